Source: an optimization exercise on an open RTL-to-GDS flow (aim: small area, a short achievable clock period and few clock cycles). Production flows keep margins and buffers that such runs may drop. In this exercise RTL edits were held to simulation tests only and were not proved equivalent to the original. Order is by start time. A run may have started before the one above it ended, and the first run may already hold edits. The series may have gaps, and a smaller design here may also do less where the tests do not look. Power and IR drop assume default switching activity.

[design.v]
module qvm_core (
    input             clk,
    input             rst,
    input             start,
    input      [31:0] start_csx,
    input      [31:0] start_len,
    output            idle,
    output reg        mem_req,
    output reg        mem_we,
    output reg [15:0] mem_addr,
    output reg  [7:0] mem_wdata,
    input             mem_ready,
    input       [7:0] mem_rdata,
    output reg        ev_valid,
    output reg  [3:0] ev_kind,
    output reg [31:0] ev_data,
    output            in_req,
    output      [3:0] in_sel,
    input             in_valid,
    input      [31:0] in_data,
    output reg        halt_valid,
    output reg  [2:0] halt_reason,
    output reg [31:0] ec
);
    localparam [7:0] R_X0  = 8'd0;
    localparam [7:0] R_X1  = 8'd1;
    localparam [7:0] R_CSX = 8'd16;
    localparam [7:0] R_IPX = 8'd17;
    localparam [7:0] R_CLX = 8'd18;
    localparam [7:0] R_SSX = 8'd19;
    localparam [7:0] R_SPX = 8'd20;
    localparam [7:0] R_SLX = 8'd21;
    localparam [7:0] R_AX  = 8'd22;
    localparam [7:0] R_SX  = 8'd23;
    localparam [7:0] R_FX  = 8'd24;
    localparam [2:0] H_EXIT    = 3'd1;
    localparam [2:0] H_ABORT   = 3'd2;
    localparam [2:0] H_DIVZERO = 3'd3;
    localparam [2:0] H_INVALID = 3'd4;
    localparam [2:0] H_EOC     = 3'd5;
    localparam [3:0] S_IDLE  = 4'd0;
    localparam [3:0] S_FETCH = 4'd1;
    localparam [3:0] S_EXEC  = 4'd2;
    localparam [3:0] S_DIV   = 4'd3;
    localparam [3:0] S_STORE = 4'd4;
    localparam [3:0] S_LOAD  = 4'd5;
    localparam [3:0] S_STR   = 4'd6;
    localparam [3:0] S_IN    = 4'd7;
    localparam [3:0] S_PUSH  = 4'd8;
    localparam [3:0] S_NEXT  = 4'd9;
    localparam [3:0] S_HANG  = 4'd10;
    reg  [3:0]  state;
    reg  [31:0] rf [0:24];
    reg  [31:0] ir;
    reg  [1:0]  fbyte;         
    reg  [2:0]  term;          
    reg  [7:0]  dest;          
    reg  [31:0] cnt;           
    reg         in_line;       
    reg  [7:0]  push_byte;
    reg  [5:0]  div_i;
    reg  [31:0] div_q;
    reg  [31:0] div_r;
    reg  [31:0] div_d;
    wire [7:0]  op    = ir[31:24];
    wire [7:0]  fb    = ir[23:16];
    wire [7:0]  fc    = ir[15:8];
    wire [7:0]  fd    = ir[7:0];
    wire [31:0] imm16 = {16'd0, ir[15:0]};
    wire [31:0] imm24 = {8'd0, ir[23:0]};
    wire [31:0] off16 = {16'd0, ir[23:8]};
    wire [31:0] rb = (fb < 8'd25) ? rf[fb[4:0]] : 32'd0;
    wire [31:0] rc = (fc < 8'd25) ? rf[fc[4:0]] : 32'd0;
    wire [31:0] rd = (fd < 8'd25) ? rf[fd[4:0]] : 32'd0;
    wire [31:0] csx = rf[16];
    wire [31:0] ipx = rf[17];
    wire [31:0] clx = rf[18];
    wire [31:0] spx = rf[20];
    wire [31:0] ax  = rf[22];
    wire [31:0] sx  = rf[23];
    wire [31:0] fx  = rf[24];
    wire [31:0] x0  = rf[0];
    wire [31:0] x1  = rf[1];
    wire [31:0] faddr = ipx + {30'd0, fbyte};
    wire        f_in  = (faddr[31:16] == 16'd0);
    wire [31:0] cmp_bc = (rb < rc) ? 32'd1 : (rb == rc) ? 32'd2 : 32'd4;
    wire [31:0] cmp_bi = (rb < imm16) ? 32'd1 : (rb == imm16) ? 32'd2 : 32'd4;
    wire [31:0] sub_v  = (fb == R_FX) ? cmp_bc : rb;
    wire [31:0] sub_w  = (fc == R_FX) ? cmp_bc : rc;
    wire [31:0] slx_new  = (op == 8'h01) ? imm16 : rc;
    wire [32:0] code_end = {1'b0, csx} + {1'b0, clx};
    wire        roll_any = (slx_new == 32'd0) || (clx == 32'd0) || !code_end[32];
    wire        roll_zero = (slx_new <= csx);
    wire [31:0] roll_ssx = roll_any ? code_end[31:0] : 32'd0;
    wire        roll_hang = !roll_any && !roll_zero;
    wire [31:0] saddr = x0 + cnt;
    wire        s_in  = (saddr[31:16] == 16'd0);
    wire [31:0] ipx_next = ipx + 32'd4;
    wire [31:0] bound    = csx + clx;
    wire [31:0] trap_t = (op == 8'h06) ? imm24 : rb;
    wire [31:0] mul_res = rb * ((op == 8'h14) ? imm16 : rc);
    wire [32:0] div_sh  = {div_r, div_q[31]};
    wire [32:0] div_sub = div_sh - {1'b0, div_d};
    assign idle   = (state == S_IDLE);
    assign in_req = (state == S_IN);
    assign in_sel = in_line ? 4'hF : sx[3:0];
    always @(*) begin
        mem_req   = 1'b0;
        mem_we    = 1'b0;
        mem_addr  = 16'd0;
        mem_wdata = 8'd0;
        case (state)
            S_FETCH: begin
                mem_req  = f_in;
                mem_addr = faddr[15:0];
            end
            S_STORE: begin
                mem_req   = 1'b1;
                mem_we    = 1'b1;
                mem_addr  = ax[15:0];
                mem_wdata = (op == 8'h03) ? fb : rb[7:0];
            end
            S_LOAD: begin
                mem_req  = 1'b1;
                mem_addr = ax[15:0];
            end
            S_STR: begin
                mem_req  = (cnt != x1) && s_in;
                mem_addr = saddr[15:0];
            end
            S_PUSH: begin
                mem_req   = (spx[31:16] == 16'd0);
                mem_we    = 1'b1;
                mem_addr  = spx[15:0];
                mem_wdata = push_byte;
            end
            default: ;
        endcase
    end
    integer i;
    always @(posedge clk) begin
        ev_valid   <= 1'b0;
        halt_valid <= 1'b0;
        if (rst) begin
            state   <= S_IDLE;
            ec      <= 32'd1;
            in_line <= 1'b0;
        end else begin
            case (state)
                S_IDLE: begin
                    if (start && start_len != 32'd0 && start_len[1:0] == 2'b00) begin
                        for (i = 0; i < 25; i = i + 1)
                            rf[i] <= 32'd0;
                        rf[16] <= start_csx;
                        rf[17] <= start_csx;
                        rf[18] <= start_len;
                        fbyte  <= 2'd0;
                        state  <= S_FETCH;
                    end
                end
                S_FETCH: begin
                    if (!f_in || mem_ready) begin
                        case (fbyte)
                            2'd0: ir[31:24] <= f_in ? mem_rdata : 8'd0;
                            2'd1: ir[23:16] <= f_in ? mem_rdata : 8'd0;
                            2'd2: ir[15:8]  <= f_in ? mem_rdata : 8'd0;
                            default: ir[7:0] <= f_in ? mem_rdata : 8'd0;
                        endcase
                        fbyte <= fbyte + 2'd1;
                        if (fbyte == 2'd3) begin
                            term  <= 3'd0;
                            state <= S_EXEC;
                        end
                    end
                end
                S_EXEC: begin
                    state <= S_NEXT;
                    case (op)
                        8'h00: ;
                        8'h01, 8'h02: begin
                            if (fb < 8'd25) rf[fb[4:0]] <= slx_new;
                            if (fb == R_SLX) begin
                                if (roll_hang)
                                    state <= S_HANG;
                                else
                                    rf[19] <= roll_ssx;
                            end
                        end
                        8'h03, 8'h04: begin
                            if (ax[31:16] == 16'd0) state <= S_STORE;
                        end
                        8'h05: begin
                            dest <= fb;
                            if (ax[31:16] == 16'd0)
                                state <= S_LOAD;
                            else if (fb < 8'd25)
                                rf[fb[4:0]] <= 32'd0;
                        end
                        8'h06, 8'h07: begin
                            if (trap_t == 32'd1) begin
                                if (sx == 32'd1) begin
                                    ec   <= x0;
                                    term <= H_EXIT;
                                end else if (sx == 32'd2) begin
                                    ec   <= 32'hFFFFFFFF;
                                    term <= H_ABORT;
                                end
                            end else if (trap_t == 32'd2) begin
                                if (sx >= 32'd1 && sx <= 32'd4) begin
                                    ev_valid <= 1'b1;
                                    ev_kind  <= sx[3:0];
                                    ev_data  <= (sx == 32'd1) ? {24'd0, x0[7:0]} : x0;
                                end else if (sx == 32'd5) begin
                                    cnt   <= 32'd0;
                                    state <= S_STR;
                                end else if (sx >= 32'd6 && sx <= 32'd10) begin
                                    in_line <= 1'b0;
                                    state   <= S_IN;
                                end else if (sx == 32'd11) begin
                                    ev_valid <= 1'b1;
                                    ev_kind  <= 4'd11;
                                    ev_data  <= 32'd0;
                                end
                            end
                        end
                        8'h08, 8'h09, 8'h0A, 8'h0B: begin
                            case (op)
                                8'h08: if (fx == {24'd0, fd}) rf[17] <= csx + off16;
                                8'h09: if (fx == rd)          rf[17] <= csx + off16;
                                8'h0A: if (fx == imm16)       rf[17] <= csx + rb;
                                default: if (fx == rc)        rf[17] <= csx + rb;
                            endcase
                        end
                        8'h0C, 8'h0D, 8'h0E, 8'h0F: begin
                            case (op)
                                8'h0C: if (fx != {24'd0, fd}) rf[17] <= csx + off16;
                                8'h0D: if (fx != rd)          rf[17] <= csx + off16;
                                default: if (fx != rc)        rf[17] <= csx + rb;
                            endcase
                        end
                        8'h10: if (fb < 8'd25) rf[fb[4:0]] <= rb + imm16;
                        8'h11: if (fb < 8'd25) rf[fb[4:0]] <= rb + rc;
                        8'h12: begin
                            rf[24] <= cmp_bc;
                            if (fb < 8'd25) rf[fb[4:0]] <= sub_v - imm16;
                        end
                        8'h13: begin
                            rf[24] <= cmp_bc;
                            if (fb < 8'd25) rf[fb[4:0]] <= sub_v - sub_w;
                        end
                        8'h14, 8'h15: if (fb < 8'd25) rf[fb[4:0]] <= mul_res;
                        8'h16, 8'h17: begin
                            if (((op == 8'h16) ? imm16 : rc) == 32'd0) begin
                                term <= H_DIVZERO;
                            end else begin
                                dest  <= fb;
                                div_q <= rb;
                                div_r <= 32'd0;
                                div_d <= (op == 8'h16) ? imm16 : rc;
                                div_i <= 6'd0;
                                state <= S_DIV;
                            end
                        end
                        8'h18: if (fb < 8'd25) rf[fb[4:0]] <= rb & imm16;
                        8'h19: if (fb < 8'd25) rf[fb[4:0]] <= rb & rc;
                        8'h1A: if (fb < 8'd25) rf[fb[4:0]] <= rb | imm16;
                        8'h1B: if (fb < 8'd25) rf[fb[4:0]] <= rb | rc;
                        8'h1C: if (fb < 8'd25) rf[fb[4:0]] <= rb ^ imm16;
                        8'h1D: if (fb < 8'd25) rf[fb[4:0]] <= rb ^ rc;
                        8'h1E: if (fb < 8'd25) rf[fb[4:0]] <= rb << imm16[4:0];
                        8'h1F: if (fb < 8'd25) rf[fb[4:0]] <= rb << rc[4:0];
                        8'h20: if (fb < 8'd25) rf[fb[4:0]] <= rb >> imm16[4:0];
                        8'h21: if (fb < 8'd25) rf[fb[4:0]] <= rb >> rc[4:0];
                        8'h22: if (fb < 8'd25) rf[fb[4:0]] <= ~rb;
                        8'h23: rf[24] <= cmp_bi;
                        8'h24: rf[24] <= cmp_bc;
                        default: term <= H_INVALID;
                    endcase
                end
                S_DIV: begin
                    if (div_i == 6'd32) begin
                        if (dest < 8'd25) rf[dest[4:0]] <= div_q;
                        state <= S_NEXT;
                    end else begin
                        if (!div_sub[32]) begin
                            div_r <= div_sub[31:0];
                            div_q <= {div_q[30:0], 1'b1};
                        end else begin
                            div_r <= div_sh[31:0];
                            div_q <= {div_q[30:0], 1'b0};
                        end
                        div_i <= div_i + 6'd1;
                    end
                end
                S_STORE: begin
                    if (mem_ready) state <= S_NEXT;
                end
                S_LOAD: begin
                    if (mem_ready) begin
                        if (dest < 8'd25) rf[dest[4:0]] <= {24'd0, mem_rdata};
                        state <= S_NEXT;
                    end
                end
                S_STR: begin
                    if (cnt == x1) begin
                        ev_valid <= 1'b1;
                        ev_kind  <= 4'd12;
                        ev_data  <= x1;
                        state    <= S_NEXT;
                    end else if (!s_in || mem_ready) begin
                        ev_valid <= 1'b1;
                        ev_kind  <= 4'd5;
                        ev_data  <= {24'd0, s_in ? mem_rdata : 8'd0};
                        cnt      <= cnt + 32'd1;
                    end
                end
                S_IN: begin
                    if (in_valid) begin
                        if (!in_line) begin
                            rf[0] <= in_data;
                            if (sx == 32'd10 && in_data != 32'd0) begin
                                cnt     <= in_data;
                                in_line <= 1'b1;
                            end else begin
                                state <= S_NEXT;
                            end
                        end else begin
                            rf[20]    <= spx + 32'd1;
                            push_byte <= in_data[7:0];
                            cnt       <= cnt - 32'd1;
                            state     <= S_PUSH;
                        end
                    end
                end
                S_PUSH: begin
                    if (spx[31:16] != 16'd0 || mem_ready) begin
                        if (cnt == 32'd0) begin
                            in_line <= 1'b0;
                            state   <= S_NEXT;
                        end else begin
                            state <= S_IN;
                        end
                    end
                end
                S_NEXT: begin
                    rf[17] <= ipx_next;
                    fbyte  <= 2'd0;
                    if (term != 3'd0) begin
                        halt_valid  <= 1'b1;
                        halt_reason <= term;
                        state       <= S_IDLE;
                    end else if (ipx_next >= bound) begin
                        halt_valid  <= 1'b1;
                        halt_reason <= H_EOC;
                        state       <= S_IDLE;
                    end else begin
                        state <= S_FETCH;
                    end
                end
                S_HANG: ;
                default: state <= S_IDLE;
            endcase
        end
    end
endmodule
[run.sh]
#!/bin/bash
# synth_recipe.tcl (not shown) runs the flow's synth.tcl, then flattens the netlist and writes it again
# the make line also repeats each setting of config.mk as NAME=value (left out here)
make -C /OpenROAD-flow-scripts/flow DESIGN_CONFIG=/design/flow/config.mk WORK_HOME=/design/flow/orfs CLKGATE_MAP_FILE= SYNTH_SCRIPT=/design/flow/synth_recipe.tcl finish
[config.mk]
export PLATFORM = sky130hd
export DESIGN_NAME = qvm_core
export DESIGN_NICKNAME = qvm_core
export VERILOG_FILES = /design/flow/design.v
export SDC_FILE = /design/flow/constraint.sdc
export NUM_CORES = 4
export LEC_CHECK = 0
export CAP_MARGIN = 20
export CELL_PAD_IN_SITES_DETAIL_PLACEMENT = 1
export CELL_PAD_IN_SITES_GLOBAL_PLACEMENT = 2
export CORE_MARGIN = 2
export CORE_UTILIZATION = 35
export SLEW_MARGIN = 20
[constraint.sdc]
create_clock -name core_clock -period 15.0 [get_ports {clk}]
set_input_delay 3.0000 -clock core_clock [delete_from_list [all_inputs] [get_ports {clk}]]
set_output_delay 3.0000 -clock core_clock [all_outputs]
set_load 0.01 [all_outputs]
==> summary.txt, run 1 <==
status finished clean; Finished Core Util 40.1%; Post-CTS Setup Bufs 0; remaining antenna violation count after routing 0; asr flop ratio synth 0%; CP max FO 37; Final nets 13720; DR vias/cell 7.00; fmax 74.1 MHz; Yosys warning count 1; Die Y 593 um; maximum root-to-sink buffer count 4; Core ar. between 300000 and 400000 um^2; Root Buffer clkbuf_16; post-CTS resize count 0; # Max-Cap Violations 0; wire per inst 49.6 um; vias roughly 120k; Rows 216; Final Max Tran Viols 0; CP Capture Type flop; Final min period 13.50 ns; CTS tree built; Pwr Total 12000 uW; Die Width 593 um; Placed Cells 17053; TritonRoute pass-1 iters 8; IO Pins 214; Clock Skews 0.101 ns; Synth cell types 110; CP Class flop to flop; Max stage delay on crit path 0.87 ns; Synth Register Bits 1304; Seq/Total Area, Yosys 31.8%; Final Wtd Congestion between 1 and 1.5; final-report hold violation count 0; Worst Path Arrival 14.07 ns; VDD IR max around 0.00011 V; DRC viols 0; Synth Cell Area 122000 um^2; FF-to-FF setup slack approximately 1.5 ns; Crit path required time 15.57 ns; LEAKAGE roughly 0.053 uW; setup TNS 0 ns; Hold WC Path Type flop to flop; Syn Area/Cell 9.85 um^2; port bufs 213; final WL 865000 um; Syn-to-layout area delta 14.0%; first-pass GRT wire length 1140000 um; Syn Inst Count 12335; RSZ-0062 raised after global routing no; most used cell, CP inv_1; Cell Count, Final, Fillers Out 17464; vias in the first global route 118292; die area 352000 um^2; relative slew slack about 8%; final setup vio count 0; Tot GR Track Use 48.3%; Post-synth EDFFs between 1000 and 1500; final period utilization 90.0%; Startpoint Class flop; Skew-Pair Late Insertion Delay ~0.96 ns; largest net degree at the start of global routing 133; initial DRC count a little under 20000; global route total overflow 0; antenna violations before repair 125; CTS Sinks 1304; Pwr Density ~87 nW/um^2; slowest CP cell dfxtp_4; share of layout cells above drive strength 1 around 16%; Hold WS roughly 0.5 ns; Initial Utilization a little over a third; clock transition at the registers of the reported paths 0.07 ns; H-tree level count 4; Top FF cell, synth edfxtp_1; Slew @ Worst Pin 1.34 ns; CTS Buf Count ~170; DP HPWL 659000 um; cts hold-fix bufs 0
per-layer routing:
layer  vias to the layer above  track usage, %  wire length [um]  part of all wire, %
met1                     63325            56.3            302000                   35
li1                      46001               -                 -                    -
met5                         -               0               378                0.044
met3                      3054            14.6             95600                   11
met2                      9769            71.6            368000                   42
met4                        50            43.9             99500                   11
final cells by class:
| cell class | count | area (um^2) |
|---|---|---|
| Fill cell | 38632 | 207000 |
| Sequential cell | 1304 | 38700 |
| Antenna cell | 94 | 235 |
| Inverter | 763 | 2870 |
| Tap cell | 4578 | 5730 |
| Multi-Input combinational cell | 9494 | 77500 |
| Timing Repair Buffer | 925 | 8020 |
| Clock buffer | 210 | 4490 |
| Clock inverter | 96 | 1090 |
critical path: cells and delay by family, from the launching register on:
family	cells	cell delay, ns
DFF	1	0.87
AOI/OAI and AO/OA	12	3.92
buffers and inverters	11	2.38
and+or+nand+nor	4	1.82
adders and majority gates	9	3.84
layout by cell type (no fill, tap or decap), types with 67 or more instances in the layout:
master | Yosys | final
o22ai_1 | 168 | 167
ha_1 | 536 | 536
xnor2_1 | 359 | 358
o21ai_0 | 576 | 570
nand4_1 | 137 | 137
a22oi_1 | 230 | 222
diode_2 | 0 | 94
a211oi_1 | 104 | 102
o211ai_1 | 67 | 67
nor4_1 | 111 | 105
a221oi_1 | 76 | 75
a21o_1 | 141 | 140
a21oi_1 | 531 | 526
fa_1 | 418 | 418
and3_1 | 69 | 68
clkdlybuf4s50_1 | 0 | 212
nand2_1 | 1076 | 1050
nor2_1 | 1661 | 1642
buf_4 | 47 | 663
clkbuf_16 | 0 | 171
mux4_2 | 717 | 717
xor2_1 | 169 | 169
a22o_1 | 83 | 80
nor3_1 | 256 | 236
edfxtp_1 | 1250 | 1250
nand2b_1 | 73 | 73
mux2i_1 | 443 | 439
nand3_1 | 287 | 284
conb_1 | 1 | 224
inv_1 | 738 | 733
path summary, 6_finish.rpt:
kind / start / endpoint / depth (start not counted)
max: flop / rf[28][29] / 36
min: ec[31] / ec[31] / 2
max reg2reg: flop / rf[28][29] / 36
min reg2reg: ec[31] / ec[31] / 2
power breakdown:
group	leakage [uW]	total [uW]	internal, uW	switching, uW
clock	0.00273	4320	2460	1860
combinational	0.0375	3290	1040	2250
sequential	0.0126	4370	4140	233
cells by family (layout without fill, tap and decap cells):
logic type | after synthesis | count (layout) | synth area share, %
and+or+nand+nor | 3961 | 3961 | 14.4
AOI/OAI and AO/OA | 2607 | 2607 | 14.2
buffers and inverters | 1760 | 1994 | 5.93
DFF | 1304 | 1304 | 31.8
muxes | 1214 | 1214 | 17.4
adders and majority gates | 955 | 955 | 12.4
xor gates and xnor gates | 533 | 533 | 3.90
other | 1 | 318 | 0.00309
cells in the mapped netlist, types with 172 or more instances:
cell type,instances,area [um^2]
nor2_1,1661,6230
fa_1,418,8370
a22oi_1,230,1730
xnor2_1,359,3140
a21oi_1,531,2660
edfxtp_1,1250,37500
inv_1,738,2770
buf_2,172,861
mux4_2,717,16100
o21ai_0,576,2880
ha_1,536,6710
mux2i_1,443,4430
nand3_1,287,1440
clkbuf_1,641,2410
nor3_1,256,1280
nand2_1,1076,4040
registers in the layout, summed over array words and instances (netlist names), 32 cells and up, named ones only:
| signal | flops |
|---|---|
| ev_data | 32 |
| ec | 32 |
| div_q | 32 |
| ir | 32 |
| cnt | 32 |
| div_r | 32 |
| rf | 1024 |
| div_d | 32 |
metrics by stage:
stage	worst slack (ns)	area [um^2]
4_1_cts	2.19	138000
3_3_place_gp	1.69	132000
6_report	1.50	139000
5_1_grt	1.46	138000
2_1_floorplan	4.19	122000
3_5_place_dp	2.25	133000
Testbench counts, summed over its fixed seeds: cycles 432,633.
==> inputs of run 2 (changes only) <==
==> design.v (replaced) <==
module qvm_core (
    input             clk,
    input             rst,
    input             start,
    input      [31:0] start_csx,
    input      [31:0] start_len,
    output            idle,
    output reg        mem_req,
    output reg        mem_we,
    output reg [15:0] mem_addr,
    output reg  [7:0] mem_wdata,
    input             mem_ready,
    input       [7:0] mem_rdata,
    output reg        ev_valid,
    output reg  [3:0] ev_kind,
    output reg [31:0] ev_data,
    output            in_req,
    output      [3:0] in_sel,
    input             in_valid,
    input      [31:0] in_data,
    output reg        halt_valid,
    output reg  [2:0] halt_reason,
    output reg [31:0] ec
);
    localparam [2:0] H_EXIT    = 3'd1;
    localparam [2:0] H_ABORT   = 3'd2;
    localparam [2:0] H_DIVZERO = 3'd3;
    localparam [2:0] H_INVALID = 3'd4;
    localparam [2:0] H_EOC     = 3'd5;
    localparam [9:0] S_IDLE = 10'd1;
    localparam [9:0] S_F    = 10'd2;      
    localparam [9:0] S_X    = 10'd4;      
    localparam [9:0] S_MUL  = 10'd8;
    localparam [9:0] S_DIV  = 10'd16;
    localparam [9:0] S_STR  = 10'd32;
    localparam [9:0] S_IN   = 10'd64;
    localparam [9:0] S_PUSH = 10'd128;
    localparam [9:0] S_FIX  = 10'd256;    
    localparam [9:0] S_HANG = 10'd512;
    localparam DI    = 0;    
    localparam DADD  = 1;    
    localparam DSUB  = 2;    
    localparam DAND  = 3;    
    localparam DOR   = 4;    
    localparam DXOR  = 5;    
    localparam DSHL  = 6;    
    localparam DSHR  = 7;    
    localparam DNOT  = 8;    
    localparam DMOV  = 9;    
    localparam DMUL  = 10;   
    localparam DDIV  = 11;   
    localparam DCMP  = 12;   
    localparam DST   = 13;   
    localparam DSTI  = 14;   
    localparam DLD   = 15;   
    localparam DTRAP = 16;   
    localparam DTRI  = 17;   
    localparam DJMP  = 18;   
    localparam DJD   = 19;   
    localparam DJXD  = 20;   
    localparam DJ16  = 21;   
    localparam DJNEG = 22;   
    localparam DJREG = 23;   
    localparam DINV  = 24;   
    localparam DOP12 = 25;   
    localparam DOP13 = 26;   
    localparam DALU  = 27;   
    function [27:0] decode(input [7:0] o);
        begin
            decode = 28'd0;
            decode[DI]    = (o == 8'h01) || (o == 8'h10) || (o == 8'h12) || (o == 8'h14) ||
                            (o == 8'h16) || (o == 8'h18) || (o == 8'h1A) || (o == 8'h1C) ||
                            (o == 8'h1E) || (o == 8'h20) || (o == 8'h23);
            decode[DADD]  = (o == 8'h10) || (o == 8'h11);
            decode[DSUB]  = (o == 8'h12) || (o == 8'h13);
            decode[DAND]  = (o == 8'h18) || (o == 8'h19);
            decode[DOR]   = (o == 8'h1A) || (o == 8'h1B);
            decode[DXOR]  = (o == 8'h1C) || (o == 8'h1D);
            decode[DSHL]  = (o == 8'h1E) || (o == 8'h1F);
            decode[DSHR]  = (o == 8'h20) || (o == 8'h21);
            decode[DNOT]  = (o == 8'h22);
            decode[DMOV]  = (o == 8'h01) || (o == 8'h02);
            decode[DMUL]  = (o == 8'h14) || (o == 8'h15);
            decode[DDIV]  = (o == 8'h16) || (o == 8'h17);
            decode[DCMP]  = (o == 8'h23) || (o == 8'h24);
            decode[DST]   = (o == 8'h03) || (o == 8'h04);
            decode[DSTI]  = (o == 8'h03);
            decode[DLD]   = (o == 8'h05);
            decode[DTRAP] = (o == 8'h06) || (o == 8'h07);
            decode[DTRI]  = (o == 8'h06);
            decode[DJMP]  = (o[7:3] == 5'b00001);
            decode[DJD]   = (o == 8'h08) || (o == 8'h0C);
            decode[DJXD]  = (o == 8'h09) || (o == 8'h0D);
            decode[DJ16]  = (o == 8'h0A);
            decode[DJNEG] = (o[7:2] == 6'b000011);
            decode[DJREG] = (o == 8'h0A) || (o == 8'h0B) || (o == 8'h0E) || (o == 8'h0F);
            decode[DINV]  = (o >= 8'h25);
            decode[DOP12] = (o == 8'h12);
            decode[DOP13] = (o == 8'h13);
            decode[DALU]  = (o == 8'h10) || (o == 8'h11) || (o >= 8'h18 && o <= 8'h22);
        end
    endfunction
    function [32:0] padd(input [31:0] a, input [31:0] b, input cin);
        reg [31:0] g, p, gg, pp;
        integer l, i, j;
        begin
            g = a & b;
            p = a ^ b;
            gg = g;
            pp = p;
            gg[0] = g[0] | (p[0] & cin);
            for (l = 0; l < 5; l = l + 1)
                for (i = 0; i < 32; i = i + 1)
                    if ((i >> l) & 1) begin
                        j = ((i >> l) << l) - 1;
                        gg[i] = gg[i] | (pp[i] & gg[j]);
                        pp[i] = pp[i] & pp[j];
                    end
            padd = {gg[31], p ^ {gg[30:0], cin}};
        end
    endfunction
    reg  [9:0]   state;
    reg          idle_r;
    reg  [799:0] rfv;          
    reg  [7:0]   op, fb, fc, fd;
    reg  [27:0]  dq;           
    reg  [1:0]   fbyte;
    reg  [15:0]  fa;           
    reg          fin;          
    reg          x2;           
    reg  [31:0]  opa, opb, acc;
    reg  [4:0]   cnt;
    reg          in_line;
    reg  [7:0]   push_byte;
    reg          pf;           
    reg          chkj;         
    reg  [511:0] icd;          
    reg  [159:0] ict;          
    reg  [15:0]  icv;          
    assign idle = idle_r;
    wire [31:0] imm16 = {16'd0, fc, fd};
    wire [31:0] imm24 = {8'd0, fb, fc, fd};
    wire [31:0] csx = rfv[16*32 +: 32];
    wire [31:0] ipx = rfv[17*32 +: 32];
    wire [31:0] clx = rfv[18*32 +: 32];
    wire [31:0] spx = rfv[20*32 +: 32];
    wire [31:0] ax  = rfv[22*32 +: 32];
    wire [31:0] sx  = rfv[23*32 +: 32];
    wire [31:0] fx  = rfv[24*32 +: 32];
    wire [31:0] x0  = rfv[0*32 +: 32];
    wire [31:0] x1  = rfv[1*32 +: 32];
    wire st_idle = state[0];
    wire st_f    = state[1];
    wire st_x    = state[2];
    wire st_mul  = state[3];
    wire st_div  = state[4];
    wire st_str  = state[5];
    wire st_in   = state[6];
    wire st_push = state[7];
    wire st_fix  = state[8];
    wire st_hang = state[9];
    wire [3:0]  ici = fa[5:2];
    reg  [31:0] icw;
    reg  [9:0]  ictw;
    integer ci;
    always @(*) begin
        icw = 32'd0; ictw = 10'd0;
        for (ci = 0; ci < 16; ci = ci + 1) begin
            icw  = icw  | ({32{ici == ci}} & icd[ci*32 +: 32]);
            ictw = ictw | ({10{ici == ci}} & ict[ci*10 +: 10]);
        end
    end
    wire        ic_hit = fin && (fa[1:0] == 2'b00) && icv[ici] && (ictw == fa[15:6]);
    wire [7:0]  icb = icw[23:16];
    wire [7:0]  icc = icw[15:8];
    wire        ic_hz = (icb >= 8'd16 && icb <= 8'd24) || (icc >= 8'd16 && icc <= 8'd24);
    wire [7:0]  ra_idx = (st_f && fbyte == 2'd2) ? fb : icb;
    wire [7:0]  rb_idx = (st_f && fbyte == 2'd3) ? fc : (st_x && dq[DJXD]) ? fd : icc;
    reg  [31:0] rporta, rportb;
    integer ri;
    always @(*) begin
        rporta = 32'd0; rportb = 32'd0;
        for (ri = 0; ri < 25; ri = ri + 1) begin
            rporta = rporta | ({32{ra_idx == ri}} & rfv[ri*32 +: 32]);
            rportb = rportb | ({32{rb_idx == ri}} & rfv[ri*32 +: 32]);
        end
    end
    wire [31:0] b2 = opb;
    wire [31:0] b3 = acc;
    wire [32:0] cmp_s = padd(opa, ~b3, 1'b1);
    wire        lt    = !cmp_s[32];
    wire        eq    = (opa == b3);
    wire [31:0] cmp32 = lt ? 32'd1 : eq ? 32'd2 : 32'd4;
    wire sub_fix = !x2 && ((dq[DOP13] && (fb == 8'd24 || fc == 8'd24)) ||
                           (dq[DOP12] && (fb == 8'd24)));
    wire [32:0] off4s = padd({16'd0, fb, fc}, 32'd4, 1'b0);
    wire [16:0] off4 = off4s[16:0];
    reg  [31:0] ad_x, ad_y;
    reg         ad_sub;
    always @(*) begin
        ad_x = opa; ad_y = b2; ad_sub = 1'b0;
        if (st_x) begin
            if (dq[DJMP]) begin
                ad_x = csx;
                ad_y = dq[DJREG] ? opa : {15'd0, off4};
            end else begin
                ad_sub = dq[DSUB];
            end
        end else if (st_div) begin
            ad_y = opb; ad_sub = 1'b1;
        end else if (st_str) begin
            ad_y = 32'd1;
        end else if (st_in || st_push) begin
            ad_x = spx; ad_y = 32'd1;
        end
    end
    wire [32:0] ad_s = padd(ad_x, ad_y ^ {32{ad_sub}}, ad_sub);
    wire [31:0] ad_r = ad_s[31:0];
    wire [32:0] bnd  = padd(csx, clx, 1'b0);
    wire [31:0] ipx4 = padd(ipx, 32'd4, 1'b0);
    wire        eoc_seq = padd(ipx4, ~bnd[31:0], 1'b1) >> 32;    
    wire        eoc_cur = padd(ipx, ~bnd[31:0], 1'b1) >> 32;     
    function [31:0] rev32(input [31:0] v);
        integer k;
        begin
            for (k = 0; k < 32; k = k + 1) rev32[k] = v[31-k];
        end
    endfunction
    function [4:0] msb32(input [31:0] v);
        integer k;
        begin
            msb32 = 5'd0;
            for (k = 0; k < 32; k = k + 1) if (v[k]) msb32 = k;
        end
    endfunction
    wire [4:0]  dshift = msb32(opa) - msb32(b2);
    wire        sh_r   = dq[DSHR];
    wire [31:0] sh_src = dq[DDIV] ? b2 : opa;
    wire [4:0]  sh_amt = dq[DDIV] ? dshift : b2[4:0];
    wire [31:0] sh_a   = sh_r ? rev32(sh_src) : sh_src;
    wire [31:0] sh_b   = sh_a << sh_amt;
    wire [31:0] sh_res = sh_r ? rev32(sh_b) : sh_b;
    wire [31:0] pp0 = opb[0] ? opa : 32'd0;
    wire [31:0] pp1 = opb[1] ? {opa[30:0], 1'b0} : 32'd0;
    wire [31:0] pp2 = opb[2] ? {opa[29:0], 2'b0} : 32'd0;
    wire [31:0] pp3 = opb[3] ? {opa[28:0], 3'b0} : 32'd0;
    wire [31:0] macc = st_x ? 32'd0 : acc;
    wire [31:0] cs1s = macc ^ pp0 ^ pp1;
    wire [31:0] cs1c = {((macc & pp0) | (macc & pp1) | (pp0 & pp1)), 1'b0};
    wire [31:0] cs2s = cs1s ^ cs1c ^ pp2;
    wire [31:0] cs2c = {((cs1s & cs1c) | (cs1s & pp2) | (cs1c & pp2)), 1'b0};
    wire [31:0] cs3s = cs2s ^ cs2c ^ pp3;
    wire [31:0] cs3c = {((cs2s & cs2c) | (cs2s & pp3) | (cs2c & pp3)), 1'b0};
    wire [32:0] mul_a = padd(cs3s, cs3c, 1'b0);
    wire [31:0] mul_s = mul_a[31:0];
    wire        mul_last = (opb[31:4] == 28'd0);
    wire        div_ge = ad_s[32];                    
    wire [31:0] div_q  = {acc[30:0], div_ge};
    wire [31:0] alu = ({32{dq[DMOV]}} & b2) |
                      ({32{dq[DAND]}} & (opa & b2)) |
                      ({32{dq[DOR]}}  & (opa | b2)) |
                      ({32{dq[DXOR]}} & (opa ^ b2)) |
                      ({32{dq[DSHL] | dq[DSHR]}} & sh_res) |
                      ({32{dq[DNOT]}} & ~opa) |
                      ({32{dq[DADD] | dq[DSUB]}} & ad_r);
    wire        roll_any  = (b2 == 32'd0) || (clx == 32'd0) || !bnd[32];
    wire        roll_zero = padd(csx, ~b2, 1'b1) >> 32;           
    wire [31:0] roll_ssx  = roll_any ? bnd[31:0] : 32'd0;
    wire [31:0] trap_t = dq[DTRI] ? imm24 : opa;
    wire        t1 = trap_t == 32'd1;
    wire        t2 = trap_t == 32'd2;
    wire        j_eq_f   = dq[DJD]  ? (fx == {24'd0, fd}) :
                           dq[DJ16] ? (fx == imm16) : (fx == opb);
    wire        j_take_f = dq[DJNEG] ^ j_eq_f;
    wire        ax_in  = (ax[31:16] == 16'd0);
    wire        spx_in = (spx[31:16] == 16'd0);
    wire        str_in = (opa[31:16] == 16'd0);
    wire        opb_z  = (opb == 32'd0);
    wire [31:0] opb_m1 = padd(opb, 32'hFFFFFFFF, 1'b0);
    wire x_st = st_x && dq[DST] && ax_in;
    wire x_ld = st_x && dq[DLD] && ax_in;
    always @(*) begin
        mem_req   = !idle_r && !st_hang && !st_fix;
        mem_we    = x_st || (st_push && spx_in);
        mem_addr  = fa;
        mem_wdata = st_push ? push_byte : dq[DSTI] ? fb : opa[7:0];
        if (x_st || x_ld) mem_addr = ax[15:0];
        else if (st_push) mem_addr = spx[15:0];
        else if (st_str && !opb_z) mem_addr = opa[15:0];
    end
    wire fdat_ok = !fin || mem_ready;
    wire [32:0] fa1 = padd({16'd0, fa}, 32'd1, 1'b0);
    wire [32:0] fa4 = padd({16'd0, fa}, 32'd4, 1'b0);
    wire [7:0] fdat = fin ? mem_rdata : 8'd0;
    assign in_req = st_in;
    assign in_sel = in_line ? 4'hF : sx[3:0];
    reg        wen;
    reg [7:0]  widx;
    reg [31:0] wdata;
    reg        fx_we;
    reg        ssx_we;
    reg        spx_we;
    reg        ipx_we;  reg [31:0] ipx_d;
    reg        clr;      
    reg        cmpl;        
    reg        cf;          
    reg        redirect;    
    reg        fix;         
    reg        lk;          
    reg        lk_hit;      
    wire st_conf = (x_st && ax[5:2] == ici) || (st_push && spx[5:2] == ici);
    wire fwd = wen && (widx < 8'd25);
    wire [27:0] dnx = decode(icw[31:24]);
    wire [31:0] xc_fwd = (fwd && widx == icc) ? wdata : rportb;
    reg  [9:0] nstate;
    reg        hlt;
    reg  [2:0] hlt_r;
    always @(*) begin
        wen = 1'b0; widx = fb; wdata = alu;
        fx_we = 1'b0;
        ssx_we = 1'b0; spx_we = 1'b0;
        ipx_we = 1'b0; ipx_d = ipx4;
        clr = 1'b0;
        cmpl = 1'b0; cf = 1'b0; redirect = 1'b0; fix = 1'b0; lk = 1'b0; lk_hit = 1'b0;
        nstate = state;
        hlt = 1'b0; hlt_r = H_EOC;
        case (1'b1)
            st_idle: begin
                if (start && start_len != 32'd0 && start_len[1:0] == 2'b00) begin
                    clr = 1'b1;
                    nstate = S_F;
                end
            end
            st_f: begin
                if (chkj && eoc_cur) hlt = 1'b1;
                if (fbyte == 2'd0 && ic_hit) begin
                    lk_hit = 1'b1;
                    nstate = S_X;
                end else if (fdat_ok && fbyte == 2'd3) begin
                    nstate = S_X;
                end
            end
            st_x: begin
                cmpl = 1'b1; cf = 1'b1; lk = 1'b1;
                if (dq[DMOV]) begin
                    wen = 1'b1;
                    if (fb == 8'd21) begin
                        if (!roll_any && !roll_zero) begin
                            cmpl = 1'b0; nstate = S_HANG;
                        end else
                            ssx_we = 1'b1;
                    end
                end else if (dq[DST]) begin
                    if (ax_in) begin
                        cf = 1'b0;
                        cmpl = mem_ready;
                    end
                end else if (dq[DLD]) begin
                    wen = !ax_in || mem_ready;
                    wdata = ax_in ? {24'd0, mem_rdata} : 32'd0;
                    if (ax_in) begin
                        cf = 1'b0;
                        cmpl = mem_ready;
                    end
                end else if (dq[DTRAP]) begin
                    if (t1) begin
                        if (sx == 32'd1) begin
                            hlt = 1'b1; hlt_r = H_EXIT; cmpl = 1'b0;
                        end else if (sx == 32'd2) begin
                            hlt = 1'b1; hlt_r = H_ABORT; cmpl = 1'b0;
                        end
                    end else if (t2) begin
                        if (sx == 32'd5) begin
                            cmpl = 1'b0; nstate = S_STR;
                        end else if (sx >= 32'd6 && sx <= 32'd10) begin
                            cmpl = 1'b0; nstate = S_IN;
                        end
                    end
                end else if (dq[DJMP]) begin
                    if (dq[DJXD] && !x2) begin
                        cmpl = 1'b0;
                    end else if (j_take_f) begin
                        cf = 1'b0; lk = 1'b0;
                        ipx_we = 1'b1; ipx_d = ad_r;
                        if (dq[DJREG]) fix = 1'b1;
                        else redirect = 1'b1;
                    end else if (dq[DJXD]) begin
                        cf = 1'b0; lk = 1'b0;
                    end
                end else if (dq[DALU]) begin
                    wen = 1'b1;
                end else if (dq[DSUB]) begin
                    if (sub_fix) begin
                        fx_we = 1'b1;
                        cmpl = 1'b0;
                    end else begin
                        fx_we = !x2;
                        wen = 1'b1;
                    end
                end else if (dq[DMUL]) begin
                    if (mul_last) begin
                        wen = 1'b1; wdata = mul_s;
                    end else begin
                        cmpl = 1'b0; nstate = S_MUL;
                    end
                end else if (dq[DDIV]) begin
                    if (b2 == 32'd0) begin
                        hlt = 1'b1; hlt_r = H_DIVZERO; cmpl = 1'b0;
                    end else if (lt) begin
                        wen = 1'b1; wdata = 32'd0;
                    end else begin
                        cmpl = 1'b0; nstate = S_DIV;
                    end
                end else if (dq[DCMP]) begin
                    fx_we = 1'b1;
                end else if (dq[DINV]) begin
                    hlt = 1'b1; hlt_r = H_INVALID; cmpl = 1'b0;
                end
            end
            st_mul: begin
                if (mul_last) begin
                    wen = 1'b1; wdata = mul_s;
                    cmpl = 1'b1; cf = 1'b1; lk = 1'b1;
                end
            end
            st_div: begin
                if (cnt == 5'd0) begin
                    wen = 1'b1; wdata = div_q;
                    cmpl = 1'b1; cf = 1'b1; lk = 1'b1;
                end
            end
            st_str: begin
                if (opb_z) begin
                    cmpl = 1'b1; cf = 1'b1; lk = 1'b1;
                end
            end
            st_in: begin
                if (in_valid) begin
                    if (!in_line) begin
                        wen = 1'b1; widx = 8'd0; wdata = in_data;
                        if (!(sx == 32'd10 && in_data != 32'd0)) begin
                            cmpl = 1'b1; cf = 1'b1;
                        end
                    end else begin
                        spx_we = 1'b1;
                        nstate = S_PUSH;
                    end
                end
            end
            st_push: begin
                if (!spx_in || mem_ready) begin
                    if (opb_z) begin
                        cmpl = 1'b1; lk = 1'b1;
                    end else begin
                        nstate = S_IN;
                    end
                end
            end
            st_fix: begin
                ipx_we = 1'b1; ipx_d = ipx4;
                redirect = 1'b1;
                nstate = S_F;
                if (eoc_seq) hlt = 1'b1;
            end
            default: ;
        endcase
        if (cmpl) begin
            if (wen && (widx == 8'd16 || widx == 8'd17 || widx == 8'd18)) fix = 1'b1;
            if (fix) begin
                cf = 1'b0;
                nstate = S_FIX;
            end else begin
                if (!redirect) begin
                    ipx_we = 1'b1; ipx_d = ipx4;
                end
                nstate = S_F;
                if (lk && ic_hit) begin
                    cf = 1'b0;
                    if (!(ic_hz || st_conf)) begin
                        lk_hit = 1'b1;
                        nstate = S_X;
                    end
                end
                if (!redirect && eoc_seq) begin
                    hlt = 1'b1; hlt_r = H_EOC;
                end
            end
        end
        if (hlt) nstate = S_IDLE;
    end
    wire [31:0] wbus = clr ? 32'd0 : wdata;
    genvar gi;
    generate
        for (gi = 0; gi < 25; gi = gi + 1) begin : g_rf
            wire        gw = wen && (widx == gi);
            reg         en;
            reg  [31:0] d;
            always @(*) begin
                en = clr || gw;
                d  = wbus;
                if (gi == 16 || gi == 17) begin
                    if (clr) d = start_csx;
                end
                if (gi == 18) begin
                    if (clr) d = start_len;
                end
                if (gi == 17) begin
                    en = en || ipx_we;
                    if (!clr && !gw) d = ipx_d;
                end
                if (gi == 19) begin
                    en = en || ssx_we;
                    if (!clr && !gw) d = roll_ssx;
                end
                if (gi == 20) begin
                    en = en || spx_we;
                    if (!clr && !gw) d = ad_r;
                end
                if (gi == 24) begin
                    en = en || fx_we;
                    if (!clr && !gw) d = cmp32;
                end
            end
            always @(posedge clk)
                if (en) rfv[gi*32 +: 32] <= d;
        end
    endgenerate
    always @(posedge clk) begin
        ev_valid   <= 1'b0;
        halt_valid <= 1'b0;
        if (rst) begin
            state   <= S_IDLE;
            idle_r  <= 1'b1;
            ec      <= 32'd1;
            in_line <= 1'b0;
            x2      <= 1'b0;
            pf      <= 1'b0;
            chkj    <= 1'b0;
        end else begin
            if (st_f) chkj <= 1'b0;
            if (st_x && redirect) chkj <= 1'b1;
            state <= nstate;
            idle_r <= nstate[0];
            if (hlt) begin
                halt_valid  <= 1'b1;
                halt_reason <= hlt_r;
            end
            if (cmpl) begin
                x2 <= 1'b0;
                in_line <= 1'b0;
            end
            if (st_x) pf <= 1'b0;
            if (st_f) dq <= decode(op);
            if (clr) begin
                fa    <= start_csx[15:0];
                fin   <= (start_csx[31:16] == 16'd0);
                fbyte <= 2'd0;
            end else if (redirect) begin
                fa    <= ipx_d[15:0];
                fin   <= (ipx_d[31:16] == 16'd0);
                fbyte <= 2'd0;
            end else if (lk_hit) begin
                {op, fb, fc, fd} <= icw;
                dq <= dnx;
                pf <= 1'b0;
                {fin, fa} <= (fa[15:2] == 14'h3FFF) ? 17'd0 : {fin, fa4[15:0]};
            end else if (st_f || (cmpl && cf)) begin
                if (fdat_ok) begin
                    case (fbyte)
                        2'd0: op <= fdat;
                        2'd1: fb <= fdat;
                        2'd2: fc <= fdat;
                        default: begin
                            fd <= fdat;
                            pf <= (ipx[31:16] == 16'd0) && (ipx[1:0] == 2'b00);
                        end
                    endcase
                    fbyte <= fbyte + 2'd1;
                    {fin, fa} <= (fa == 16'hFFFF) ? {(ipx[31:16] == 16'hFFFF), 16'd0}
                                                  : {fin, fa1[15:0]};
                end
            end else if (cmpl) begin
                fbyte <= 2'd0;
            end
            if (st_f && fbyte == 2'd2) opa <= rporta;
            if (st_f && fbyte == 2'd3) begin
                opb <= dq[DI] ? {16'd0, fc, fdat} : rportb;
                acc <= (dq[DI] && !dq[DOP12]) ? {16'd0, fc, fdat} : rportb;
            end
            case (1'b1)
                st_x: begin
                    if (dq[DJXD] && !x2) begin
                        x2  <= 1'b1;
                        opb <= rportb;
                    end
                    if (sub_fix) begin
                        x2 <= 1'b1;
                        if (fb == 8'd24) opa <= cmp32;
                        if (fc == 8'd24) opb <= cmp32;
                    end
                    if (dq[DTRAP]) begin
                        if (t1) begin
                            if (sx == 32'd1) ec <= x0;
                            else if (sx == 32'd2) ec <= 32'hFFFFFFFF;
                        end else if (t2) begin
                            if (sx >= 32'd1 && sx <= 32'd4) begin
                                ev_valid <= 1'b1;
                                ev_kind  <= sx[3:0];
                                ev_data  <= (sx == 32'd1) ? {24'd0, x0[7:0]} : x0;
                            end else if (sx == 32'd5) begin
                                opa <= x0;
                                opb <= x1;
                            end else if (sx == 32'd11) begin
                                ev_valid <= 1'b1;
                                ev_kind  <= 4'd11;
                                ev_data  <= 32'd0;
                            end
                        end
                    end
                    if (dq[DMUL]) begin
                        acc <= mul_s;
                        opa <= {opa[27:0], 4'd0};
                        opb <= {4'd0, opb[31:4]};
                    end
                    if (dq[DDIV]) begin
                        acc <= 32'd0;
                        opb <= sh_res;
                        cnt <= dshift;
                    end
                end
                st_mul: begin
                    acc <= mul_s;
                    opa <= {opa[27:0], 4'd0};
                    opb <= {4'd0, opb[31:4]};
                end
                st_div: begin
                    acc <= div_q;
                    if (div_ge) opa <= ad_r;
                    opb <= {1'b0, opb[31:1]};
                    cnt <= cnt - 5'd1;
                end
                st_str: begin
                    if (opb_z) begin
                        ev_valid <= 1'b1;
                        ev_kind  <= 4'd12;
                        ev_data  <= x1;
                    end else if (!str_in || mem_ready) begin
                        ev_valid <= 1'b1;
                        ev_kind  <= 4'd5;
                        ev_data  <= {24'd0, str_in ? mem_rdata : 8'd0};
                        opa      <= ad_r;
                        opb      <= opb_m1;
                    end
                end
                st_in: begin
                    if (in_valid) begin
                        if (!in_line) begin
                            if (sx == 32'd10 && in_data != 32'd0) begin
                                opb     <= in_data;
                                in_line <= 1'b1;
                            end
                        end else begin
                            push_byte <= in_data[7:0];
                            opb       <= opb_m1;
                        end
                    end
                end
                default: ;
            endcase
            if (lk_hit) begin
                opa <= (fwd && widx == icb) ? wdata : rporta;
                opb <= dnx[DI] ? {16'd0, icw[15:0]} : xc_fwd;
                acc <= (dnx[DI] && !dnx[DOP12]) ? {16'd0, icw[15:0]} : xc_fwd;
            end
        end
    end
    wire fill = st_x && pf;
    genvar ge;
    generate
        for (ge = 0; ge < 16; ge = ge + 1) begin : g_ic
            always @(posedge clk) begin
                if (fill && ipx[5:2] == ge) begin
                    icd[ge*32 +: 32] <= {op, fb, fc, fd};
                    ict[ge*10 +: 10] <= ipx[15:6];
                end
                if (clr || (x_st && mem_ready && ax[5:2] == ge) ||
                    (st_push && spx_in && mem_ready && spx[5:2] == ge))
                    icv[ge] <= 1'b0;
                else if (fill && ipx[5:2] == ge)
                    icv[ge] <= 1'b1;
            end
        end
    endgenerate
endmodule
--- a/config.mk
+++ b/config.mk
@@ -5,9 +5,9 @@
 export SDC_FILE = /design/flow/constraint.sdc
 export NUM_CORES = 4
 export LEC_CHECK = 0
-export CAP_MARGIN = 20
+export CAP_MARGIN = 40
 export CELL_PAD_IN_SITES_DETAIL_PLACEMENT = 1
 export CELL_PAD_IN_SITES_GLOBAL_PLACEMENT = 2
 export CORE_MARGIN = 2
 export CORE_UTILIZATION = 35
-export SLEW_MARGIN = 20
+export SLEW_MARGIN = 30
==> run 2 against run 1 <==
  * Still clean on timing, DRC and antenna
  * Synthesized area fell by 9.6%
  * Combinational power rose by about 50%
  * Sequential share of layout area rose by 12 points
  * Utilization rose by 1.8 points
  * Die area fell by 9.6%
  * Sequential power rose by 35%
  * Clock skew rose by 0.0048 ns
  * Register-to-register slack improved by 3.5 ns
  * Hold slack got worse by 0.0055 ns
  * Via count rose by 0.19%
  * Critical path type unchanged
  * Critical endpoint is now rfv[138]
==> summary.txt, run 2 <==
Synth cell types 127 (was 110); commonest non-fill, non-tap cells in the layout 1699 x edfxtp_1, 956 x nand2_1, 937 x nor2_1 (was 1642 x nor2_1, 1250 x edfxtp_1, 1050 x nand2_1); Syn Area/Cell 10.1 um^2 (was 9.85 um^2); die area 318000 um^2 (was 352000 um^2); Rows 205 (was 216); Tot GR Track Use 55.0% (was 48.3%); status finished clean (unchanged); Syn Inst Count 10864 (was 12335); DRC viols 0 (unchanged); initial DRC count 23816 (was 19866); Final Max Tran Viols 0 (unchanged); CTS Buf Count 211 (was 169); Crit path required time 15.66 ns (was 15.57 ns); Clock Skews 0.106 ns (was 0.101 ns); leading area contributor after synthesis edfxtp_1 (unchanged); largest net degree at the start of global routing 134 (was 133); H-tree level count 4 (unchanged); Top FF cell, synth edfxtp_1 (unchanged); TritonRoute pass-1 iters 13 (was 8); Final min period 10.0 ns (was 13.50 ns); post-CTS resize count 0 (unchanged); CTS Sinks 1763 (was 1304); CP Class flop to flop (unchanged); asr flop ratio synth 0% (unchanged); CP max FO 34 (was 37); most common cell after layout, fill and taps aside edfxtp_1 (was nor2_1); Worst Path Arrival 10.66 ns (was 14.07 ns); final WL 902000 um (was 865000 um); DR vias/cell 7.73 (was 7.00); Die Y 564 um (was 593 um); VDD IR max 0.000133 V (was 0.000106 V); CTS tree built (unchanged); Slew @ Worst Pin 1.20 ns (was 1.34 ns); Post-synth EDFFs 1699 (was 1250); vias in the first global route 112509 (was 118292); CP Capture Type flop (unchanged); Yosys warning count 1 (unchanged); IO Pins 214 (unchanged); relative slew slack 19.7% (was 7.89%); first-pass GRT wire length 1150000 um (was 1140000 um); Final nets 11880 (was 13720); # Max-Cap Violations 0 (unchanged); Synth Cell Area 110000 um^2 (was 122000 um^2); Max stage delay on crit path 0.97 ns (was 0.87 ns); Die Width 564 um (was 593 um); Cell Count, Final, Fillers Out 15846 (was 17464); remaining antenna violation count after routing 0 (unchanged); port bufs 213 (unchanged); Skew-Pair Late Insertion Delay 1.00 ns (was 0.96 ns); Syn-to-layout area delta 19.0% (was 14.0%); Initial Utilization 35.2% (was 35.1%); Final Wtd Congestion 1.11 (about the same); antenna violations before repair 178 (was 125); Commonest cells post-synth 1699 x edfxtp_1, 1005 x nor2_1, 963 x nand2_1 (was 1661 x nor2_1, 1250 x edfxtp_1, 1076 x nand2_1); Synth Register Bits 1763 (was 1304); Seq/Total Area, Yosys 47.6% (was 31.8%); Synth area leaders edfxtp_1 46%, a22oi_1 3.7%, ha_1 3.6% (was edfxtp_1 31%, mux4_2 13%, fa_1 6.9%); register with the most flip-flops rfv (was rf); LEAKAGE 0.0451 uW (was 0.0528 uW); Startpoint Class flop (unchanged); share of layout cells above drive strength 1 14.5% (was 15.7%); Yosys top cell area share 46.4% (was 30.9%); Post-CTS Setup Bufs 0 (unchanged); Placed Cells 15236 (was 17053); fmax 100 MHz (was 74.1 MHz); maximum root-to-sink buffer count 4 (unchanged); Pwr Density 125 nW/um^2 (was 86.5 nW/um^2); final period utilization 66.7% (was 90.0%); max reg flops 800 (was 1024); final-report hold violation count 0 (unchanged); final setup vio count 0 (unchanged); count leader, synth edfxtp_1 (was nor2_1); Hold WC Path Type flop to flop (unchanged); wire per inst 56.9 um (was 49.6 um); cts hold-fix bufs 0 (unchanged); DP HPWL 661000 um (was 659000 um); Root Buffer clkbuf_16 (unchanged); global route total overflow 0 (unchanged); clock transition at the registers of the reported paths 0.07 ns (about the same); setup TNS 0 ns (unchanged); Core ar. 312000 um^2 (was 346000 um^2); vias 122434 (was 122199); Largest regs rfv: 800 flops, icd: 512 flops, ict: 160 flops; RSZ-0062 raised after global routing no (unchanged); slowest CP cell a22oi_1 (was dfxtp_4)
==> run 2: cell count changes in the layout (fill, tap and decap cells not counted), moves of 220 or more <==
cell / change
edfxtp_1: +449
nor2_1: -705
fa_1: -317
xnor2_1: -220
conb_1: -224
a22oi_1: +316
ha_1: -224
mux4_2: -701
inv_1: -407
==> run 2: power by group <==
group          internal, uW  total, uW  switching [uW]
registers              5640       5880             236
clock network          3010       5470            2460
logic                  1210       4940            3720
==> run 2: cells by family (layout without fill, tap and decap cells) <==
family | after synthesis | count (layout) | share of synthesized area (%)
AO/OA/AOI/OAI | 3590 | 3590 | 22.7
AND/OR/NAND/NOR | 3290 | 3290 | 14.1
flip-flops | 1763 | 1763 | 47.6
buffers and inverters | 1175 | 1841 | 4.33
adder cells (fa/ha/maj) | 418 | 418 | 5.45
multiplexers | 418 | 418 | 4.07
XOR/XNOR | 210 | 210 | 1.67
other | 0 | 176 | 0
==> run 2: worst paths after layout <==
check | start | endpoint | slack, ns | cells after the start
max | opb[4] | rfv[138] | 5.00 | 27
min | chkj | chkj | 0.49 | 2
max reg2reg | opb[4] | rfv[138] | 5.00 | 27
min reg2reg | chkj | chkj | 0.49 | 2
==> run 2: cell type report <==
| type | instances | area (um^2) |
|---|---|---|
| fillers | 33923 | 181000 |
| multi-input cells | 7926 | 54500 |
| flip-flops and latches | 1763 | 52300 |
| repair buffers | 1103 | 9900 |
| clock buffers | 241 | 5440 |
| well taps | 4140 | 5180 |
| clock inverters | 148 | 1600 |
| inverters | 349 | 1320 |
| diodes | 176 | 440 |
==> run 2: per-layer routing <==
layer,GRT usage [%],wire (um),vias up
li1,-,-,43461
met1,63.2,316000,61908
met2,73.8,348000,12872
met3,27.2,134000,4129
met4,51.0,103000,64
met5,0.506,621,-
==> run 2: per-stage QoR <==
step	instance area, um^2	util (%)	worst slack (ns)	total power, uW	hold slack [ns]
2_1_floorplan	110000	-	7.62	7780	0.446
6_report	131000	41.9	5.00	16300	0.493
3_5_place_dp	123000	39.3	5.64	10400	0.478
3_3_place_gp	121000	38.6	4.54	10300	0.457
4_1_cts	130000	41.5	5.62	15800	0.486
5_1_grt	130000	41.8	5.12	16300	0.499
==> run 2: worst max-delay path: cells and delay by family, from the launching register on <==
kind,cells,cell delay (ns)
AOI/OAI and AO/OA,13,3.84
adders and majority gates,2,0.74
and+or+nand+nor,6,1.69
DFF,1,0.33
buffers and inverters,3,1.71
xor gates and xnor gates,1,0.31
muxes,2,1.09
Testbench counts for the RTL of run 2, summed over its fixed seeds: cycles 126,257.
==> inputs of run 3 (changes only) <==
--- a/design.v
+++ b/design.v
@@ -27,16 +27,17 @@
     localparam [2:0] H_DIVZERO = 3'd3;
     localparam [2:0] H_INVALID = 3'd4;
     localparam [2:0] H_EOC     = 3'd5;
-    localparam [9:0] S_IDLE = 10'd1;
-    localparam [9:0] S_F    = 10'd2;      
-    localparam [9:0] S_X    = 10'd4;      
-    localparam [9:0] S_MUL  = 10'd8;
-    localparam [9:0] S_DIV  = 10'd16;
-    localparam [9:0] S_STR  = 10'd32;
-    localparam [9:0] S_IN   = 10'd64;
-    localparam [9:0] S_PUSH = 10'd128;
-    localparam [9:0] S_FIX  = 10'd256;    
-    localparam [9:0] S_HANG = 10'd512;
+    localparam [10:0] S_IDLE = 11'd1;
+    localparam [10:0] S_F    = 11'd2;      
+    localparam [10:0] S_X    = 11'd4;      
+    localparam [10:0] S_MUL  = 11'd8;
+    localparam [10:0] S_DIV  = 11'd16;
+    localparam [10:0] S_STR  = 11'd32;
+    localparam [10:0] S_IN   = 11'd64;
+    localparam [10:0] S_PUSH = 11'd128;
+    localparam [10:0] S_FIX  = 11'd256;    
+    localparam [10:0] S_HANG = 11'd512;
+    localparam [10:0] S_INR = 11'd1024;    
     localparam DI    = 0;    
     localparam DADD  = 1;    
     localparam DSUB  = 2;    
@@ -119,7 +120,7 @@
             padd = {gg[31], p ^ {gg[30:0], cin}};
         end
     endfunction
-    reg  [9:0]   state;
+    reg  [10:0]  state;
     reg          idle_r;
     reg  [799:0] rfv;          
     reg  [7:0]   op, fb, fc, fd;
@@ -130,6 +131,11 @@
     reg          x2;           
     reg  [31:0]  opa, opb, acc;
     reg  [4:0]   cnt;
+    reg          dn;           
+    reg          rw;           
+    reg          strz;         
+    reg  [16:0]  o4;           
+    reg  [15:0]  icsel;        
     reg          in_line;
     reg  [7:0]   push_byte;
     reg          pf;           
@@ -159,6 +165,7 @@
     wire st_push = state[7];
     wire st_fix  = state[8];
     wire st_hang = state[9];
+    wire st_inr  = state[10];
     wire [3:0]  ici = fa[5:2];
     reg  [31:0] icw;
     reg  [9:0]  ictw;
@@ -166,11 +173,11 @@
     always @(*) begin
         icw = 32'd0; ictw = 10'd0;
         for (ci = 0; ci < 16; ci = ci + 1) begin
-            icw  = icw  | ({32{ici == ci}} & icd[ci*32 +: 32]);
-            ictw = ictw | ({10{ici == ci}} & ict[ci*10 +: 10]);
+            icw  = icw  | ({32{icsel[ci]}} & icd[ci*32 +: 32]);
+            ictw = ictw | ({10{icsel[ci]}} & ict[ci*10 +: 10]);
         end
     end
-    wire        ic_hit = fin && (fa[1:0] == 2'b00) && icv[ici] && (ictw == fa[15:6]);
+    wire        ic_hit = fin && (fa[1:0] == 2'b00) && |(icsel & icv) && (ictw == fa[15:6]);
     wire [7:0]  icb = icw[23:16];
     wire [7:0]  icc = icw[15:8];
     wire        ic_hz = (icb >= 8'd16 && icb <= 8'd24) || (icc >= 8'd16 && icc <= 8'd24);
@@ -193,30 +200,17 @@
     wire [31:0] cmp32 = lt ? 32'd1 : eq ? 32'd2 : 32'd4;
     wire sub_fix = !x2 && ((dq[DOP13] && (fb == 8'd24 || fc == 8'd24)) ||
                            (dq[DOP12] && (fb == 8'd24)));
-    wire [32:0] off4s = padd({16'd0, fb, fc}, 32'd4, 1'b0);
-    wire [16:0] off4 = off4s[16:0];
-    reg  [31:0] ad_x, ad_y;
-    reg         ad_sub;
-    always @(*) begin
-        ad_x = opa; ad_y = b2; ad_sub = 1'b0;
-        if (st_x) begin
-            if (dq[DJMP]) begin
-                ad_x = csx;
-                ad_y = dq[DJREG] ? opa : {15'd0, off4};
-            end else begin
-                ad_sub = dq[DSUB];
-            end
-        end else if (st_div) begin
-            ad_y = opb; ad_sub = 1'b1;
-        end else if (st_str) begin
-            ad_y = 32'd1;
-        end else if (st_in || st_push) begin
-            ad_x = spx; ad_y = 32'd1;
-        end
-    end
+    wire [32:0] off4f = padd({16'd0, fb, fc}, 32'd4, 1'b0);
+    wire [32:0] off4h = padd({16'd0, icw[23:8]}, 32'd4, 1'b0);
+    wire [31:0] ad_x   = st_inr ? spx : opa;
+    wire [31:0] ad_y   = (st_str || st_inr) ? 32'd1 : opb;
+    wire        ad_sub = dq[DSUB] || st_div;
     wire [32:0] ad_s = padd(ad_x, ad_y ^ {32{ad_sub}}, ad_sub);
     wire [31:0] ad_r = ad_s[31:0];
-    wire [32:0] bnd  = padd(csx, clx, 1'b0);
+    wire [32:0] jt   = padd(csx, dq[DJREG] ? opa : {15'd0, o4}, 1'b0);
+    wire [31:0] jt_r = jt[31:0];
+    reg  [32:0] bnd;
+    always @(posedge clk) bnd <= padd(csx, clx, 1'b0);
     wire [31:0] ipx4 = padd(ipx, 32'd4, 1'b0);
     wire        eoc_seq = padd(ipx4, ~bnd[31:0], 1'b1) >> 32;    
     wire        eoc_cur = padd(ipx, ~bnd[31:0], 1'b1) >> 32;     
@@ -235,8 +229,8 @@
     endfunction
     wire [4:0]  dshift = msb32(opa) - msb32(b2);
     wire        sh_r   = dq[DSHR];
-    wire [31:0] sh_src = dq[DDIV] ? b2 : opa;
-    wire [4:0]  sh_amt = dq[DDIV] ? dshift : b2[4:0];
+    wire [31:0] sh_src = st_div ? opb : opa;
+    wire [4:0]  sh_amt = st_div ? cnt : opb[4:0];
     wire [31:0] sh_a   = sh_r ? rev32(sh_src) : sh_src;
     wire [31:0] sh_b   = sh_a << sh_amt;
     wire [31:0] sh_res = sh_r ? rev32(sh_b) : sh_b;
@@ -277,16 +271,16 @@
     wire        str_in = (opa[31:16] == 16'd0);
     wire        opb_z  = (opb == 32'd0);
     wire [31:0] opb_m1 = padd(opb, 32'hFFFFFFFF, 1'b0);
-    wire x_st = st_x && dq[DST] && ax_in;
-    wire x_ld = st_x && dq[DLD] && ax_in;
+    wire x_st   = st_x && dq[DST] && ax_in;
+    wire x_ldst = st_x && (dq[DST] || dq[DLD]);
     always @(*) begin
         mem_req   = !idle_r && !st_hang && !st_fix;
         mem_we    = x_st || (st_push && spx_in);
         mem_addr  = fa;
         mem_wdata = st_push ? push_byte : dq[DSTI] ? fb : opa[7:0];
-        if (x_st || x_ld) mem_addr = ax[15:0];
+        if (x_ldst) mem_addr = ax[15:0];
         else if (st_push) mem_addr = spx[15:0];
-        else if (st_str && !opb_z) mem_addr = opa[15:0];
+        else if (st_str && !strz) mem_addr = opa[15:0];
     end
     wire fdat_ok = !fin || mem_ready;
     wire [32:0] fa1 = padd({16'd0, fa}, 32'd1, 1'b0);
@@ -310,9 +304,22 @@
     reg        lk_hit;      
     wire st_conf = (x_st && ax[5:2] == ici) || (st_push && spx[5:2] == ici);
     wire fwd = wen && (widx < 8'd25);
+    wire spec = (cmpl && lk) || (st_f && fbyte == 2'd0);
+    reg  [15:0] fa_n;
+    always @(*) begin
+        fa_n = fa;
+        if (clr)
+            fa_n = start_csx[15:0];
+        else if (redirect)
+            fa_n = ipx_d[15:0];
+        else if (lk_hit)
+            fa_n = (fa[15:2] == 14'h3FFF) ? 16'd0 : fa4[15:0];
+        else if ((st_f || (cmpl && cf)) && fdat_ok)
+            fa_n = (fa == 16'hFFFF) ? 16'd0 : fa1[15:0];
+    end
     wire [27:0] dnx = decode(icw[31:24]);
     wire [31:0] xc_fwd = (fwd && widx == icc) ? wdata : rportb;
-    reg  [9:0] nstate;
+    reg  [10:0] nstate;
     reg        hlt;
     reg  [2:0] hlt_r;
     always @(*) begin
@@ -351,17 +358,13 @@
                             ssx_we = 1'b1;
                     end
                 end else if (dq[DST]) begin
-                    if (ax_in) begin
-                        cf = 1'b0;
-                        cmpl = mem_ready;
-                    end
+                    cf = 1'b0;
+                    if (ax_in) cmpl = mem_ready;
                 end else if (dq[DLD]) begin
+                    cf = 1'b0;
                     wen = !ax_in || mem_ready;
                     wdata = ax_in ? {24'd0, mem_rdata} : 32'd0;
-                    if (ax_in) begin
-                        cf = 1'b0;
-                        cmpl = mem_ready;
-                    end
+                    if (ax_in) cmpl = mem_ready;
                 end else if (dq[DTRAP]) begin
                     if (t1) begin
                         if (sx == 32'd1) begin
@@ -381,7 +384,7 @@
                         cmpl = 1'b0;
                     end else if (j_take_f) begin
                         cf = 1'b0; lk = 1'b0;
-                        ipx_we = 1'b1; ipx_d = ad_r;
+                        ipx_we = 1'b1; ipx_d = jt_r;
                         if (dq[DJREG]) fix = 1'b1;
                         else redirect = 1'b1;
                     end else if (dq[DJXD]) begin
@@ -398,11 +401,7 @@
                         wen = 1'b1;
                     end
                 end else if (dq[DMUL]) begin
-                    if (mul_last) begin
-                        wen = 1'b1; wdata = mul_s;
-                    end else begin
-                        cmpl = 1'b0; nstate = S_MUL;
-                    end
+                    cmpl = 1'b0; nstate = S_MUL;
                 end else if (dq[DDIV]) begin
                     if (b2 == 32'd0) begin
                         hlt = 1'b1; hlt_r = H_DIVZERO; cmpl = 1'b0;
@@ -417,34 +416,31 @@
                     hlt = 1'b1; hlt_r = H_INVALID; cmpl = 1'b0;
                 end
             end
-            st_mul: begin
-                if (mul_last) begin
-                    wen = 1'b1; wdata = mul_s;
-                    cmpl = 1'b1; cf = 1'b1; lk = 1'b1;
-                end
-            end
-            st_div: begin
-                if (cnt == 5'd0) begin
-                    wen = 1'b1; wdata = div_q;
+            st_mul, st_div: begin
+                if (rw) begin
+                    wen = 1'b1; wdata = acc;
                     cmpl = 1'b1; cf = 1'b1; lk = 1'b1;
                 end
             end
             st_str: begin
-                if (opb_z) begin
+                if (strz) begin
                     cmpl = 1'b1; cf = 1'b1; lk = 1'b1;
                 end
             end
             st_in: begin
-                if (in_valid) begin
-                    if (!in_line) begin
-                        wen = 1'b1; widx = 8'd0; wdata = in_data;
-                        if (!(sx == 32'd10 && in_data != 32'd0)) begin
-                            cmpl = 1'b1; cf = 1'b1;
-                        end
+                if (in_valid) nstate = S_INR;
+            end
+            st_inr: begin
+                if (!in_line) begin
+                    wen = 1'b1; widx = 8'd0; wdata = acc;
+                    if (sx == 32'd10 && acc != 32'd0) begin
+                        nstate = S_IN;
                     end else begin
-                        spx_we = 1'b1;
-                        nstate = S_PUSH;
+                        cmpl = 1'b1; cf = 1'b1; lk = 1'b1;
                     end
+                end else begin
+                    spx_we = 1'b1;
+                    nstate = S_PUSH;
                 end
             end
             st_push: begin
@@ -460,7 +456,6 @@
                 ipx_we = 1'b1; ipx_d = ipx4;
                 redirect = 1'b1;
                 nstate = S_F;
-                if (eoc_seq) hlt = 1'b1;
             end
             default: ;
         endcase
@@ -534,11 +529,12 @@
             ec      <= 32'd1;
             in_line <= 1'b0;
             x2      <= 1'b0;
+            rw      <= 1'b0;
             pf      <= 1'b0;
             chkj    <= 1'b0;
         end else begin
             if (st_f) chkj <= 1'b0;
-            if (st_x && redirect) chkj <= 1'b1;
+            if ((st_x && redirect) || st_fix) chkj <= 1'b1;
             state <= nstate;
             idle_r <= nstate[0];
             if (hlt) begin
@@ -546,11 +542,13 @@
                 halt_reason <= hlt_r;
             end
             if (cmpl) begin
+                rw <= 1'b0;
                 x2 <= 1'b0;
                 in_line <= 1'b0;
             end
             if (st_x) pf <= 1'b0;
             if (st_f) dq <= decode(op);
+            icsel <= 16'd1 << fa_n[5:2];
             if (clr) begin
                 fa    <= start_csx[15:0];
                 fin   <= (start_csx[31:16] == 16'd0);
@@ -560,9 +558,7 @@
                 fin   <= (ipx_d[31:16] == 16'd0);
                 fbyte <= 2'd0;
             end else if (lk_hit) begin
-                {op, fb, fc, fd} <= icw;
-                dq <= dnx;
-                pf <= 1'b0;
+                op <= icw[31:24];
                 {fin, fa} <= (fa[15:2] == 14'h3FFF) ? 17'd0 : {fin, fa4[15:0]};
             end else if (st_f || (cmpl && cf)) begin
                 if (fdat_ok) begin
@@ -584,6 +580,7 @@
             end
             if (st_f && fbyte == 2'd2) opa <= rporta;
             if (st_f && fbyte == 2'd3) begin
+                o4  <= off4f[16:0];
                 opb <= dq[DI] ? {16'd0, fc, fdat} : rportb;
                 acc <= (dq[DI] && !dq[DOP12]) ? {16'd0, fc, fdat} : rportb;
             end
@@ -608,8 +605,9 @@
                                 ev_kind  <= sx[3:0];
                                 ev_data  <= (sx == 32'd1) ? {24'd0, x0[7:0]} : x0;
                             end else if (sx == 32'd5) begin
-                                opa <= x0;
-                                opb <= x1;
+                                opa  <= x0;
+                                opb  <= x1;
+                                strz <= (x1 == 32'd0);
                             end else if (sx == 32'd11) begin
                                 ev_valid <= 1'b1;
                                 ev_kind  <= 4'd11;
@@ -621,26 +619,36 @@
                         acc <= mul_s;
                         opa <= {opa[27:0], 4'd0};
                         opb <= {4'd0, opb[31:4]};
+                        rw  <= mul_last;
                     end
                     if (dq[DDIV]) begin
                         acc <= 32'd0;
-                        opb <= sh_res;
                         cnt <= dshift;
+                        dn  <= 1'b1;
                     end
                 end
                 st_mul: begin
-                    acc <= mul_s;
-                    opa <= {opa[27:0], 4'd0};
-                    opb <= {4'd0, opb[31:4]};
+                    if (!rw) begin
+                        acc <= mul_s;
+                        opa <= {opa[27:0], 4'd0};
+                        opb <= {4'd0, opb[31:4]};
+                        rw  <= mul_last;
+                    end
                 end
                 st_div: begin
-                    acc <= div_q;
-                    if (div_ge) opa <= ad_r;
-                    opb <= {1'b0, opb[31:1]};
-                    cnt <= cnt - 5'd1;
+                    if (dn) begin
+                        opb <= sh_res;
+                        dn  <= 1'b0;
+                    end else if (!rw) begin
+                        acc <= div_q;
+                        if (div_ge) opa <= ad_r;
+                        opb <= {1'b0, opb[31:1]};
+                        cnt <= cnt - 5'd1;
+                        rw  <= (cnt == 5'd0);
+                    end
                 end
                 st_str: begin
-                    if (opb_z) begin
+                    if (strz) begin
                         ev_valid <= 1'b1;
                         ev_kind  <= 4'd12;
                         ev_data  <= x1;
@@ -650,24 +658,30 @@
                         ev_data  <= {24'd0, str_in ? mem_rdata : 8'd0};
                         opa      <= ad_r;
                         opb      <= opb_m1;
+                        strz     <= (opb_m1 == 32'd0);
                     end
                 end
                 st_in: begin
-                    if (in_valid) begin
-                        if (!in_line) begin
-                            if (sx == 32'd10 && in_data != 32'd0) begin
-                                opb     <= in_data;
-                                in_line <= 1'b1;
-                            end
-                        end else begin
-                            push_byte <= in_data[7:0];
-                            opb       <= opb_m1;
+                    if (in_valid) acc <= in_data;
+                end
+                st_inr: begin
+                    if (!in_line) begin
+                        if (sx == 32'd10 && acc != 32'd0) begin
+                            opb     <= acc;
+                            in_line <= 1'b1;
                         end
+                    end else begin
+                        push_byte <= acc[7:0];
+                        opb       <= opb_m1;
                     end
                 end
                 default: ;
             endcase
-            if (lk_hit) begin
+            if (spec) begin
+                {fb, fc, fd} <= icw[23:0];
+                dq  <= dnx;
+                pf  <= 1'b0;
+                o4  <= off4h[16:0];
                 opa <= (fwd && widx == icb) ? wdata : rporta;
                 opb <= dnx[DI] ? {16'd0, icw[15:0]} : xc_fwd;
                 acc <= (dnx[DI] && !dnx[DOP12]) ? {16'd0, icw[15:0]} : xc_fwd;
==> run 3 against run 2 <==
  * Still clean
  * Flip-flop and latch count rose by 70
  * Critical path depth fell by 9
  * Clock skew fell by 0.0045 ns
  * Die area rose by 0.60%
  * Maximum frequency rose by 27%
==> summary.txt, run 3 <==
Yosys warning count 1 (unchanged); port bufs 213 (unchanged); relative slew slack 26.1% (was 19.7%); count leader, synth edfxtp_1 (unchanged); Skew-Pair Late Insertion Delay 1.00 ns (about the same); leading area contributor after synthesis edfxtp_1 (unchanged); clock transition at the registers of the reported paths 0.07 ns (about the same); maximum root-to-sink buffer count 4 (unchanged); Psw 5370 uW (was 6420 uW); H-tree level count 4 (unchanged); Int Power 10100 uW (was 9870 uW); Syn Inst Count 10773 (was 10864); Rows 206 (was 205); Yosys top cell area share 47.1% (was 46.4%); CP Capture Type flop (unchanged); Clock Skews 0.101 ns (was 0.106 ns); status finished clean (unchanged); wire per inst 53.8 um (was 56.9 um); Pwr Density 118 nW/um^2 (was 125 nW/um^2); Final min period 7.87 ns (was 10.0 ns); Root Buffer clkbuf_16 (unchanged); Synth Cell Area 111000 um^2 (was 110000 um^2); Synth cell types 96 (was 127); worst reg2reg path depth 18 (was 27); Final Max Tran Viols 0 (unchanged); Syn-to-layout area delta 18.7% (was 19.0%); vias in the first global route 109425 (was 112509); CTS Sinks 1833 (was 1763); RSZ-0062 raised after global routing no (unchanged); DRC viols 0 (unchanged); DP HPWL 611000 um (was 661000 um); Slew @ Worst Pin 1.10 ns (was 1.20 ns); final setup vio count 0 (unchanged); Syn Area/Cell 10.3 um^2 (was 10.1 um^2); cts hold-fix bufs 0 (unchanged); CTS Buf Count 218 (was 211); Final Wtd Congestion 1.08 (was 1.11); Initial Utilization 35.1% (was 35.2%); vias 117093 (was 122434); remaining antenna violation count after routing 0 (unchanged); Die Y 566 um (was 564 um); Largest regs rfv: 800 flops, icd: 512 flops, ict: 160 flops (unchanged); Commonest cells post-synth 1734 x edfxtp_1, 967 x nand2_1, 966 x nor2_1 (was 1699 x edfxtp_1, 1005 x nor2_1, 963 x nand2_1); initial DRC count 22522 (was 23816); setup TNS 0 ns (unchanged); final period utilization 52.5% (was 66.7%); Startpoint Class flop (unchanged); CP max FO 29 (was 34); asr flop ratio synth 0% (unchanged); Cell Area, Placed 123000 um^2 (about the same); LEAKAGE 0.0463 uW (was 0.0451 uW); TritonRoute pass-1 iters 10 (was 13); register with the most flip-flops rfv (unchanged); hold path depth 2 (unchanged); sequential power share 39.3% (was 36.1%); max reg flops 800 (unchanged); die area 320000 um^2 (was 318000 um^2); commonest non-fill, non-tap cells in the layout 1734 x edfxtp_1, 958 x nand2_1, 905 x nor2_1 (was 1699 x edfxtp_1, 956 x nand2_1, 937 x nor2_1); Synth area leaders edfxtp_1 47%, ha_1 3.9%, nand2_1 3.3% (was edfxtp_1 46%, a22oi_1 3.7%, ha_1 3.6%); Pwr Total 15500 uW (was 16300 uW); post-CTS resize count 0 (unchanged); Core ar. 314000 um^2 (was 312000 um^2); Hold WC Path Type flop to flop (unchanged); Cell Count, Final, Fillers Out 15673 (was 15846); first-pass GRT wire length 1090000 um (was 1150000 um); Seq/Total Area, Yosys 48.9% (was 47.6%); share of layout cells above drive strength 1 14.1% (was 14.5%); Filler cells 34147 (was 33923); Switching Fraction 34.6% (was 39.4%); largest net degree at the start of global routing 66 (was 134); CTS tree built (unchanged); VDD IR max 0.000107 V (was 0.000133 V); most common cell after layout, fill and taps aside edfxtp_1 (unchanged); final-report hold violation count 0 (unchanged); global route total overflow 0 (unchanged); fmax 127 MHz (was 100 MHz); antenna violations before repair 132 (was 178); Tot GR Track Use 50.8% (was 55.0%); DR vias/cell 7.47 (was 7.73); Worst Path Arrival 8.72 ns (was 10.66 ns); Final nets 11782 (was 11880); Die Width 566 um (was 564 um); Post-CTS Setup Bufs 0 (unchanged); Top FF cell, synth edfxtp_1 (unchanged); Post-synth EDFFs 1734 (was 1699); IO Pins 214 (unchanged); Crit path required time 15.85 ns (was 15.66 ns); clock power share 37.4% (was 33.6%); final WL 843000 um (was 902000 um); # Max-Cap Violations 0 (unchanged); Comb pwr share 23.3% (was 30.3%); CP Class flop to flop (unchanged); Synth Register Bits 1833 (was 1763); Finished Core Util 41.7% (was 41.9%); Final Cell Area 131000 um^2 (about the same); Placed Cells 15116 (was 15236)
[run 3: worst max-delay path: stages (launching register included)]
cell	delay (ns)
edfxtp_1	0.37
buf_4	0.26
buf_4	0.34
a22oi_1	0.26
nand2_1	0.15
or4_1	0.85
o31ai_4	0.36
buf_4	0.64
buf_4	0.58
and3_2	0.76
buf_4	0.67
a22oi_1	0.14
o211ai_1	0.15
a221oi_1	0.11
o21ai_0	0.23
or3_1	0.82
a21oi_1	0.38
o21ai_0	0.31
o221a_2	0.21
[run 3: area by class of cell]
class                           count  area, um^2  share of cell area, %
Sequential cell                  1833       54100                   41.2
Multi-Input combinational cell   7731       53200                   40.5
Timing Repair Buffer             1058        9520                   7.26
Clock buffer                      249        5590                   4.26
Tap cell                         4160        5200                   3.97
Clock inverter                    150        1910                   1.45
Inverter                          377        1420                   1.09
Antenna cell                      115         288                  0.219
[run 3: power groups by stage]
stage / Clock, uW / Combinational (uW) / Sequential, uW
3_5_place_dp: 0 / 3360 / 6170
4_1_cts: 5780 / 3380 / 6060
3_3_place_gp: 0 / 3260 / 6180
6_report: 5790 / 3620 / 6090
5_1_grt: 5960 / 3670 / 6070
2_1_floorplan: 0 / 1670 / 6020
[run 3: cells by family after synthesis]
kind of cell	share of synthesized area [%]
simple gates	13.7
buf+inv	4.22
compound gates	21.6
xor+xnor	1.91
mux	3.75
fa+ha+maj	5.86
flops	48.9
[run 3: worst paths after layout]
kind,startpoint,to,slack [ns]
max,icsel[0],opa[29],7.13
min reg2reg,ec[8],ec[8],0.50
min,ec[8],ec[8],0.50
max reg2reg,icsel[0],opa[29],7.13
[run 3: layer usage]
layer  vias up  GRT usage [%]  share of wire, %  wire length [um]
li1      42793              -                 -                 -
met2     10864           68.8                39            329000
met3      3283           20.8                14            117000
met4        53           43.2                11             89400
met1     60100           62.0                36            306000
met5         -          0.803              0.16              1380
[run 3: metrics by stage]
| step | setup slack [ns] | hold slack, ns |
|---|---|---|
| floorplan | 7.37 | 0.428 |
| global placement | 6.89 | 0.492 |
| global route | 7.18 | 0.532 |
| finish | 7.13 | 0.502 |
| detailed placement | 7.31 | 0.495 |
| CTS | 7.48 | 0.503 |
Testbench counts for the RTL of run 3, summed over its fixed seeds: cycles 128,148.

-- re-timing with driven ports --
Ports are ideal in the flow. The routed layouts listed here were re-timed in OpenROAD.
Step 1 (the two cells are an assumption about what drives the block):
set clk [get_ports {clk}]
set_driving_cell -lib_cell sky130_fd_sc_hd__clkbuf_16 $clk
set_driving_cell -lib_cell sky130_fd_sc_hd__buf_2 [delete_from_list [all_inputs] $clk]
Step 2 moves the port delays by t, midway between the first and last clock arrival at a register: inputs arrive t later, outputs are due t later. That takes back most of the time a late clock gives input paths.
Three values: ideal, step 1, step 2; two values: the first two.
| run | shift t [ns] | setup slack, ns | worst setup path at the end | latest minus earliest clock arrival (ns) | cell pins on the clock port's net |
|---|---|---|---|---|---|
| run 1 | 1.030 | 1.504 / 1.504 / 1.504 | register to register | 0.101 / 0.101 | 1 |
| run 2 | 1.066 | 5.002 / 5.002 / 5.002 | register to register | 0.106 / 0.106 | 1 |
| run 3 | 1.071 | 7.126 / 7.126 / 7.126 | register to register | 0.110 / 0.110 | 1 |
After both steps setup and hold are still met in every run listed.
